This is an optimization exercise on Yosys and OpenROAD, whose aim is small area, not a production implementation. Where RTL was checked, it was by simulation tests only, not by an equivalence proof against the original. The runs stand in the order in which they began. Some may have run side by side, so a run need not build on the results above it, and the first need not be the original design. Not every run is shown, and edits may drop behaviour that the tests do not exercise. Function not checked in runs 2 to 4: the RTL went through the layout flow alone. No activity file was given, so power comes from the tool's default toggle rates.

$ cat flow/run.sh
#!/bin/bash
# synth_recipe.tcl (not shown) runs the flow's synth.tcl, then flattens the netlist and writes it again
# the make line also repeats each setting of config.mk as NAME=value (left out here)
make -C /OpenROAD-flow-scripts/flow DESIGN_CONFIG=/design/flow/config.mk WORK_HOME=/design/flow/orfs CLKGATE_MAP_FILE= SYNTH_SCRIPT=/design/flow/synth_recipe.tcl finish
$ cat flow/config.mk
export PLATFORM = sky130hd
export DESIGN_NAME = rds_decoder
export DESIGN_NICKNAME = rds_decoder
export VERILOG_FILES = /design/flow/design.v
export SDC_FILE = /design/flow/constraint.sdc
export NUM_CORES = 4
export LEC_CHECK = 0
export CAP_MARGIN = 20
export CORE_MARGIN = 2
export CORE_UTILIZATION = 40
export SLEW_MARGIN = 20
$ cat flow/constraint.sdc
create_clock -name core_clock -period 10.0 [get_ports {clk}]
set_input_delay 2.0000 -clock core_clock [delete_from_list [all_inputs] [get_ports {clk}]]
set_output_delay 2.0000 -clock core_clock [all_outputs]
set_load 0.01 [all_outputs]
$ cat flow/design.v
module rds_decoder (
    input  wire        clk,
    input  wire        rst,         
    input  wire        cmd_valid,
    input  wire [1:0]  cmd_op,
    input  wire        rdsr,
    input  wire [15:0] blk_a,
    input  wire [15:0] blk_b,
    input  wire [15:0] blk_c,
    input  wire [15:0] blk_d,
    input  wire [6:0]  rd_addr,
    output reg  [7:0]  rd_data,
    output reg         result,
    output wire [5:0]  pty,
    output wire        edge_state,
    output wire        text_ab
);
    localparam [1:0] CMD_DECODE = 2'd0;
    localparam [1:0] CMD_POLL   = 2'd1;
    localparam [1:0] CMD_RESET  = 2'd2;
    reg [63:0]  ps;         
    reg [3:0]   ps_v;
    reg [511:0] rt;         
    reg [23:0]  rt_v;
    reg [511:0] wip;        
    reg [23:0]  wip_v;
    reg         ab_q;       
    reg [5:0]   pty_q;      
    reg         armed_q;    
    assign pty        = pty_q;
    assign edge_state = armed_q;
    assign text_ab    = ab_q;
    wire [4:0] gc    = blk_b[15:11];
    wire       is_g0 = (gc[4:1] == 4'd0);
    wire       is_2a = (gc == 5'd4);
    wire       is_2b = (gc == 5'd5);
    wire       is_g2 = (gc[4:1] == 4'd2);
    wire       handled = is_g0 || is_g2;
    wire [3:0] seg   = blk_b[3:0];
    wire cmd_decode = cmd_valid && (cmd_op == CMD_DECODE);
    wire cmd_poll   = cmd_valid && (cmd_op == CMD_POLL);
    wire cmd_reset  = cmd_valid && (cmd_op == CMD_RESET);
    wire poll_edge  = cmd_poll && !armed_q && rdsr;
    wire do_decode  = cmd_decode || poll_edge;
    wire clr        = rst || cmd_reset;
    wire promote    = do_decode && is_g2 && (blk_b[4] != ab_q);
    function [7:0] cr;
        input [7:0] ch;
        cr = (ch == 8'h0D) ? 8'h00 : ch;
    endfunction
    wire [7:0] lane0 = cr(gc[0] ? blk_d[15:8] : blk_c[15:8]);
    wire [7:0] lane1 = cr(gc[0] ? blk_d[7:0]  : blk_c[7:0]);
    wire [7:0] lane2 = cr(blk_d[15:8]);
    wire [7:0] lane3 = cr(blk_d[7:0]);
    wire [31:0] lanes = {lane3, lane2, lane1, lane0};
    wire [23:0] wip_we;
    wire [3:0]  ps_we;
    genvar u, b;
    generate
        for (u = 0; u < 16; u = u + 1) begin : g_we_lo
            assign wip_we[u] = do_decode &&
                ((is_2a && seg == (u >> 1)) || (is_2b && seg == u));
        end
        for (u = 0; u < 8; u = u + 1) begin : g_we_hi
            assign wip_we[16 + u] = do_decode && is_2a && seg == (8 + u);
        end
        for (u = 0; u < 4; u = u + 1) begin : g_we_ps
            assign ps_we[u] = do_decode && is_g0 && blk_b[1:0] == u;
        end
    endgenerate
    generate
        for (b = 0; b < 64; b = b + 1) begin : g_txt
            localparam integer UNIT = (b < 32) ? (b >> 1) : (16 + ((b - 32) >> 2));
            always @(posedge clk) begin
                if (wip_we[UNIT])
                    wip[8*b +: 8] <= lanes[8*(b % 4) +: 8];
                if (promote)
                    rt[8*b +: 8] <= wip[8*b +: 8];
            end
        end
        for (u = 0; u < 4; u = u + 1) begin : g_ps
            always @(posedge clk) begin
                if (ps_we[u])
                    ps[16*u +: 16] <= {blk_d[7:0], blk_d[15:8]};
            end
        end
    endgenerate
    always @(posedge clk) begin
        if (clr) begin
            ps_v  <= 4'd0;
            rt_v  <= 24'd0;
            wip_v <= 24'd0;
            ab_q  <= 1'b0;
            pty_q <= 6'h3F;
        end else begin
            ps_v <= ps_v | ps_we;
            if (promote) begin
                rt_v  <= wip_v;
                ab_q  <= blk_b[4];
                wip_v <= wip_we;
            end else begin
                wip_v <= wip_v | wip_we;
            end
            if (do_decode && is_g0)
                pty_q <= {1'b0, blk_b[9:5]};
        end
    end
    always @(posedge clk) begin
        if (rst) begin
            armed_q <= 1'b0;
            result  <= 1'b0;
        end else if (cmd_valid) begin
            case (cmd_op)
                CMD_DECODE: result <= handled;
                CMD_POLL: begin
                    result <= poll_edge;
                    if (!armed_q && rdsr)
                        armed_q <= 1'b1;
                    else if (armed_q && !rdsr)
                        armed_q <= 1'b0;
                end
                CMD_RESET: result <= 1'b1;
                default: ;
            endcase
        end
    end
    integer j;
    always @(*) begin
        rd_data = 8'h00;
        for (j = 0; j < 64; j = j + 1)
            if (rd_addr == (64 + j) &&
                rt_v[(j < 32) ? (j >> 1) : (16 + ((j - 32) >> 2))])
                rd_data = rd_data | rt[8*j +: 8];
        for (j = 0; j < 8; j = j + 1)
            if (rd_addr == j && ps_v[j >> 1])
                rd_data = rd_data | ps[8*j +: 8];
    end
endmodule
==> results.toml, run 1 <==
[run_status]
outcome = "no timing/DRC/antenna violations"

[power_and_ir_drop]
p_per_area_nw_per_um2 = 202
switchingPower_w = 0.00192
leakage_nw = 14.9
clockPowerShare_pct = 42.3
cellInternalPower_w = 0.00751
pwr-share-comb_pct = 2.1
p_seq_share_pct = 55.6
irDropWorstVdd_mv = 0.140
sw_frac_of_total_pct = 20.3
total_power_w = 0.00943

[layout]
regArea_um2 = 33900
synthToLayoutAreaGrowth_pct = 16.0
final_nets = 2379
nFillCells = 8320
multi_input_area_um2 = 6040
utilization_pct = 46.7
stdcell_count = 3688
drive_gt1_share_pct = 13.8

[synth]
synth_edf_count = 1088
syn_avg_cell_area_um2 = 18.8
yosys.area.top_type_share_pct = 81.3
ys_top_cells_by_area = "edfxtp_1, dfxtp_1, a22oi_1, a32oi_1, nand2_1"
ys_ff_latch = 1149
netlist_instances = 2133
synth_adder_area_share_pct = 0.156
synth_area_um2 = 40200
synth_comb_area_leader = "compound AO/OA/AOI/OAI gates"
synth_xor_xnor_area_share_pct = 0.0654
yosysSeqAreaShare_pct = 84.4
synth.area.mux_share_pct = 0.561
netlist.top_cell.by_area = "edfxtp_1"
synth_nets = 2215
yosysUniqueCellTypes = 61
synth-async-reset-ratio_pct = 0
synth-compound-area-share_pct = 7.04
synth-simple-area-share_pct = 6.35
ys_warn_count = 1
ys.flop_type = "edfxtp_1"

[sta]
skew_ns = 0.0343
setup_viol = 0
hold_slack_ns = 0.384
slew_viol_final = 0
rsz0062_at_grt = "false"
fin_tns_setup_ns = 0
relSlewSlack_pct = 17.9
fin_crit_sh_pct = 86.5
max_freq_ghz = 0.116
worstMarginPinSlew_ns = 1.23
finalCriticalPeriod_ns = 8.65
hold_viol = 0

[global_routing]
antenna_found_initial = 10
met2_usage_pct = 40.1
grt.overflow.total = 0
met3_usage_pct = 5.99
grt_pass1_wl_mm = 179
grt_pass1_vias = 21500
globalRouteTotalUtil_pct = 25.6
busiest_layer = "met2"
met1_usage_pct = 33.8
grt_max_degree = 179

[route]
drt-total-wl_mm = 134
drtIter0Drc = 4167
dr_total_vias = 22900
ant_nets = 0
avgRoutedWirePerCell_um = 36.2
viasPerCell = 6.22
drtPass1Iterations = 6
drc_errors = 0

[critical_path]
crit_top_cell = "clkdlybuf4s50_1"
critPathSlowestCell = "nor4bb_4"
path_delay_family = "simple AND/OR/NAND/NOR gates"
cp.required_ns = 8.00
ff2ff_path_depth = 5
critPathCaptureType = "output pin"
path_cells = "clkdlybuf4s50_1 -> nor4bb_4 -> and2_1 -> a22oi_1 -> nand4_1 -> nor4_1 -> nand2_1 -> clkdlybuf4s50_1"
rr_endpoint = "rt[292]"
path_class = "in2out"
max_stage_delay_ns = 1.13
crit_path_max_fanout = 16
r2r-start = "armed_q"
endpoint = "rd_data[0]"
startpoint_type = "input pin"
worstPathArrival_ns = 6.65
critPathLaunch = "rd_addr[2]"
path_depth = 8
rrSetupSlack_ns = 6.13
cp_num_buf_inv = 2

[hold_path]
hold_path_class = "reg2reg"

[clock_network]
cts_root_buf = "clkbuf_16"
ctsHoldBuffers = 0
htree_levels = 3
cts_resized = 0
cts-buffers-inserted = 107
post_cts_buffers = 0
cts_sinks = 1149
insertion_delay_ns = 0.69
cts_buffer_depth = 3
cts_tree = "built"
clk_pin_slew_worst_paths_ns = 0.07

[floorplanning]
ios = 94
dieArea_um2 = 103000
fp.dieW_um = 321
die_h_um = 321
num_rows = 116
initial_core_util_pct = 40.2
coreArea_um2 = 99900

[placement]
dp.cells = 3486
io_buffers = 76
dpl.hpwl_mm = 78.7
gp_congestion = 0.874

[flow_run]
cap_viol_max_count = 0
cells by family after synthesis:
family / after synthesis
AO/OA/AOI/OAI: 364
XOR/XNOR: 3
adder cells (fa/ha/maj): 5
buffers and inverters: 135
flip-flops: 1149
multiplexers: 21
AND/OR/NAND/NOR: 456
cell type report:
cell class                      instances  share of cell area, %
Sequential cell                      1149                   72.7
Multi-Input combinational cell        849                   13.0
Clock buffer                          133                   6.09
Tap cell                             1298                   3.49
Timing Repair Buffer                  184                   3.43
Clock inverter                         64                   1.19
Inverter                                6                 0.0645
Antenna cell                            5                 0.0269
routing by layer:
metal  vias up  part of all wire, %
li1       8967                    -
met1     11800                   36
met2      1827                   46
met3       319                   12
met4         4                  5.2
met5         -                0.019
cells in the mapped netlist, types with 9 or more instances:
library cell,number
a32o_1,18
nand3_1,32
buf_2,10
and2_0,12
nor2b_1,12
dfxtp_1,61
mux2i_1,9
a21oi_1,49
nor4bb_1,10
nor4_1,10
nor2_1,61
nor3_1,20
and3_1,53
o21a_1,13
a2111oi_0,9
mux2_2,12
clkbuf_1,105
a32oi_1,67
nand4_1,42
edfxtp_1,1088
a221oi_1,12
nand2_1,110
and4b_1,13
a22o_1,40
and2_1,34
a22oi_1,123
flip-flops by register name, indices dropped and copies added, names as in the netlist:
signal	cells
armed_q	1
pty_q	6
wip	512
rt_v	24
ab_q	1
ps_v	4
wip_v	24
result	1
ps	64
rt	512
per-stage QoR:
step	cell area, um2	setup slack [ns]
after global routing	46600	1.45
after global placement	43100	1.52
after CTS	46600	1.53
after detailed placement	43200	1.55
final	46600	1.35
after floorplan	40200	2.85
how the worst min path moves through the flow:
stage | start | to | slack (ns) | cells past startpoint
finish | wip[57] | rt[57] | 0.38 | 0
detailed placement | wip[100] | rt[100] | 0.40 | 0
floorplan | wip[0] | rt[0] | 0.40 | 0
CTS | wip[57] | rt[57] | 0.39 | 0
global placement | wip[210] | rt[210] | 0.40 | 0
global route | wip[345] | rt[345] | 0.41 | 0
power by group through the flow:
| stage | registers, W | clock network (W) | logic (W) |
|---|---|---|---|
| 2_1_floorplan | 0.00534 | 0 | 0.0000696 |
| 3_3_place_gp | 0.00534 | 0 | 0.000192 |
| 3_5_place_dp | 0.00534 | 0 | 0.000196 |
| 4_1_cts | 0.00524 | 0.00401 | 0.000197 |
| 5_1_grt | 0.00523 | 0.00419 | 0.000205 |
| 6_report | 0.00524 | 0.00399 | 0.000201 |
placed cells by master, fill, tap and decap left out, types with 7 or more instances in the layout:
cell	Yosys	routed
mux2i_1	9	9
nor3_1	20	11
nor3_2	0	9
and3_1	53	52
buf_4	2	104
a21oi_1	49	48
nand2_1	110	110
a22oi_1	123	123
o21ai_0	8	8
clkbuf_16	0	110
clkinv_1	0	23
and2_0	12	10
clkdlybuf4s50_1	0	75
a22o_1	40	40
mux2_2	12	12
a32o_1	18	18
nand4_1	42	42
and2_1	34	35
dfxtp_1	61	61
and4_1	8	8
nor4bb_4	0	7
edfxtp_1	1088	1088
nor2_1	61	43
clkbuf_1	105	23
bufinv_16	0	8
nor2b_1	12	11
nor2_4	0	12
a32oi_1	67	67
a2111oi_0	9	8
clkinv_2	0	18
nor4_1	10	9
a221oi_1	12	12
and4b_1	13	13
nand3_1	32	32
o21a_1	13	13
==> inputs of run 2 (changes only) <==
==> flow/design.v (replaced) <==
module rds_decoder (
    input  wire        clk,
    input  wire        rst,         
    input  wire        cmd_valid,
    input  wire [1:0]  cmd_op,
    input  wire        rdsr,
    input  wire [15:0] blk_a,
    input  wire [15:0] blk_b,
    input  wire [15:0] blk_c,
    input  wire [15:0] blk_d,
    input  wire [6:0]  rd_addr,
    output wire [7:0]  rd_data,
    output reg         result,
    output wire [5:0]  pty,
    output wire        edge_state,
    output wire        text_ab
);
    reg [63:0]  ps;         
    reg [511:0] rt;         
    reg [511:0] wip;        
    reg         ab_q;       
    reg [5:0]   pty_q;      
    reg         armed_q;    
    assign pty        = pty_q;
    assign edge_state = armed_q;
    assign text_ab    = ab_q;
    wire [23:0] wip_ld, wip_hold;
    wire [3:0]  ps_ld, ps_hold;
    wire        rt_ld, rt_hold;
    wire [31:0] lanes;
    wire        clr, ab_ld, pty_ld, result_ld, result_d, armed_d;
    rds_ctrl u_ctrl (
        .rst       (rst),
        .cmd_valid (cmd_valid),
        .cmd_op    (cmd_op),
        .rdsr      (rdsr),
        .blk_b     (blk_b),
        .blk_c     (blk_c),
        .blk_d     (blk_d),
        .ab_q      (ab_q),
        .armed_q   (armed_q),
        .wip_ld    (wip_ld),
        .wip_hold  (wip_hold),
        .ps_ld     (ps_ld),
        .ps_hold   (ps_hold),
        .rt_ld     (rt_ld),
        .rt_hold   (rt_hold),
        .lanes     (lanes),
        .clr       (clr),
        .ab_ld     (ab_ld),
        .pty_ld    (pty_ld),
        .result_ld (result_ld),
        .result_d  (result_d),
        .armed_d   (armed_d)
    );
    genvar b, u;
    generate
        for (b = 0; b < 64; b = b + 1) begin : g_txt
            localparam integer UNIT = (b < 32) ? (b >> 1) : (16 + ((b - 32) >> 2));
            always @(posedge clk) begin
                wip[8*b +: 8] <= (wip[8*b +: 8] & {8{wip_hold[UNIT]}}) |
                                 (lanes[8*(b % 4) +: 8] & {8{wip_ld[UNIT]}});
                rt[8*b +: 8]  <= (rt[8*b +: 8] & {8{rt_hold}}) |
                                 (wip[8*b +: 8] & {8{rt_ld}});
            end
        end
        for (u = 0; u < 4; u = u + 1) begin : g_ps
            always @(posedge clk) begin
                ps[16*u +: 16] <= (ps[16*u +: 16] & {16{ps_hold[u]}}) |
                                  ({blk_d[7:0], blk_d[15:8]} & {16{ps_ld[u]}});
            end
        end
    endgenerate
    always @(posedge clk) begin
        if (clr) begin
            ab_q  <= 1'b0;
            pty_q <= 6'h3F;
        end else begin
            if (ab_ld)
                ab_q <= blk_b[4];
            if (pty_ld)
                pty_q <= {1'b0, blk_b[9:5]};
        end
    end
    always @(posedge clk) begin
        armed_q <= armed_d;
        if (result_ld)
            result <= result_d;
    end
    wire [71:0] rd_sel;
    rds_rdsel u_rdsel (
        .rd_addr (rd_addr),
        .sel     (rd_sel)
    );
    rds_rdmux u_rdmux (
        .data ({ps, rt}),
        .sel  (rd_sel),
        .q    (rd_data)
    );
endmodule
module rds_ctrl (
    input  wire        rst,
    input  wire        cmd_valid,
    input  wire [1:0]  cmd_op,
    input  wire        rdsr,
    input  wire [15:0] blk_b,
    input  wire [15:0] blk_c,
    input  wire [15:0] blk_d,
    input  wire        ab_q,
    input  wire        armed_q,
    output wire [23:0] wip_ld,
    output wire [23:0] wip_hold,
    output wire [3:0]  ps_ld,
    output wire [3:0]  ps_hold,
    output wire        rt_ld,
    output wire        rt_hold,
    output wire [31:0] lanes,
    output wire        clr,
    output wire        ab_ld,
    output wire        pty_ld,
    output wire        result_ld,
    output wire        result_d,
    output wire        armed_d
);
    localparam [1:0] CMD_DECODE = 2'd0;
    localparam [1:0] CMD_POLL   = 2'd1;
    localparam [1:0] CMD_RESET  = 2'd2;
    wire [4:0] gc    = blk_b[15:11];
    wire       is_g0 = (gc[4:1] == 4'd0);
    wire       is_2a = (gc == 5'd4);
    wire       is_2b = (gc == 5'd5);
    wire       is_g2 = (gc[4:1] == 4'd2);
    wire       handled = is_g0 || is_g2;
    wire [3:0] seg   = blk_b[3:0];
    wire cmd_decode = cmd_valid && (cmd_op == CMD_DECODE);
    wire cmd_poll   = cmd_valid && (cmd_op == CMD_POLL);
    wire cmd_reset  = cmd_valid && (cmd_op == CMD_RESET);
    wire poll_edge  = cmd_poll && !armed_q && rdsr;
    wire dec        = !rst && (cmd_decode || poll_edge);
    assign clr      = rst || cmd_reset;
    assign rt_ld    = dec && is_g2 && (blk_b[4] != ab_q);
    assign rt_hold  = !(rt_ld || clr);
    assign ab_ld    = rt_ld;
    assign pty_ld   = dec && is_g0;
    function [7:0] cr;
        input [7:0] ch;
        cr = (ch == 8'h0D) ? 8'h00 : ch;
    endfunction
    assign lanes[7:0]   = cr(gc[0] ? blk_d[15:8] : blk_c[15:8]);
    assign lanes[15:8]  = cr(gc[0] ? blk_d[7:0]  : blk_c[7:0]);
    assign lanes[23:16] = cr(blk_d[15:8]);
    assign lanes[31:24] = cr(blk_d[7:0]);
    genvar u;
    generate
        for (u = 0; u < 16; u = u + 1) begin : g_lo
            assign wip_ld[u] = dec &&
                ((is_2a && seg == (u >> 1)) || (is_2b && seg == u));
        end
        for (u = 0; u < 8; u = u + 1) begin : g_hi
            assign wip_ld[16 + u] = dec && is_2a && seg == (8 + u);
        end
        for (u = 0; u < 4; u = u + 1) begin : g_ps
            assign ps_ld[u] = dec && is_g0 && blk_b[1:0] == u;
        end
    endgenerate
    assign wip_hold = ~(wip_ld | {24{rt_ld || clr}});
    assign ps_hold  = ~(ps_ld | {4{clr}});
    assign result_ld = rst || (cmd_valid && cmd_op != 2'd3);
    assign result_d  = !rst && (cmd_op == CMD_DECODE ? handled :
                                cmd_op == CMD_POLL   ? poll_edge : 1'b1);
    assign armed_d   = !rst && (cmd_poll ? rdsr : armed_q);
endmodule
module rds_rdsel (
    input  wire [6:0]  rd_addr,
    output wire [71:0] sel      
);
    genvar i;
    generate
        for (i = 0; i < 64; i = i + 1) begin : g_rt
            assign sel[i] = (rd_addr == (64 + i));
        end
        for (i = 0; i < 8; i = i + 1) begin : g_ps
            assign sel[64 + i] = (rd_addr == i);
        end
    endgenerate
endmodule
module rds_rdmux (
    input  wire [575:0] data,
    input  wire [71:0]  sel,
    output reg  [7:0]   q
);
    integer i;
    always @(*) begin
        q = 8'h00;
        for (i = 0; i < 72; i = i + 1)
            q = q | (data[8*i +: 8] & {8{sel[i]}});
    end
endmodule
--- a/flow/config.mk
+++ b/flow/config.mk
@@ -11 +11,2 @@
 export SLEW_MARGIN = 20
+export SYNTH_HIERARCHICAL = 1
==> run 2 against run 1 <==
  * Clock skew is 0.017 ns higher
  * Flip-flop and latch count is 52 lower
  * Die area is 2.5% lower
  * Power is 2.6% lower
  * Critical endpoint is now rd_data[6]
  * Non-clock buffer count is 40 higher
  * Critical path type unchanged
  * Cell count is 23% higher
==> results.toml, run 2 <==
[clock_network]
cts_resized = 0
cts_buffer_depth = 3
post_cts_buffers = 0
ctsHoldBuffers = 0
clk_pin_slew_worst_paths_ns = 0.07
htree_levels = 3
cts_root_buf = "clkbuf_16"
cts_sinks = 1097
cts-buffers-inserted = 107
insertion_delay_ns = 0.72
cts_tree = "built"

[synth]
ys_top_cells_by_area = "dfxtp_1, a22o_1, buf_6, buf_2, a221oi_1"
ys_warn_count = 9
synthTopCellsByCount = "a22o_1, dfxtp_1, buf_2"
ys.flop_type = "dfxtp_1"
synth.most_common_cell = "a22o_1"
synth_edf_count = 1
yosysSeqAreaShare_pct = 56.1
netlist.top_cell.by_area = "dfxtp_1"
ys_ff_latch = 1097
synth-async-reset-ratio_pct = 0
synth_area_um2 = 39200
synth_nets = 3345
yosysUniqueCellTypes = 61
yosys.area.top_type_share_pct = 56.0
syn_avg_cell_area_um2 = 12.0
netlist_instances = 3268

[critical_path]
endpoint = "rd_data[6]"
crit_path_max_fanout = 16
critPathCaptureType = "output pin"
rrSetupSlack_ns = 6.41
worstPathArrival_ns = 6.59
ff2ff_path_depth = 5
path_cells = "clkdlybuf4s50_1 -> or3b_1 -> nor2_1 -> buf_4 -> a22o_1 -> a221oi_1 -> nand4_1 -> nor4_2 -> nand4_1 -> clkdlybuf4s50_1"
critPathLaunch = "rd_addr[5]"
cp.required_ns = 8.00
rr_endpoint = "wip[333]"
r2r-start = "armed_q"
max_stage_delay_ns = 0.92
startpoint_type = "input pin"
cp_num_buf_inv = 3
path_class = "in2out"
critPathSlowestCell = "a221oi_1"
path_delay_family = "simple AND/OR/NAND/NOR gates"
path_depth = 10

[sta]
fin_crit_sh_pct = 85.9
setup_viol = 0
slew_viol_final = 0
relSlewSlack_pct = 13.4
finalCriticalPeriod_ns = 8.59
max_freq_ghz = 0.116
hold_viol = 0
hold_slack_ns = 0.425
rsz0062_at_grt = "false"
skew_ns = 0.0514
fin_tns_setup_ns = 0
worstMarginPinSlew_ns = 1.30

[flow_run]
cap_viol_max_count = 0

[layout]
final_nets = 3250
stdcell_count = 4543
final_common_cell = "a22o_1"
regArea_um2 = 22000
utilization_pct = 45.6
final_cell_mix = "a22o_1, dfxtp_1, buf_4"
multi_input_area_um2 = 14800
drive_gt1_share_pct = 13.5
nFillCells = 8763
finalInstanceArea_um2 = 44100
reg_top3 = "rt (512), wip (512), ps (64)"
synthToLayoutAreaGrowth_pct = 12.7

[floorplanning]
die_h_um = 317
coreArea_um2 = 96900
ios = 94
num_rows = 114
dieArea_um2 = 100000
initial_core_util_pct = 40.4
fp.dieW_um = 317

[power_and_ir_drop]
leakage_nw = 16.6
p_per_area_nw_per_um2 = 208
irDropWorstVdd_mv = 0.150

[placement]
io_buffers = 76
dp.cells = 4339
placed_area_um2 = 40300
dpl.hpwl_mm = 99.4
gp_congestion = 0.991

[global_routing]
grt_pass1_vias = 28000
grt_pass1_wl_mm = 227
grt_max_degree = 186
antenna_found_initial = 11
globalRouteTotalUtil_pct = 32.1
grt.overflow.total = 0

[route]
drtPass1Iterations = 7
avgRoutedWirePerCell_um = 36.6
viasPerCell = 6.81
drtIter0Drc = 5119
dr_total_vias = 31000
drt-total-wl_mm = 166
ant_nets = 0
drc_errors = 0

[hold_path]
hold_path_class = "reg2reg"

[run_status]
outcome = "no timing/DRC/antenna violations"
-- run 2: changes by cell type after synthesis, sizes merged, moves of 30 or more --
| cell | change |
|---|---|
| a221oi | +85 |
| a22o | +1144 |
| a32oi | -67 |
| and2 | -30 |
| and3 | -49 |
| buf | +281 |
| dfxtp | +1035 |
| edfxtp | -1087 |
| nand2 | -104 |
-- run 2: layer usage --
metal  track usage (%)  share of wire [%]
met1              42.1                 39
met2              46.0                 42
met3              8.67                 12
met4              22.1                8.0
met5                 0              0.028
-- run 2: final cells by class --
class                      count  share of cell area [%]
multi-input combinational   1739                    33.5
clock buffer                 148                    7.00
antenna                        9                  0.0510
timing repair buffer         224                    4.39
tap                         1276                    3.62
sequential                  1097                    49.8
inverter                       4                  0.0340
clock inverter                46                    1.67
-- run 2: kinds of logic (layout without fill, tap and decap cells) --
logic type             Yosys count  count (layout)  synth area share [%]
AO/OA/AOI/OAI                 1453            1453                  32.1
flip-flops                    1097            1097                  56.1
buffers and inverters          432             422                  7.20
AND/OR/NAND/NOR                263             263                  4.02
multiplexers                    18              18                 0.492
XOR/XNOR                         5               5                 0.112
other                            0               9                     0
-- run 2: worst min path at each step --
stage,start,to,slack (ns),cells past startpoint
after global routing,wip[242],rt[242],0.45,1
after CTS,wip[214],rt[214],0.43,1
after floorplan,rt[103],rt[103],0.44,1
final,wip[358],rt[358],0.42,1
after global placement,pty_q[5],pty_q[5],0.44,1
after detailed placement,wip[152],rt[152],0.45,1
-- run 2: power breakdown --
part	total (W)	internal, W	leakage (nW)	switching, W
Combinational	0.000427	0.0000745	5.88	0.000352
Clock	0.00438	0.00256	1.88	0.00182
Sequential	0.00437	0.00437	8.83	0.000000954
-- run 2: through the flow --
step	total power, W	setup slack, ns
after global routing	0.00937	1.42
after global placement	0.00488	1.89
after CTS	0.00917	1.87
after floorplan	0.00467	4.38
final	0.00918	1.41
after detailed placement	0.00488	1.87
-- run 2: modules after synthesis, one instance, submodules excluded --
| module | area [um2] | cells inside |
|---|---|---|
| rds_decoder | 33600 | 2506 |
| rds_ctrl | 1580 | 227 |
| rds_rdsel | 510 | 103 |
| rds_rdmux | 3450 | 432 |
==> inputs of run 3 (changes only) <==
--- a/flow/config.mk
+++ b/flow/config.mk
@@ -7,6 +7,7 @@
 export LEC_CHECK = 0
-export CAP_MARGIN = 20
+export CAP_MARGIN = 0
 export CORE_MARGIN = 2
-export CORE_UTILIZATION = 40
-export SLEW_MARGIN = 20
+export CORE_UTILIZATION = 60
+export CTS_BUF_LIST = sky130_fd_sc_hd__clkbuf_4 sky130_fd_sc_hd__clkbuf_8
+export SLEW_MARGIN = 0
 export SYNTH_HIERARCHICAL = 1
==> run 3 against run 2 <==
  * Now fails the layout checks on max-capacitance violations, max-slew violations
  * Combinational power about the same
  * Worst hold slack improved by 0.027 ns
  * Utilization increased by 21 points
  * Synthesized cell count unchanged
  * Setup slack got worse by 0.090 ns
  * Clock power decreased by 12%
  * Sequential share of layout area rose by 1.3 points
  * Critical path type unchanged
  * Largest power group is now registers
  * Highest routed layer unchanged
==> results.toml, run 3 <==
[route]
drtIter0Drc = 5350
ant_nets = 0
drtPass1Iterations = 6
drt-total-wl_mm = 164
dr_total_vias = 32400
viasPerCell = 7.74
drc_errors = 0
avgRoutedWirePerCell_um = 39.1

[critical_path]
startpoint_type = "input pin"
cp.required_ns = 8.00
critPathCaptureType = "output pin"
worstPathArrival_ns = 6.68
ff2ff_path_depth = 6
crit_path_max_fanout = 16
path_class = "in2out"

[placement]
dpl.hpwl_mm = 96.7
io_buffers = 76
gp_congestion = 0.968

[global_routing]
grt.overflow.total = 0
globalRouteTotalUtil_pct = 47.7
grt_pass1_vias = 30400
grt_max_degree = 219
antenna_found_initial = 9
grt_pass1_wl_mm = 227

[sta]
finalCriticalPeriod_ns = 8.68
hold_slack_ns = 0.452
setup_viol = 0
worstMarginPinSlew_ns = 1.53
fin_crit_sh_pct = 86.8
max_freq_ghz = 0.115
fin_tns_setup_ns = 0
relSlewSlack_pct = -1.81
rsz0062_at_grt = "false"
slew_viol_final = 50
skew_ns = 0.0332
hold_viol = 0

[synth]
synth_area_um2 = 39200
yosys.area.top_type_share_pct = 56.0
ys_warn_count = 9
netlist.top_cell.by_area = "dfxtp_1"
yosysUniqueCellTypes = 61
synth.most_common_cell = "a22o_1"
syn_avg_cell_area_um2 = 12.0
yosysSeqAreaShare_pct = 56.1
netlist_instances = 3268
synth-async-reset-ratio_pct = 0
synth_nets = 3345
synthTopCellsByCount = "a22o_1, dfxtp_1, buf_2"
ys_top_cells_by_area = "dfxtp_1, a22o_1, buf_6, buf_2, a221oi_1"
ys.flop_type = "dfxtp_1"
ys_ff_latch = 1097
synth_edf_count = 1

[power_and_ir_drop]
irDropWorstVdd_mv = 0.133
leakage_nw = 16.5
p_per_area_nw_per_um2 = 201

[layout]
synthToLayoutAreaGrowth_pct = 9.95
reg_top3 = "rt (512), wip (512), ps (64)"
final_common_cell = "a22o_1"
nFillCells = 4987
drive_gt1_share_pct = 16.0
final_nets = 3294
final_cell_mix = "a22o_1, dfxtp_1, clkbuf_8"

[clock_network]
clk_pin_slew_worst_paths_ns = 0.06
cts_tree = "built"
ctsHoldBuffers = 0
cts-buffers-inserted = 169
post_cts_buffers = 0
cts_resized = 0
htree_levels = 4
cts_root_buf = "clkbuf_8"
insertion_delay_ns = 0.84
cts_sinks = 1097
cts_buffer_depth = 3

[floorplanning]
initial_core_util_pct = 60.8
dieArea_um2 = 67300
die_h_um = 259
num_rows = 93
ios = 94
fp.dieW_um = 259
coreArea_um2 = 64500

[hold_path]
hold_path_class = "reg2reg"
hold_depth = 1

[run_status]
violations = "max-capacitance violations, max-slew violations"
outcome = "complete, but fails checks"

[flow_run]
cap_viol_max_count = 1
-- run 3: cell counts after synthesis --
Identical to the previous run, type by type.
-- run 3: layer usage --
layer | global-route usage, % | wire [um] | up-vias
met2 | 65.3 | 64900 | 2836
li1 | - | - | 12700
met3 | 19.0 | 24800 | 763
met5 | 1.92 | 212 | -
met1 | 60.2 | 59800 | 16100
met4 | 35.3 | 14400 | 8
-- run 3: power breakdown --
part           internal, W  switching, W
combinational    0.0000725      0.000354
sequential         0.00437    0.00000106
clock              0.00207       0.00178
-- run 3: final timing paths --
check,startpoint,endpoint,slack [ns]
worst max-delay path,rd_addr[4],rd_data[7],1.32
worst min-delay path,wip[102],rt[102],0.45
worst max register to register,armed_q,rt[183],6.29
worst min register to register,wip[102],rt[102],0.45
-- run 3: Yosys stat by module (local to each module, per instance) --
module       flip-flops and latches  copies in the design
rds_decoder                    1097                     1
rds_ctrl                          0                     1
rds_rdsel                         0                     1
rds_rdmux                         0                     1
-- run 3: metrics by stage --
step           util (%)  std cells  area (um2)  power, W  setup slack, ns
3_5_place_dp       61.5       3901       39600   0.00487             1.85
5_1_grt            66.8       4185       43000   0.00882             1.47
3_3_place_gp       61.5       3901       39600   0.00486             1.85
2_1_floorplan         -       3268       39200   0.00467             4.38
6_report           66.8       4192       43100   0.00865             1.32
4_1_cts            66.8       4184       43000   0.00861             1.83
-- run 3: cell type report --
class	count	area, um2	share of cell area, %
diodes	8	20.0	0.0465
clock buffers	256	3170	7.37
clock inverters	27	241	0.561
inverters	4	15.0	0.0349
multi-input cells	1739	14800	34.4
flip-flops and latches	1097	22000	51.0
well taps	855	1070	2.48
repair buffers	206	1770	4.11
-- run 3: cell families after synthesis --
group                     share of synthesized area [%]
AOI/OAI and AO/OA                                  32.1
DFF                                                56.1
buffers and inverters                              7.20
xor gates and xnor gates                          0.112
muxes                                             0.492
and+or+nand+nor                                    4.02
-- run 3: worst max-delay path, stage by stage --
cell and delay (ns):
clkdlybuf4s50_1 0.57, or3b_1 0.64, nor2_2 0.35, buf_4 0.29, a22o_1 0.26, a221oi_1 0.92
nand4_1 0.20, nor4_1 0.40, nand4_1 0.42, clkdlybuf4s50_1 0.63
==> inputs of run 4 (changes only) <==
--- a/flow/design.v
+++ b/flow/design.v
@@ -189,10 +189,55 @@
     input  wire [71:0]  sel,
-    output reg  [7:0]   q
-);
-    integer i;
-    always @(*) begin
-        q = 8'h00;
-        for (i = 0; i < 72; i = i + 1)
-            q = q | (data[8*i +: 8] & {8{sel[i]}});
-    end
-endmodule
+    output wire [7:0]   q
+);
+    genvar k, g;
+    generate
+        for (k = 0; k < 8; k = k + 1) begin : g_bit
+            wire [23:0] grp_n;      
+            wire [5:0]  quad;       
+            wire [2:0]  pair_n;
+            for (g = 0; g < 24; g = g + 1) begin : g_grp
+                rds_aoi222 u_aoi (
+                    .a1 (sel[3*g]),     .b1 (data[8*(3*g) + k]),
+                    .a2 (sel[3*g + 1]), .b2 (data[8*(3*g + 1) + k]),
+                    .a3 (sel[3*g + 2]), .b3 (data[8*(3*g + 2) + k]),
+                    .y  (grp_n[g])
+                );
+            end
+            for (g = 0; g < 6; g = g + 1) begin : g_quad
+                rds_nand4 u_nand (
+                    .a (grp_n[4*g]), .b (grp_n[4*g + 1]),
+                    .c (grp_n[4*g + 2]), .d (grp_n[4*g + 3]),
+                    .y (quad[g])
+                );
+            end
+            for (g = 0; g < 3; g = g + 1) begin : g_pair
+                rds_nor2 u_nor (.a (quad[2*g]), .b (quad[2*g + 1]), .y (pair_n[g]));
+            end
+            rds_nand3 u_out (.a (pair_n[0]), .b (pair_n[1]), .c (pair_n[2]), .y (q[k]));
+        end
+    endgenerate
+endmodule
+module rds_aoi222 (
+    input  wire a1, b1, a2, b2, a3, b3,
+    output wire y
+);
+    assign y = ~((a1 & b1) | (a2 & b2) | (a3 & b3));
+endmodule
+module rds_nand4 (
+    input  wire a, b, c, d,
+    output wire y
+);
+    assign y = ~(a & b & c & d);
+endmodule
+module rds_nor2 (
+    input  wire a, b,
+    output wire y
+);
+    assign y = ~(a | b);
+endmodule
+module rds_nand3 (
+    input  wire a, b, c,
+    output wire y
+);
+    assign y = ~(a & b & c);
+endmodule
==> flow/config.mk (replaced) <==
export PLATFORM = sky130hd
export DESIGN_NAME = rds_decoder
export DESIGN_NICKNAME = rds_decoder
export VERILOG_FILES = /design/flow/design.v
export SDC_FILE = /design/flow/constraint.sdc
export NUM_CORES = 4
export LEC_CHECK = 0
export CAP_MARGIN = 20
export CORE_MARGIN = 2
export CORE_UTILIZATION = 40
export SLEW_MARGIN = 20
export SYNTH_HIERARCHICAL = 1
==> run 4 against run 3 <==
  * Now clean on timing, DRC and antenna
  * Non-clock buffer count fell by 65
  * Clock skew fell by 0.014 ns
  * Wire length fell by 23%
  * First-iteration DRC count fell by 21%
  * Largest power group unchanged
  * Highest routed layer unchanged
==> results.toml, run 4 <==
[synth]
syn_avg_cell_area_um2 = 12.2
synth-simple-area-share_pct = 4.16
yosysSeqAreaShare_pct = 57.7
synth-async-reset-ratio_pct = 0
netlist.top_cell.by_area = "dfxtp_1"
synth.area.mux_share_pct = 0.506
synthTopCellsByCount = "dfxtp_1, a22o_1, a222oi_1"
ys.flop_type = "dfxtp_1"
synth_adder_area_share_pct = 0
synth_edf_count = 1
netlist_instances = 3108
synth_comb_area_leader = "compound AO/OA/AOI/OAI gates"
ys_ff_latch = 1097
synth.most_common_cell = "dfxtp_1"
yosysUniqueCellTypes = 59
synth_xor_xnor_area_share_pct = 0.115
synth-compound-area-share_pct = 31.5
synth_nets = 3185
ys_top_cells_by_area = "dfxtp_1, a22o_1, a222oi_1, buf_6, buf_2"
ys_warn_count = 8
yosys.area.top_type_share_pct = 57.6
synth_area_um2 = 38100

[placement]
place_ws_ns = 2.00
dpl.hpwl_mm = 72.7
io_buffers = 76
gp_congestion = 0.850

[sta]
rsz0062_at_grt = "false"
skew_ns = 0.0193
hold_viol = 0
slew_viol_final = 0
fin_crit_sh_pct = 83.0
relSlewSlack_pct = 19.8
setup_viol = 0
worstMarginPinSlew_ns = 1.20
fin_tns_setup_ns = 0
hold_slack_ns = 0.453
setup_slack_ns = 1.70
finalCriticalPeriod_ns = 8.30
max_freq_ghz = 0.121

[route]
drc_errors = 0
drtPass1Iterations = 8
dr_total_vias = 28800
ant_nets = 0
avgRoutedWirePerCell_um = 29.1
viasPerCell = 6.61
drt-total-wl_mm = 127
drtIter0Drc = 4236

[run_status]
outcome = "no timing/DRC/antenna violations"

[clock_network]
htree_levels = 3
insertion_delay_ns = 0.67
cts_buffer_depth = 3
cts-buffers-inserted = 107
cts_tree = "built"
cts_sinks = 1097
cts_root_buf = "clkbuf_16"
ctsHoldBuffers = 0
clk_pin_slew_worst_paths_ns = 0.06
cts_resized = 0
post_cts_buffers = 0

[critical_path]
crit_path_max_fanout = 16
ff2ff_path_depth = 7
path_class = "in2out"
r2r-start = "armed_q"
rrSetupSlack_ns = 6.44
worstPathArrival_ns = 6.30
cp.required_ns = 8.00
critPathCaptureType = "output pin"
rr_endpoint = "rt[447]"
startpoint_type = "input pin"

[layout]
nFillCells = 8382
synthToLayoutAreaGrowth_pct = 11.8
drive_gt1_share_pct = 10.4
utilization_pct = 45.0
final_cell_mix = "dfxtp_1, a22o_1, a222oi_1"
final_common_cell = "dfxtp_1"
regArea_um2 = 22000
reg_top3 = "rt (512), wip (512), ps (64)"
final_nets = 3079
multi_input_area_um2 = 14100
antenna_cells = 0

[global_routing]
grt.overflow.total = 0
antenna_found_initial = 9
grt_max_degree = 216
grt_pass1_vias = 27800
grt_pass1_wl_mm = 184
globalRouteTotalUtil_pct = 24.8

[power_and_ir_drop]
p_per_area_nw_per_um2 = 211
irDropWorstVdd_mv = 0.121
total_power_w = 0.00897
leakage_nw = 15.7

[hold_path]
min_from = "pty_q[5]"
hold_path_class = "reg2reg"
min_to = "pty_q[5]"
hold_depth = 1

[floorplanning]
fp.dieW_um = 312
initial_core_util_pct = 40.2
ios = 94
num_rows = 113
dieArea_um2 = 97600
coreArea_um2 = 94600
die_h_um = 312

[flow_run]
cap_viol_max_count = 0
[run 4: cell count changes after synthesis, sizes merged]
| cell | before | now |
|---|---|---|
| a222oi | 0 | 192 |
| a221oi | 97 | 1 |
| a22o | 1184 | 1088 |
| a22oi | 96 | 0 |
| buf | 304 | 247 |
| nor2 | 88 | 104 |
| clkbuf | 124 | 109 |
| nand3 | 18 | 10 |
| nand4 | 42 | 50 |
| nor4 | 12 | 4 |
[run 4: per-module statistics from Yosys, one instance, submodules excluded, excerpt]
module,cell area [um2],flip-flops and latches,copies in the design
rds_decoder,33600,1097,1
rds_ctrl,1580,0,1
rds_rdsel,510,0,1
rds_aoi222,10.0,0,192
rds_nand4,6.26,0,48
rds_nand3,5.00,0,8
rds_nor2,3.75,0,24
[run 4: layer usage]
layer,global-route usage [%],part of all wire (%)
met1,33.5,41
met2,37.8,44
met3,5.57,9.9
met4,11.5,4.8
met5,0,0.066
[run 4: power breakdown]
group / internal, W / switching, W / total, W / leakage, nW
sequential: 0.00437 / 0.000000984 / 0.00437 / 8.83
combinational: 0.0000651 / 0.000305 / 0.000370 / 5.09
clock: 0.00251 / 0.00171 / 0.00422 / 1.83
total: 0.00695 / 0.00202 / 0.00897 / 15.7
[run 4: per-stage QoR]
step	instance area (um2)	instances
final	42600	4356
after global routing	42600	4356
after CTS	42600	4356
after detailed placement	38800	4158
after global placement	38800	4155
after floorplan	38100	3108
[run 4: worst max path at each step]
stage                          start  cells past startpoint  slack [ns]         end
after CTS                 rd_addr[3]                      8        1.99  rd_data[1]
after floorplan           rd_addr[5]                      8        4.59  rd_data[0]
after global routing      rd_addr[1]                      8        1.78  rd_data[3]
after detailed placement  rd_addr[2]                      8        2.00  rd_data[1]
final                     rd_addr[2]                      8        1.70  rd_data[3]
after global placement    rd_addr[3]                      8        1.99  rd_data[3]
[run 4: critical path, cell delays in order]
cell	delay, ns
clkdlybuf4s50_1	0.76
nand4bb_1	0.86
nor2_1	1.06
a222oi_1	0.24
nand4_1	0.32
nor2_1	0.18
nand3_1	0.26
clkdlybuf4s50_1	0.61
[run 4: final cells by class]
type | instances | share of cell area [%]
clock buffers | 155 | 7.38
flip-flops and latches | 1097 | 51.6
inverters | 4 | 0.0353
repair buffers | 141 | 2.91
multi-input cells | 1651 | 33.0
well taps | 1265 | 3.72
clock inverters | 43 | 1.34
[run 4: kinds of logic after synthesis]
family	after synthesis
compound gates	1357
flops	1097
buf+inv	360
simple gates	271
mux	18
xor+xnor	5
==> inputs of run 5 (changes only) <==
--- a/flow/design.v
+++ b/flow/design.v
@@ -127,9 +127,7 @@
     localparam [1:0] CMD_RESET  = 2'd2;
-    wire [4:0] gc    = blk_b[15:11];
-    wire       is_g0 = (gc[4:1] == 4'd0);
-    wire       is_2a = (gc == 5'd4);
-    wire       is_2b = (gc == 5'd5);
-    wire       is_g2 = (gc[4:1] == 4'd2);
+    wire [4:0] gc      = blk_b[15:11];
+    wire       is_g0   = (gc[4:1] == 4'd0);      
+    wire       is_g2   = (gc[4:1] == 4'd2);      
     wire       handled = is_g0 || is_g2;
-    wire [3:0] seg   = blk_b[3:0];
+    wire [3:0] seg     = blk_b[3:0];
     wire cmd_decode = cmd_valid && (cmd_op == CMD_DECODE);
@@ -139,4 +137,7 @@
     wire dec        = !rst && (cmd_decode || poll_edge);
+    wire dec_g2     = dec && is_g2;
+    wire dec_2a     = dec_g2 && !gc[0];
+    wire dec_2b     = dec_g2 && gc[0];
     assign clr      = rst || cmd_reset;
-    assign rt_ld    = dec && is_g2 && (blk_b[4] != ab_q);
+    assign rt_ld    = dec_g2 && (blk_b[4] != ab_q);
     assign rt_hold  = !(rt_ld || clr);
@@ -146,3 +147,7 @@
         input [7:0] ch;
-        cr = (ch == 8'h0D) ? 8'h00 : ch;
+        reg is_cr;
+        begin
+            is_cr = (ch == 8'h0D);
+            cr = {ch[7:4], ch[3] & !is_cr, ch[2] & !is_cr, ch[1], ch[0] & !is_cr};
+        end
     endfunction
@@ -152,16 +157,19 @@
     assign lanes[31:24] = cr(blk_d[7:0]);
+    wire [15:0] seg_oh;
     genvar u;
     generate
+        for (u = 0; u < 16; u = u + 1) begin : g_seg
+            assign seg_oh[u] = (seg == u);
+        end
         for (u = 0; u < 16; u = u + 1) begin : g_lo
-            assign wip_ld[u] = dec &&
-                ((is_2a && seg == (u >> 1)) || (is_2b && seg == u));
+            assign wip_ld[u] = (dec_2a && seg_oh[u >> 1]) || (dec_2b && seg_oh[u]);
         end
         for (u = 0; u < 8; u = u + 1) begin : g_hi
-            assign wip_ld[16 + u] = dec && is_2a && seg == (8 + u);
+            assign wip_ld[16 + u] = dec_2a && seg_oh[8 + u];
         end
         for (u = 0; u < 4; u = u + 1) begin : g_ps
-            assign ps_ld[u] = dec && is_g0 && blk_b[1:0] == u;
-        end
-    endgenerate
-    assign wip_hold = ~(wip_ld | {24{rt_ld || clr}});
+            assign ps_ld[u] = pty_ld && blk_b[1:0] == u;
+        end
+    endgenerate
+    assign wip_hold = ~(wip_ld | {24{!rt_hold}});
     assign ps_hold  = ~(ps_ld | {4{clr}});
==> flow/flow/run.sh (new file) <==
#!/bin/bash
# Layout flow: the standard flow (standard.sh, standard synthesis
# unchanged) with two layout choices changed:
#  - clock tree: clkbuf_16 buffers, larger sink clusters, no dummy loads;
#  - port buffers: every input and output port still gets a buffer, but
#    the smallest one (buf_1).
# Each tool's output goes to standard.log in this folder.
set -e
export CTS_ARGS="-sink_clustering_enable -repair_clock_nets -buf_list sky130_fd_sc_hd__clkbuf_16 -sink_clustering_size 30 -sink_clustering_max_diameter 60 -dont_use_dummy_load"
export BUFFER_PORTS_ARGS="-buffer_cell sky130_fd_sc_hd__buf_1"
bash standard.sh > standard.log 2>&1
==> flow/standard.sh (new file) <==
#!/bin/bash
# synth_recipe.tcl (not shown) runs the flow's synth.tcl, then flattens the netlist and writes it again
# the make line also repeats each setting of config.mk as NAME=value (left out here)
make -C /OpenROAD-flow-scripts/flow DESIGN_CONFIG=/design/flow/config.mk WORK_HOME=/design/flow/orfs CLKGATE_MAP_FILE= SYNTH_SCRIPT=/design/flow/synth_recipe.tcl "${@:-finish}"
--- a/flow/config.mk
+++ b/flow/config.mk
@@ -9,3 +9,4 @@
 export CORE_MARGIN = 2
-export CORE_UTILIZATION = 40
+export CORE_UTILIZATION = 70
+export PLACE_DENSITY = 0.85
 export SLEW_MARGIN = 20
removed: flow/run.sh
==> run 5 against run 4 <==
  * Still clean on timing, DRC and antenna
  * Power shrank 23%
  * Clock skew grew 0.057 ns
  * Flip-flop and latch count is the same
  * Synthesized area shrank 0.32%
  * Largest cell class unchanged
  * Highest routed layer unchanged
==> results.toml, run 5 <==
[clock_network]
post_cts_buffers = 0
cts_sinks = 1097
insertion_delay_ns = 0.65
cts-buffers-inserted = 49
cts_buffer_depth = 3
htree_levels = 2
cts_tree = "built"
ctsHoldBuffers = 0
cts_resized = 0
clk_pin_slew_worst_paths_ns = 0.11
cts_root_buf = "clkbuf_16"

[placement]
dpl.hpwl_mm = 64.3
io_buffers = 76
dp.cells = 3586
gp_congestion = 0.948

[sta]
skew_ns = 0.0764
slew_viol_final = 0
fin_crit_sh_pct = 74.9
max_freq_ghz = 0.134
worstMarginPinSlew_ns = 1.24
hold_slack_ns = 0.423
hold_viol = 0
finalCriticalPeriod_ns = 7.49
setup_viol = 0
rsz0062_at_grt = "false"
relSlewSlack_pct = 17.3
fin_tns_setup_ns = 0

[critical_path]
path_class = "in2out"
worstPathArrival_ns = 5.49
cp.required_ns = 8.00
startpoint_type = "input pin"
rrSetupSlack_ns = 6.09
critPathCaptureType = "output pin"
crit_path_max_fanout = 16

[synth]
ys_ff_latch = 1097
ys_top_cells_by_area = "dfxtp_1, a22o_1, a222oi_1, buf_6, buf_2"
yosysSeqAreaShare_pct = 57.9
synth_edf_count = 1
netlist.top_cell.by_area = "dfxtp_1"
synth-async-reset-ratio_pct = 0
ys.flop_type = "dfxtp_1"
synth_area_um2 = 37900
syn_avg_cell_area_um2 = 12.2
synth.most_common_cell = "dfxtp_1"
synth_nets = 3186
netlist_instances = 3109
ys_warn_count = 8
yosysUniqueCellTypes = 52
yosys.area.top_type_share_pct = 57.8
synthTopCellsByCount = "dfxtp_1, a22o_1, a222oi_1"

[floorplanning]
dieArea_um2 = 56100
die_h_um = 237
initial_core_util_pct = 70.6
ios = 94
coreArea_um2 = 53700
num_rows = 85
fp.dieW_um = 237

[run_status]
outcome = "no timing/DRC/antenna violations"

[global_routing]
grt_pass1_vias = 26900
grt.overflow.total = 0
antenna_found_initial = 10
globalRouteTotalUtil_pct = 38.2
grt_max_degree = 261
grt_pass1_wl_mm = 165

[route]
drtPass1Iterations = 9
ant_nets = 0
avgRoutedWirePerCell_um = 30.6
dr_total_vias = 28500
drt-total-wl_mm = 111
viasPerCell = 7.83
drtIter0Drc = 4896
drc_errors = 0

[layout]
drive_gt1_share_pct = 5.88
stdcell_count = 3639
final_common_cell = "dfxtp_1"
final_nets = 3019
reg_top3 = "rt (512), wip (512), ps (64)"
final_cell_mix = "dfxtp_1, a22o_1, a222oi_1"
synthToLayoutAreaGrowth_pct = 2.05
nFillCells = 3674

[hold_path]
hold_path_class = "reg2reg"

[power_and_ir_drop]
leakage_nw = 14.3
irDropWorstVdd_mv = 0.199
p_per_area_nw_per_um2 = 177

[flow_run]
cap_viol_max_count = 0
## run 5: final cells by class
class / instances / area (um2) / share of cell area (%)
flip-flops and latches: 1097 / 22000 / 56.7
multi-input cells: 1661 / 13900 / 35.8
clock buffers: 49 / 1230 / 3.17
well taps: 696 / 871 / 2.25
repair buffers: 129 / 758 / 1.96
inverters: 4 / 15.0 / 0.0388
diodes: 3 / 7.51 / 0.0194
## run 5: modules after synthesis (local to each module, per instance), a selection
module       times used  flops+latches  cell area (um2)  cells inside
rds_nand4            48              0             6.26             1
rds_nand3             8              0             5.00             1
rds_rdsel             1              0              510           103
rds_decoder           1           1097            33600          2506
rds_aoi222          192              0             10.0             1
rds_ctrl              1              0             1450           228
rds_nor2             24              0             3.75             1
## run 5: final timing paths
check / startpoint / cells after the start / to
setup / recovery: rd_addr[2] / 8 / rd_data[2]
hold / removal: wip[182] / 1 / rt[182]
setup reg to reg: armed_q / 8 / rt[351]
hold reg to reg: wip[182] / 1 / rt[182]
## run 5: power breakdown
| part | total, W | internal (W) | switching, W | leakage (nW) |
|---|---|---|---|---|
| clock network | 0.00217 | 0.000879 | 0.00129 | 0.604 |
| registers | 0.00437 | 0.00437 | 0.00000108 | 8.83 |
| logic | 0.000325 | 0.0000449 | 0.000281 | 4.86 |
## run 5: kinds of logic after synthesis
kind of cell / after synthesis / share of synthesized area, %
AOI/OAI and AO/OA: 1339 / 31.2
buffers and inverters: 351 / 5.96
and+or+nand+nor: 299 / 4.29
xor gates and xnor gates: 3 / 0.0693
muxes: 20 / 0.561
DFF: 1097 / 57.9
## run 5: per-stage QoR
stage / utilization [%] / instance area [um2] / power [W] / worst slack [ns]
after floorplan: - / 37900 / 0.00466 / 4.59
after global routing: 72.1 / 38700 / 0.00702 / 2.55
after CTS: 72.0 / 38700 / 0.00685 / 2.78
after global placement: 69.6 / 37400 / 0.00477 / 2.96
final: 72.1 / 38700 / 0.00686 / 2.51
after detailed placement: 69.7 / 37400 / 0.00478 / 2.83
## run 5: worst max-delay path: stages
cell       delay (ns)
buf_1            0.42
nand4bb_1        0.81
nor2_1           1.02
a222oi_1         0.29
nand4_1          0.27
nor2_1           0.17
nand3_1          0.29
buf_1            0.19
## run 5: metal layers
layer	vias to the layer above	routed length [um]	track usage (%)
li1	12000	-	-
met1	14300	42500	50.8
met2	1872	48200	57.1
met3	368	13700	9.90
met4	14	6740	20.7
met5	-	129	0.779
==> inputs of run 6 (changes only) <==
==> flow/run.sh (new file) <==
#!/bin/bash
# synth_recipe.tcl (not shown) runs the flow's synth.tcl, then flattens the netlist and writes it again
# the make line also repeats each setting of config.mk as NAME=value (left out here)
make -C /OpenROAD-flow-scripts/flow DESIGN_CONFIG=/design/flow/config.mk WORK_HOME=/design/flow/orfs CLKGATE_MAP_FILE= SYNTH_SCRIPT=/design/flow/synth_recipe.tcl finish
--- a/flow/config.mk
+++ b/flow/config.mk
@@ -10,2 +10,5 @@
 export CORE_UTILIZATION = 70
+export CTS_BUF_LIST = sky130_fd_sc_hd__clkbuf_16
+export CTS_CLUSTER_DIAMETER = 60
+export CTS_CLUSTER_SIZE = 30
 export PLACE_DENSITY = 0.85
removed: flow/flow/run.sh
removed: flow/standard.sh
==> run 6 against run 5 <==
  * Critical path depth unchanged
  * Utilization increased by 1.7 points
  * Via count decreased by 0.76%
  * Setup slack got worse by 0.60 ns
  * Clock-buffer cell count unchanged
==> results.toml, run 6 <==
[sta]
setup_viol = 0
fin_tns_setup_ns = 0
hold_viol = 0
fin_crit_sh_pct = 80.8
relSlewSlack_pct = 26.3
rsz0062_at_grt = "false"
setup_slack_ns = 1.92
worstMarginPinSlew_ns = 1.10
max_freq_ghz = 0.124
finalCriticalPeriod_ns = 8.08
skew_ns = 0.0165
slew_viol_final = 0

[layout]
drive_gt1_share_pct = 6.99
final_nets = 3031
final_cell_mix = "dfxtp_1, a22o_1, a222oi_1"
final_common_cell = "dfxtp_1"
synthToLayoutAreaGrowth_pct = 4.50
nFillCells = 3527
finalInstanceArea_um2 = 39600
reg_top3 = "rt (512), wip (512), ps (64)"

[floorplanning]
dieArea_um2 = 56100
fp.dieW_um = 237
num_rows = 85
die_h_um = 237
ios = 94
initial_core_util_pct = 70.6
coreArea_um2 = 53700

[critical_path]
path_class = "in2out"
endpoint = "rd_data[6]"
cp.required_ns = 8.00
crit_path_max_fanout = 16
rrSetupSlack_ns = 5.85
critPathCaptureType = "output pin"
r2r-start = "ab_q"
ff2ff_path_depth = 7
critPathLaunch = "rd_addr[2]"
worstPathArrival_ns = 6.08
startpoint_type = "input pin"
rr_endpoint = "rt[318]"

[synth]
yosysUniqueCellTypes = 52
ys_ff_latch = 1097
ys_top_cells_by_area = "dfxtp_1, a22o_1, a222oi_1, buf_6, buf_2"
synth-async-reset-ratio_pct = 0
synth_area_um2 = 37900
netlist_instances = 3109
yosys.area.top_type_share_pct = 57.8
yosysSeqAreaShare_pct = 57.9
synth.most_common_cell = "dfxtp_1"
ys.flop_type = "dfxtp_1"
netlist.top_cell.by_area = "dfxtp_1"
synth_nets = 3186
ys_warn_count = 8
synthTopCellsByCount = "dfxtp_1, a22o_1, a222oi_1"
syn_avg_cell_area_um2 = 12.2
synth_edf_count = 1

[power_and_ir_drop]
p_per_area_nw_per_um2 = 181
leakage_nw = 14.7
irDropWorstVdd_mv = 0.211

[flow_run]
cap_viol_max_count = 0

[global_routing]
grt_pass1_vias = 26700
globalRouteTotalUtil_pct = 37.9
grt_max_degree = 208
grt.overflow.total = 0
grt_pass1_wl_mm = 164
antenna_found_initial = 3

[clock_network]
insertion_delay_ns = 0.65
cts_root_buf = "clkbuf_16"
post_cts_buffers = 0
ctsHoldBuffers = 0
cts_sinks = 1097
cts_resized = 0
cts_buffer_depth = 3
cts-buffers-inserted = 49
cts_tree = "built"
htree_levels = 2
clk_pin_slew_worst_paths_ns = 0.10

[placement]
place_ws_ns = 2.24
dpl.hpwl_mm = 64.5
gp_congestion = 0.935
io_buffers = 76
placed_area_um2 = 38000

[route]
drtIter0Drc = 4881
ant_nets = 0
drc_errors = 0
viasPerCell = 7.67
drtPass1Iterations = 9
avgRoutedWirePerCell_um = 29.9
dr_total_vias = 28300
drt-total-wl_mm = 110

[hold_path]
hold_path_class = "reg2reg"

[run_status]
outcome = "no timing/DRC/antenna violations"
run 6: Yosys stat by module (local to each module, per instance), excerpt:
module	cell area, um2	flip-flops and latches	copies in the design
rds_aoi222	10.0	0	192
rds_decoder	33600	1097	1
rds_nand3	5.00	0	8
rds_nand4	6.26	0	48
rds_nor2	3.75	0	24
rds_rdsel	510	0	1
run 6: how the worst min path moves through the flow:
stage | startpoint | to | slack [ns] | cells after the start
CTS | wip[246] | rt[246] | 0.47 | 1
detailed placement | pty_q[5] | pty_q[5] | 0.44 | 1
floorplan | ps[47] | ps[47] | 0.44 | 1
finish | pty_q[5] | pty_q[5] | 0.47 | 1
global placement | pty_q[5] | pty_q[5] | 0.44 | 1
global route | wip[266] | rt[266] | 0.49 | 1
run 6: layout make-up:
type	count	area, um2	share of cell area, %
Inverter	4	15.0	0.0379
Antenna cell	1	2.50	0.00631
Clock buffer	49	1230	3.09
Sequential cell	1097	22000	55.4
Timing Repair Buffer	141	1330	3.35
Multi-Input combinational cell	1661	13900	34.9
Clock inverter	36	380	0.959
Tap cell	696	871	2.20
run 6: cells by family after synthesis:
family | synth area share [%]
AO/OA/AOI/OAI | 31.2
flip-flops | 57.9
buffers and inverters | 5.96
AND/OR/NAND/NOR | 4.29
multiplexers | 0.561
XOR/XNOR | 0.0693
run 6: metrics by stage:
stage	power (W)	instances	util [%]	hold WS [ns]
6_report	0.00717	3685	73.8	0.469
5_1_grt	0.00733	3684	73.8	0.488
4_1_cts	0.00715	3682	73.7	0.468
3_5_place_dp	0.00479	3597	70.7	0.444
3_3_place_gp	0.00479	3597	70.7	0.439
2_1_floorplan	0.00466	3109	-	0.438
run 6: metal layers:
| layer | share of wire, % | global-route usage [%] |
|---|---|---|
| met5 | 0.024 | 0 |
| met4 | 6.2 | 21.3 |
| met3 | 11 | 8.36 |
| met2 | 44 | 57.4 |
| met1 | 38 | 50.5 |
run 6: power by group:
group | switching (W) | internal (W) | total, W
logic | 0.000277 | 0.0000644 | 0.000341
clock network | 0.00143 | 0.00102 | 0.00246
registers | 0.00000106 | 0.00437 | 0.00437
total | 0.00171 | 0.00546 | 0.00717
run 6: worst max-delay path: stages:
cell             delay [ns]
clkdlybuf4s50_1        0.74
nand4b_1               0.82
nor2_1                 1.07
a222oi_1               0.28
nand4_1                0.28
nor2_1                 0.15
nand3_1                0.16
clkdlybuf4s50_1        0.57
==> inputs of run 7 (changes only) <==
--- a/flow/design.v
+++ b/flow/design.v
@@ -124,2 +124,84 @@
 );
+    wire dec_g0_n, dec_2a, dec_2b, rt_clr;
+    rds_cmdec u_cmdec (
+        .rst       (rst),
+        .cmd_valid (cmd_valid),
+        .cmd_op    (cmd_op),
+        .rdsr      (rdsr),
+        .gc        (blk_b[15:11]),
+        .ab        (blk_b[4]),
+        .ab_q      (ab_q),
+        .armed_q   (armed_q),
+        .clr       (clr),
+        .dec_g0_n  (dec_g0_n),
+        .dec_2a    (dec_2a),
+        .dec_2b    (dec_2b),
+        .rt_ld     (rt_ld),
+        .rt_hold   (rt_hold),
+        .rt_clr    (rt_clr),
+        .result_ld (result_ld),
+        .result_d  (result_d),
+        .armed_d   (armed_d)
+    );
+    assign ab_ld  = rt_ld;
+    assign pty_ld = !dec_g0_n;
+    wire [7:0] cr_chi, cr_clo;
+    rds_cr u_cr0 (.ch (blk_c[15:8]), .q (cr_chi));
+    rds_cr u_cr1 (.ch (blk_c[7:0]),  .q (cr_clo));
+    rds_cr u_cr2 (.ch (blk_d[15:8]), .q (lanes[23:16]));
+    rds_cr u_cr3 (.ch (blk_d[7:0]),  .q (lanes[31:24]));
+    wire gc0_n = !blk_b[11];    
+    genvar u;
+    generate
+        for (u = 0; u < 8; u = u + 1) begin : g_lane
+            rds_ao22 u_m0 (.a1 (gc0_n), .b1 (cr_chi[u]), .a2 (blk_b[11]), .b2 (lanes[16 + u]),
+                           .y (lanes[u]));
+            rds_ao22 u_m1 (.a1 (gc0_n), .b1 (cr_clo[u]), .a2 (blk_b[11]), .b2 (lanes[24 + u]),
+                           .y (lanes[8 + u]));
+        end
+    endgenerate
+    wire [3:0]  s10_n, s32_n;
+    wire [15:0] seg_oh;
+    rds_dec2n u_s10 (.a (blk_b[1:0]), .y_n (s10_n));
+    rds_dec2n u_s32 (.a (blk_b[3:2]), .y_n (s32_n));
+    generate
+        for (u = 0; u < 16; u = u + 1) begin : g_seg
+            rds_nor2 u_oh (.a (s10_n[u % 4]), .b (s32_n[u / 4]), .y (seg_oh[u]));
+        end
+        for (u = 0; u < 16; u = u + 1) begin : g_lo
+            rds_ao22 u_ld (.a1 (dec_2a), .b1 (seg_oh[u / 2]),
+                           .a2 (dec_2b), .b2 (seg_oh[u]), .y (wip_ld[u]));
+        end
+        for (u = 0; u < 8; u = u + 1) begin : g_hi
+            rds_and2 u_ld (.a (dec_2a), .b (seg_oh[8 + u]), .y (wip_ld[16 + u]));
+        end
+        for (u = 0; u < 24; u = u + 1) begin : g_hold
+            rds_nor2 u_hold (.a (rt_clr), .b (wip_ld[u]), .y (wip_hold[u]));
+        end
+        for (u = 0; u < 4; u = u + 1) begin : g_ps
+            rds_nor2 u_ld (.a (dec_g0_n), .b (s10_n[u]), .y (ps_ld[u]));
+            rds_nor2 u_hold (.a (clr), .b (ps_ld[u]), .y (ps_hold[u]));
+        end
+    endgenerate
+endmodule
+module rds_cmdec (
+    input  wire       rst,
+    input  wire       cmd_valid,
+    input  wire [1:0] cmd_op,
+    input  wire       rdsr,
+    input  wire [4:0] gc,
+    input  wire       ab,
+    input  wire       ab_q,
+    input  wire       armed_q,
+    output wire       clr,
+    output wire       dec_g0_n,
+    output wire       dec_2a,
+    output wire       dec_2b,
+    output wire       rt_ld,
+    output wire       rt_hold,
+    output wire       rt_clr,       
+    output wire       result_ld,
+    output wire       result_d,
+    output wire       armed_d
+);
     localparam [1:0] CMD_DECODE = 2'd0;
@@ -127,7 +209,5 @@
     localparam [1:0] CMD_RESET  = 2'd2;
-    wire [4:0] gc      = blk_b[15:11];
-    wire       is_g0   = (gc[4:1] == 4'd0);      
-    wire       is_g2   = (gc[4:1] == 4'd2);      
-    wire       handled = is_g0 || is_g2;
-    wire [3:0] seg     = blk_b[3:0];
+    wire is_g0   = (gc[4:1] == 4'd0);      
+    wire is_g2   = (gc[4:1] == 4'd2);      
+    wire handled = is_g0 || is_g2;
     wire cmd_decode = cmd_valid && (cmd_op == CMD_DECODE);
@@ -138,39 +218,9 @@
     wire dec_g2     = dec && is_g2;
-    wire dec_2a     = dec_g2 && !gc[0];
-    wire dec_2b     = dec_g2 && gc[0];
     assign clr      = rst || cmd_reset;
-    assign rt_ld    = dec_g2 && (blk_b[4] != ab_q);
-    assign rt_hold  = !(rt_ld || clr);
-    assign ab_ld    = rt_ld;
-    assign pty_ld   = dec && is_g0;
-    function [7:0] cr;
-        input [7:0] ch;
-        reg is_cr;
-        begin
-            is_cr = (ch == 8'h0D);
-            cr = {ch[7:4], ch[3] & !is_cr, ch[2] & !is_cr, ch[1], ch[0] & !is_cr};
-        end
-    endfunction
-    assign lanes[7:0]   = cr(gc[0] ? blk_d[15:8] : blk_c[15:8]);
-    assign lanes[15:8]  = cr(gc[0] ? blk_d[7:0]  : blk_c[7:0]);
-    assign lanes[23:16] = cr(blk_d[15:8]);
-    assign lanes[31:24] = cr(blk_d[7:0]);
-    wire [15:0] seg_oh;
-    genvar u;
-    generate
-        for (u = 0; u < 16; u = u + 1) begin : g_seg
-            assign seg_oh[u] = (seg == u);
-        end
-        for (u = 0; u < 16; u = u + 1) begin : g_lo
-            assign wip_ld[u] = (dec_2a && seg_oh[u >> 1]) || (dec_2b && seg_oh[u]);
-        end
-        for (u = 0; u < 8; u = u + 1) begin : g_hi
-            assign wip_ld[16 + u] = dec_2a && seg_oh[8 + u];
-        end
-        for (u = 0; u < 4; u = u + 1) begin : g_ps
-            assign ps_ld[u] = pty_ld && blk_b[1:0] == u;
-        end
-    endgenerate
-    assign wip_hold = ~(wip_ld | {24{!rt_hold}});
-    assign ps_hold  = ~(ps_ld | {4{clr}});
+    assign dec_g0_n = !(dec && is_g0);
+    assign dec_2a   = dec_g2 && !gc[0];
+    assign dec_2b   = dec_g2 && gc[0];
+    assign rt_ld    = dec_g2 && (ab != ab_q);
+    assign rt_clr   = rt_ld || clr;
+    assign rt_hold  = !rt_clr;
     assign result_ld = rst || (cmd_valid && cmd_op != 2'd3);
@@ -180,2 +230,22 @@
 endmodule
+module rds_cr (
+    input  wire [7:0] ch,
+    output wire [7:0] q
+);
+    wire hi_any, lo_ok, not_cr;
+    rds_or4   u_hi (.a (ch[7]), .b (ch[6]), .c (ch[5]), .d (ch[4]), .y (hi_any));
+    rds_nor2  u_lo (.a (hi_any), .b (ch[1]), .y (lo_ok));
+    rds_nand4 u_cr (.a (lo_ok), .b (ch[3]), .c (ch[2]), .d (ch[0]), .y (not_cr));
+    rds_and2  u_b3 (.a (ch[3]), .b (not_cr), .y (q[3]));
+    rds_and2  u_b2 (.a (ch[2]), .b (not_cr), .y (q[2]));
+    rds_and2  u_b0 (.a (ch[0]), .b (not_cr), .y (q[0]));
+    assign q[7:4] = ch[7:4];
+    assign q[1]   = ch[1];
+endmodule
+module rds_dec2n (
+    input  wire [1:0] a,
+    output wire [3:0] y_n
+);
+    assign y_n = ~(4'b0001 << a);
+endmodule
 module rds_rdsel (
@@ -184,9 +254,12 @@
 );
-    genvar i;
-    generate
-        for (i = 0; i < 64; i = i + 1) begin : g_rt
-            assign sel[i] = (rd_addr == (64 + i));
-        end
-        for (i = 0; i < 8; i = i + 1) begin : g_ps
-            assign sel[64 + i] = (rd_addr == i);
+    wire [7:0] lo_n = ~(8'b1 << rd_addr[2:0]);
+    wire [8:0] grp_n;
+    assign grp_n[7:0] = ~({8{rd_addr[6]}} & (8'b1 << rd_addr[5:3]));
+    assign grp_n[8]   = !(rd_addr[6:3] == 4'd0);
+    genvar g, m;
+    generate
+        for (g = 0; g < 9; g = g + 1) begin : g_grp
+            for (m = 0; m < 8; m = m + 1) begin : g_lo
+                rds_nor2 u_sel (.a (grp_n[g]), .b (lo_n[m]), .y (sel[8*g + m]));
+            end
         end
@@ -251 +324,19 @@
 endmodule
+module rds_ao22 (
+    input  wire a1, b1, a2, b2,
+    output wire y
+);
+    assign y = (a1 & b1) | (a2 & b2);
+endmodule
+module rds_and2 (
+    input  wire a, b,
+    output wire y
+);
+    assign y = a & b;
+endmodule
+module rds_or4 (
+    input  wire a, b, c, d,
+    output wire y
+);
+    assign y = a | b | c | d;
+endmodule
==> flow/flow/run.sh (new file) <==
#!/bin/bash
# Layout flow: the standard flow (standard.sh, standard synthesis
# unchanged) with two layout choices changed:
#  - clock tree: clkbuf_16 buffers, larger sink clusters, no dummy loads;
#  - port buffers: every input and output port still gets a buffer, but
#    the smallest one (buf_1).
# Each tool's output goes to standard.log in this folder.
set -e
export CTS_ARGS="-sink_clustering_enable -repair_clock_nets -buf_list sky130_fd_sc_hd__clkbuf_16 -sink_clustering_size 30 -sink_clustering_max_diameter 60 -dont_use_dummy_load"
export BUFFER_PORTS_ARGS="-buffer_cell sky130_fd_sc_hd__buf_1"
bash standard.sh > standard.log 2>&1
==> flow/standard.sh (new file) <==
#!/bin/bash
# synth_recipe.tcl (not shown) runs the flow's synth.tcl, then flattens the netlist and writes it again
# the make line also repeats each setting of config.mk as NAME=value (left out here)
make -C /OpenROAD-flow-scripts/flow DESIGN_CONFIG=/design/flow/config.mk WORK_HOME=/design/flow/orfs CLKGATE_MAP_FILE= SYNTH_SCRIPT=/design/flow/synth_recipe.tcl "${@:-finish}"
--- a/flow/config.mk
+++ b/flow/config.mk
@@ -10,5 +10,2 @@
 export CORE_UTILIZATION = 70
-export CTS_BUF_LIST = sky130_fd_sc_hd__clkbuf_16
-export CTS_CLUSTER_DIAMETER = 60
-export CTS_CLUSTER_SIZE = 30
 export PLACE_DENSITY = 0.85
removed: flow/run.sh
==> run 7 against run 6 <==
  * Flip-flop and latch count unchanged
  * Global-route usage down 0.62 points
  * Still clean on timing, DRC and antenna
  * Fmax up 11%
  * Clock power down 11%
  * Power down 4.3%
  * Combinational power down 13%
  * Largest cell class unchanged
  * Setup slack better by 0.77 ns
  * Sequential share of layout area up 2.1 points
  * Cell count down 3.0%
  * Highest routed layer is now met4
==> results.toml, run 7 <==
[global_routing]
grt_pass1_wl_mm = 161
grt_pass1_vias = 26400
grt_max_degree = 253
globalRouteTotalUtil_pct = 37.3
grt.overflow.total = 0
antenna_found_initial = 4

[layout]
final_common_cell = "a22o_1"
nFillCells = 3607
final_nets = 2965
drive_gt1_share_pct = 5.13
final_cell_mix = "a22o_1, dfxtp_1, a222oi_1"
finalInstanceArea_um2 = 38200
synthToLayoutAreaGrowth_pct = 2.08
reg_top3 = "rt (512), wip (512), ps (64)"

[placement]
place_ws_ns = 3.01
dpl.hpwl_mm = 62.6
gp_congestion = 0.915
io_buffers = 76
placed_area_um2 = 36900

[synth]
ys_ff_latch = 1097
synth-simple-area-share_pct = 3.67
yosys.area.top_type_share_pct = 58.6
synth_adder_area_share_pct = 0
synth_comb_area_leader = "compound AO/OA/AOI/OAI gates"
yosysUniqueCellTypes = 39
netlist_instances = 3032
yosysSeqAreaShare_pct = 58.7
ys_top_cells_by_area = "dfxtp_1, a22o_1, a222oi_1, buf_6, buf_2"
synth.most_common_cell = "a22o_1"
netlist.top_cell.by_area = "dfxtp_1"
synth_area_um2 = 37400
synth_edf_count = 1
ys.flop_type = "dfxtp_1"
synth_nets = 3109
synth-async-reset-ratio_pct = 0
ys_warn_count = 7
synth-compound-area-share_pct = 31.7
synth.area.mux_share_pct = 0.0267
synthTopCellsByCount = "a22o_1, dfxtp_1, a222oi_1"
syn_avg_cell_area_um2 = 12.3
synth_xor_xnor_area_share_pct = 0.0234

[route]
drc_errors = 0
ant_nets = 0
drtPass1Iterations = 7
drtIter0Drc = 4636
drt-total-wl_mm = 107
avgRoutedWirePerCell_um = 30.0
dr_total_vias = 27800
viasPerCell = 7.78

[sta]
fin_tns_setup_ns = 0
setup_slack_ns = 2.69
hold_viol = 0
setup_viol = 0
max_freq_ghz = 0.137
skew_ns = 0.0793
rsz0062_at_grt = "false"
finalCriticalPeriod_ns = 7.31
worstMarginPinSlew_ns = 1.16
relSlewSlack_pct = 22.6
fin_crit_sh_pct = 73.1
slew_viol_final = 0

[hold_path]
hold_path_class = "reg2reg"

[power_and_ir_drop]
sw_frac_of_total_pct = 22.7
clockPowerShare_pct = 32.0
pwr-share-comb_pct = 4.3
p_seq_share_pct = 63.7
leakage_nw = 14.2
cellInternalPower_w = 0.00530
total_power_w = 0.00686
irDropWorstVdd_mv = 0.183
p_per_area_nw_per_um2 = 180
switchingPower_w = 0.00155

[floorplanning]
num_rows = 84
coreArea_um2 = 52800
initial_core_util_pct = 70.9
die_h_um = 235
ios = 94
dieArea_um2 = 55300
fp.dieW_um = 235

[clock_network]
ctsHoldBuffers = 0
cts_resized = 0
cts_buffer_depth = 3
insertion_delay_ns = 0.66
clk_pin_slew_worst_paths_ns = 0.10
cts-buffers-inserted = 50
htree_levels = 2
cts_tree = "built"
post_cts_buffers = 0
cts_root_buf = "clkbuf_16"
cts_sinks = 1097

[critical_path]
crit_path_max_fanout = 9
max_stage_delay_ns = 0.79
path_delay_family = "simple AND/OR/NAND/NOR gates"
worstPathArrival_ns = 5.31
path_class = "in2out"
startpoint_type = "input pin"
cp_num_buf_inv = 2
critPathCaptureType = "output pin"
rrSetupSlack_ns = 6.27
critPathSlowestCell = "nand3b_1"
cp.required_ns = 8.00
path_cells = "buf_1 -> nand3b_1 -> nor2_1 -> a222oi_1 -> nand4_1 -> nor2_1 -> nand3_1 -> buf_1"

[run_status]
outcome = "no timing/DRC/antenna violations"

[flow_run]
cap_viol_max_count = 0
run 7: cell types whose count changed after synthesis, moves of 5 or more:
cell and delta:
buf_4 +9, clkbuf_1 -16, mux2_2 -10, o21ai_0 -18, nor2_1 +20, mux2i_1 -9
buf_2 -10, and2_1 +8, nor2b_1 -12, a22o_1 +32, nor4_1 -5, nor3_2 -10
a21oi_1 -16, nand2_1 -5
run 7: layer usage:
layer / vias up / routed length, um / GRT usage [%]
met4: 0 / 6220 / 19.9
met3: 355 / 12400 / 7.56
met5: - / 0 / 0
met1: 13900 / 41600 / 50.5
met2: 1821 / 47100 / 56.6
li1: 11800 / - / -
run 7: cell type report:
cell class	count	area, um2	area share [%]
repair buffers	132	763	2.00
well taps	688	861	2.25
diodes	2	5.00	0.0131
multi-input cells	1603	13300	34.9
inverters	4	15.0	0.0393
clock buffers	50	1250	3.28
flip-flops and latches	1097	22000	57.5
run 7: per-stage QoR:
stage	std cells	hold WS (ns)	utilization, %
2_1_floorplan	3032	0.438	-
3_3_place_gp	3520	0.433	69.9
6_report	3576	0.410	72.4
3_5_place_dp	3521	0.450	69.9
4_1_cts	3571	0.410	72.3
5_1_grt	3576	0.437	72.4
run 7: power by group through the flow:
| stage | Combinational, W | Sequential (W) | Clock, W |
|---|---|---|---|
| floorplan | 0.000175 | 0.00447 | 0 |
| global placement | 0.000271 | 0.00447 | 0 |
| detailed placement | 0.000279 | 0.00447 | 0 |
| CTS | 0.000279 | 0.00437 | 0.00219 |
| global route | 0.000298 | 0.00437 | 0.00233 |
| finish | 0.000297 | 0.00437 | 0.00219 |
run 7: cell families (layout without fill, tap and decap cells):
family / Yosys count / after routing
buffers and inverters: 332 / 186
AOI/OAI and AO/OA: 1326 / 1326
DFF: 1097 / 1097
other: 0 / 2
and+or+nand+nor: 275 / 275
xor gates and xnor gates: 1 / 1
muxes: 1 / 1
run 7: modules after synthesis (local to each module, per instance), excerpt:
module       copies in the design  cells inside  flops+latches  area, um2
rds_decoder                     1          2506           1097      33600
rds_dec2n                       2             4              0       22.5
rds_ao22                       32             1              0       8.76
rds_or4                         4             1              0       7.51
rds_nand4                      52             1              0       6.26
rds_nor2                      148             1              0       3.75
run 7: worst paths after layout:
check / endpoint / depth (start not counted) / start
setup reg to reg: wip[57] / 7 / armed_q
hold / removal: rt[332] / 1 / wip[332]
setup / recovery: rd_data[6] / 8 / rd_addr[0]
hold reg to reg: rt[332] / 1 / wip[332]
==> inputs of run 8 (changes only) <==
--- a/flow/flow/run.sh
+++ b/flow/flow/run.sh
@@ -8,3 +8,3 @@
 set -e
-export CTS_ARGS="-sink_clustering_enable -repair_clock_nets -buf_list sky130_fd_sc_hd__clkbuf_16 -sink_clustering_size 30 -sink_clustering_max_diameter 60 -dont_use_dummy_load"
+export CTS_ARGS="-sink_clustering_enable -repair_clock_nets -buf_list sky130_fd_sc_hd__clkbuf_16 -sink_clustering_size 30 -sink_clustering_max_diameter 70 -dont_use_dummy_load"
 export BUFFER_PORTS_ARGS="-buffer_cell sky130_fd_sc_hd__buf_1"
==> run 8 against run 7 <==
  * Critical path depth did not move
  * Critical path type unchanged
  * Flip-flop and latch count did not move
  * Worst hold slack improved by 0.027 ns
  * Still clean
  * Synthesized area did not move
  * Synthesized cell count did not move
  * Non-clock buffer count rose by 1
  * Power fell by 1.4%
==> results.toml, run 8 <==
[run_status]
outcome = "no timing/DRC/antenna violations"

[synth]
yosys.area.top_type_share_pct = 58.6
netlist.top_cell.by_area = "dfxtp_1"
ys.flop_type = "dfxtp_1"
ys_warn_count = 7
synthTopCellsByCount = "a22o_1, dfxtp_1, a222oi_1"
synth-async-reset-ratio_pct = 0
synth.most_common_cell = "a22o_1"
yosysSeqAreaShare_pct = 58.7
ys_ff_latch = 1097
synth_area_um2 = 37400
synth_edf_count = 1
netlist_instances = 3032
yosysUniqueCellTypes = 39
synth_nets = 3109
ys_top_cells_by_area = "dfxtp_1, a22o_1, a222oi_1, buf_6, buf_2"
syn_avg_cell_area_um2 = 12.3

[critical_path]
path_cells = "buf_1 -> nand3b_1 -> nor2_1 -> a222oi_1 -> nand4_1 -> nor2_1 -> nand3_1 -> buf_1"
startpoint_type = "input pin"
worstPathArrival_ns = 5.31
path_delay_family = "simple AND/OR/NAND/NOR gates"
crit_path_max_fanout = 9
path_class = "in2out"
max_stage_delay_ns = 0.81
cp.required_ns = 8.00
critPathCaptureType = "output pin"
cp_num_buf_inv = 2
critPathSlowestCell = "nand3b_1"

[clock_network]
cts_tree = "built"
cts_resized = 0
cts_root_buf = "clkbuf_16"
cts_buffer_depth = 3
cts-buffers-inserted = 45
ctsHoldBuffers = 0
htree_levels = 2
clk_pin_slew_worst_paths_ns = 0.11
cts_sinks = 1097
post_cts_buffers = 0
insertion_delay_ns = 0.65

[global_routing]
grt_pass1_wl_mm = 160
grt.overflow.total = 0
antenna_found_initial = 4
globalRouteTotalUtil_pct = 37.2
grt_max_degree = 253
grt_pass1_vias = 26100

[placement]
gp_congestion = 0.915
dpl.hpwl_mm = 62.6
io_buffers = 76

[floorplanning]
ios = 94
num_rows = 84
die_h_um = 235
coreArea_um2 = 52800
fp.dieW_um = 235
dieArea_um2 = 55300
initial_core_util_pct = 70.9

[sta]
finalCriticalPeriod_ns = 7.31
worstMarginPinSlew_ns = 1.16
slew_viol_final = 0
rsz0062_at_grt = "false"
hold_viol = 0
fin_crit_sh_pct = 73.1
fin_tns_setup_ns = 0
max_freq_ghz = 0.137
relSlewSlack_pct = 22.4
setup_viol = 0
hold_slack_ns = 0.437
skew_ns = 0.0537

[route]
drt-total-wl_mm = 107
drtIter0Drc = 4877
dr_total_vias = 27800
drc_errors = 0
viasPerCell = 7.77
drtPass1Iterations = 9
ant_nets = 0
avgRoutedWirePerCell_um = 30.0

[layout]
final_nets = 2961
synthToLayoutAreaGrowth_pct = 1.78
reg_top3 = "rt (512), wip (512), ps (64)"
drive_gt1_share_pct = 5.00
final_cell_mix = "a22o_1, dfxtp_1, a222oi_1"
final_common_cell = "a22o_1"

[power_and_ir_drop]
irDropWorstVdd_mv = 0.178
p_per_area_nw_per_um2 = 178
leakage_nw = 14.2

[flow_run]
cap_viol_max_count = 0

[hold_path]
hold_path_class = "reg2reg"
run 8: metrics by stage:
| step | util, % | cell area [um2] | total power (W) | setup WS (ns) | instances |
|---|---|---|---|---|---|
| 6_report | 72.2 | 38100 | 0.00676 | 2.69 | 3573 |
| 5_1_grt | 72.2 | 38100 | 0.00691 | 2.83 | 3572 |
| 4_1_cts | 72.0 | 38000 | 0.00674 | 3.01 | 3566 |
| 3_5_place_dp | 69.9 | 36900 | 0.00475 | 3.01 | 3521 |
| 3_3_place_gp | 69.9 | 36900 | 0.00474 | 3.10 | 3520 |
| 2_1_floorplan | - | 37400 | 0.00465 | 4.62 | 3032 |
run 8: per-module statistics from Yosys (local to each module, per instance), excerpt:
module	times used	cell area, um2
rds_ctrl	1	15.0
rds_cr	4	37.5
rds_ao22	32	8.76
rds_aoi222	192	10.0
rds_rdsel	1	144
rds_and2	20	6.26
rds_nor2	148	3.75
rds_dec2n	2	22.5
rds_decoder	1	33600
rds_cmdec	1	166
rds_nand4	52	6.26
rds_nand3	8	5.00
rds_or4	4	7.51
run 8: layer usage:
metal,GRT usage (%),share of wire (%)
met1,50.9,39
met2,56.4,44
met3,6.80,11
met4,20.0,5.7
met5,0,0
run 8: cell type report:
cell class                 instances  area (um2)
antenna                            3        7.51
fill                            3624       14700
clock buffer                      45        1130
timing repair buffer             133         771
tap                              688         861
inverter                           4        15.0
sequential                      1097       22000
multi-input combinational       1603       13300
run 8: path summary, 6_finish.rpt:
path	endpoint	startpoint	depth (start not counted)	slack (ns)
min reg2reg	rt[88]	wip[88]	1	0.44
min	rt[88]	wip[88]	1	0.44
max	rd_data[6]	rd_addr[0]	8	2.69
max reg2reg	wip[57]	armed_q	7	6.24
run 8: cells by family (layout without fill, tap and decap cells):
group	count (synthesis)	after routing	synth area share, %
AOI/OAI and AO/OA	1326	1326	31.7
and+or+nand+nor	275	275	3.67
DFF	1097	1097	58.7
other	0	3	0
buffers and inverters	332	182	5.87
xor gates and xnor gates	1	1	0.0234
muxes	1	1	0.0267
run 8: where the power goes:
part	internal [W]	leakage [nW]	switching [W]
Combinational	0.0000418	4.77	0.000256
Sequential	0.00437	8.83	0.000000912
Clock	0.000812	0.555	0.00128

[port drivers added, routing unchanged]
The flow's constraints put no driver on any port. The routed layouts listed below were extracted and timed again, unchanged, in two steps.
Step 1 sets driving cells, clkbuf_16 on the clock port and buf_2 on the other inputs (assumed; they add their load-dependent delay and slew).
Step 2 moves the port delays by t, midway between the first and last clock arrival at a register: inputs arrive t later, outputs are due t later. That takes back most of the time a late clock gives input paths.
a / b / c = ideal / step 1 / step 2; a / b = the first two.
run | t (ns) | setup WS [ns] | latest minus earliest clock arrival (ns) | cell pins on the clock port's net
run 1 | 0.736 | 1.351 / 1.285 / 1.285 | 0.036 / 0.036 | 1
run 2 | 0.768 | 1.413 / 1.356 / 1.356 | 0.053 / 0.053 | 1
run 3 | 0.883 | 1.323 / 1.292 / 1.292 | 0.038 / 0.038 | 1
run 4 | 0.727 | 1.702 / 1.595 / 1.595 | 0.024 / 0.024 | 1
run 5 | 0.681 | 2.514 / 2.429 / 2.429 | 0.077 / 0.078 | 1
run 6 | 0.699 | 1.917 / 1.831 / 1.831 | 0.026 / 0.026 | 1
run 7 | 0.684 | 2.690 / 2.620 / 2.620 | 0.082 / 0.082 | 1
run 8 | 0.689 | 2.692 / 2.626 / 2.626 | 0.059 / 0.059 | 1
For run 4, which loses most, drivers alone change the setup slack by -0.107 ns; drivers and shift together by -0.107 ns.
